This is an optimization exercise on Yosys and OpenROAD, whose aim is small area, not a production implementation. RTL that was checked went through simulation tests only; none was proved equivalent to the original. Runs are listed by start time; runs that overlapped did not see each other's results, and the first one shown may already differ from the original design. Not every run is shown, and edits may drop behaviour that the tests do not exercise. Function not checked in run 1: the RTL went through the layout flow alone. Power and IR drop assume default switching activity.

--- config.mk ---
export PLATFORM = sky130hd
export DESIGN_NAME = rpirf_pltc
export DESIGN_NICKNAME = rpirf_pltc
export VERILOG_FILES = /design/flow/design.v
export SDC_FILE = /design/flow/constraint.sdc
export NUM_CORES = 4
export LEC_CHECK = 0
export CAP_MARGIN = 20
export CORE_MARGIN = 2
export CORE_UTILIZATION = 40
export SLEW_MARGIN = 20
--- constraint.sdc ---
create_clock -name core_clock -period 12.0 [get_ports {clk}]
set_input_delay 2.4000 -clock core_clock [delete_from_list [all_inputs] [get_ports {clk}]]
set_output_delay 2.4000 -clock core_clock [all_outputs]
set_load 0.01 [all_outputs]
--- design.v ---
module pltc_lut (
    input  wire [2:0]  idx,
    output reg  [31:0] w0,
    output reg  [31:0] w1
);
    always @(*) begin
        case (idx)
            3'd0: begin w0 = 32'h1F01015E; w1 = 32'h01030301; end
            3'd1: begin w0 = 32'h0A01028A; w1 = 32'h01020201; end
            3'd2: begin w0 = 32'h471E0064; w1 = 32'h06090B04; end
            3'd3: begin w0 = 32'h0601017C; w1 = 32'h01030301; end
            3'd4: begin w0 = 32'h0E0601F4; w1 = 32'h01020201; end
            3'd5: begin w0 = 32'h0A0100C8; w1 = 32'h01010501; end
            default: begin w0 = 32'h0; w1 = 32'h0; end
        endcase
    end
endmodule
module pltc_encoder (
    input  wire [63:0] code,
    input  wire [31:0] bitlen,
    output reg  [31:0] llen,
    output wire        widen,
    output wire [31:0] txlen
);
    reg [6:0] w;
    integer i;
    always @(*) begin
        w = 7'd0;
        for (i = 0; i < 64; i = i + 1)
            if (code[i]) w = i[6:0] + 7'd1;
    end
    always @(*) begin
        if ({27'd0, w} > ({2'b00, bitlen} + 34'd2))
            llen = {25'd0, w} - 32'd2;
        else
            llen = bitlen;
    end
    assign widen = (code > 64'd16777216);
    assign txlen = widen ? 32'd32 : bitlen;
endmodule
module rpirf_pltc (
    input  wire        clk,
    input  wire        rst,           
    input  wire        bus_valid,
    input  wire        bus_we,
    input  wire [7:0]  bus_addr,
    input  wire [31:0] bus_wdata,
    output reg  [31:0] bus_rdata,
    output reg         bus_err,
    output reg         drv_req,
    output reg  [1:0]  drv_op,
    input  wire        drv_ack,
    input  wire        drv_err,
    output wire        line_level,
    output wire        line_owned
);
    localparam integer CLK_PER_US = 10;
    localparam [1:0] ST_NONE = 2'd0, ST_ENABLED = 2'd1, ST_DISABLED = 2'd2;
    localparam [1:0] RELEASE_FAIL_STATE = ST_ENABLED;
    localparam [3:0] R_OK = 4'd0, R_NOT_INIT = 4'd1, R_DOUBLE_TEARDOWN = 4'd2,
                     R_IO = 4'd3, R_RELEASE = 4'd4, R_ACQUIRE = 4'd5,
                     R_BAD_PROTOCOL = 4'd6, R_LINE_OWNED = 4'd7, R_BAD_CMD = 4'd8;
    localparam [1:0] OP_SET_LOW = 2'b00, OP_SET_HIGH = 2'b01,
                     OP_ACQUIRE = 2'b10, OP_RELEASE = 2'b11;
    localparam [1:0] CMD_NONE = 2'd0, CMD_INIT = 2'd1, CMD_SEND = 2'd2, CMD_CLEANUP = 2'd3;
    localparam [1:0] SQ_IDLE = 2'd0, SQ_DRV = 2'd1, SQ_HOLD = 2'd2;
    localparam [2:0] PH_SETH = 3'd0, PH_HOLDH = 3'd1, PH_SETL = 3'd2,
                     PH_HOLDL = 3'd3, PH_GAP = 3'd4;
    reg [1:0]  state;
    reg        busy;
    reg        reject;
    reg [3:0]  result;
    reg [31:0] arg_proto, arg_repeat, arg_pulse, arg_bitlen;
    reg [31:0] code_lo, code_hi;
    reg [2:0]  dev_proto;
    reg [31:0] dev_repeat, dev_pulse, dev_bitlen;
    reg        level, owned;
    reg [1:0]  cur_cmd;
    reg [1:0]  sq;
    reg [2:0]  phase;
    reg        in_sync;       
    reg [31:0] bit_idx;       
    reg [31:0] rep_left;      
    reg [63:0] lcode;         
    reg [31:0] llen;          
    reg [40:0] timer_us;      
    reg [3:0]  presc;         
    reg [2:0]  pend_proto;
    reg [31:0] pend_repeat, pend_pulse, pend_bitlen;
    assign line_level = level;
    assign line_owned = owned;
    wire [31:0] dev_w0, dev_w1;
    pltc_lut u_lut_dev (.idx(dev_proto), .w0(dev_w0), .w1(dev_w1));
    wire [2:0]  rd_lut_idx = bus_addr[5:3];
    wire [31:0] rd_w0, rd_w1;
    pltc_lut u_lut_rd (.idx(rd_lut_idx), .w0(rd_w0), .w1(rd_w1));
    wire [7:0] sync_h = dev_w0[23:16];
    wire [7:0] sync_l = dev_w0[31:24];
    wire [7:0] zero_h = dev_w1[7:0];
    wire [7:0] zero_l = dev_w1[15:8];
    wire [7:0] one_h  = dev_w1[23:16];
    wire [7:0] one_l  = dev_w1[31:24];
    wire [63:0] code = {code_hi, code_lo};
    wire [31:0] enc_llen;
    wire        enc_widen;
    wire [31:0] enc_txlen;
    pltc_encoder u_enc (
        .code(code), .bitlen(dev_bitlen),
        .llen(enc_llen), .widen(enc_widen), .txlen(enc_txlen)
    );
    wire [31:0] str_pos  = llen - 32'd1 - bit_idx;    
    wire        in_str   = (bit_idx < llen);
    wire        str_bit  = (str_pos < 32'd64) ? lcode[str_pos[5:0]] : 1'b0;
    wire        is_zero  = in_str && !str_bit;
    wire [7:0] cur_h = in_sync ? sync_h : (is_zero ? zero_h : one_h);
    wire [7:0] cur_l = in_sync ? sync_l : (is_zero ? zero_l : one_l);
    wire [40:0] hold_h = cur_h * dev_pulse;
    wire [40:0] hold_l = cur_l * dev_pulse;
    wire        pulse_zero = (dev_pulse == 32'd0);
    wire        last_bit = (bit_idx + 32'd1 == dev_bitlen);
    wire        tick     = (presc == CLK_PER_US[3:0] - 4'd1);
    wire acc_ok  = bus_valid && (bus_addr[1:0] == 2'b00);
    wire wr_cmd  = acc_ok && bus_we && (bus_addr == 8'h00);
    reg [31:0] rd_val;
    always @(*) begin
        case (bus_addr)
            8'h04: rd_val = {24'd0, result, reject, busy, state};
            8'h08: rd_val = arg_proto;
            8'h0C: rd_val = arg_repeat;
            8'h10: rd_val = arg_pulse;
            8'h14: rd_val = arg_bitlen;
            8'h18: rd_val = code_lo;
            8'h1C: rd_val = code_hi;
            8'h20: rd_val = {29'd0, dev_proto};
            8'h24: rd_val = dev_repeat;
            8'h28: rd_val = dev_pulse;
            8'h2C: rd_val = dev_bitlen;
            8'h30: rd_val = {30'd0, owned, level};
            default: begin
                if (bus_addr >= 8'h40 && bus_addr < 8'h70)
                    rd_val = bus_addr[2] ? rd_w1 : rd_w0;
                else
                    rd_val = 32'd0;
            end
        endcase
    end
    always @(posedge clk) begin
        if (rst) begin
            state       <= ST_NONE;
            busy        <= 1'b0;
            reject      <= 1'b0;
            result      <= R_OK;
            arg_proto   <= 32'd0;
            arg_repeat  <= 32'd0;
            arg_pulse   <= 32'd0;
            arg_bitlen  <= 32'd0;
            code_lo     <= 32'd0;
            code_hi     <= 32'd0;
            dev_proto   <= 3'd0;
            dev_repeat  <= 32'd0;
            dev_pulse   <= 32'd0;
            dev_bitlen  <= 32'd0;
            level       <= 1'b0;
            owned       <= 1'b0;
            cur_cmd     <= CMD_NONE;
            sq          <= SQ_IDLE;
            phase       <= PH_SETH;
            in_sync     <= 1'b0;
            bit_idx     <= 32'd0;
            rep_left    <= 32'd0;
            lcode       <= 64'd0;
            llen        <= 32'd0;
            timer_us    <= 41'd0;
            presc       <= 4'd0;
            pend_proto  <= 3'd0;
            pend_repeat <= 32'd0;
            pend_pulse  <= 32'd0;
            pend_bitlen <= 32'd0;
            drv_req     <= 1'b0;
            drv_op      <= OP_SET_LOW;
            bus_rdata   <= 32'd0;
            bus_err     <= 1'b0;
        end else begin
            bus_err <= bus_valid && (bus_addr[1:0] != 2'b00);
            if (acc_ok && !bus_we)
                bus_rdata <= rd_val;
            if (acc_ok && bus_we) begin
                case (bus_addr)
                    8'h08: arg_proto  <= bus_wdata;
                    8'h0C: arg_repeat <= bus_wdata;
                    8'h10: arg_pulse  <= bus_wdata;
                    8'h14: arg_bitlen <= bus_wdata;
                    8'h18: code_lo    <= bus_wdata;
                    8'h1C: code_hi    <= bus_wdata;
                    default: ;
                endcase
            end
            if (wr_cmd) begin
                if (busy) begin
                    reject <= 1'b1;
                end else begin
                    reject <= 1'b0;
                    case (bus_wdata)
                        32'd1: begin  
                            if (state == ST_ENABLED || owned)
                                result <= R_LINE_OWNED;
                            else if (arg_proto < 32'd1 || arg_proto > 32'd6)
                                result <= R_BAD_PROTOCOL;
                            else begin
                                pend_proto  <= arg_proto[2:0] - 3'd1;
                                pend_repeat <= arg_repeat;
                                pend_pulse  <= arg_pulse;
                                pend_bitlen <= arg_bitlen;
                                busy    <= 1'b1;
                                cur_cmd <= CMD_INIT;
                                sq      <= SQ_DRV;
                                drv_req <= 1'b1;
                                drv_op  <= OP_ACQUIRE;
                            end
                        end
                        32'd2: begin  
                            if (state != ST_ENABLED)
                                result <= R_NOT_INIT;
                            else begin
                                lcode <= code;
                                llen  <= enc_llen;
                                if (enc_widen)
                                    dev_bitlen <= 32'd32;
                                if (dev_repeat == 32'd0)
                                    result <= R_OK;
                                else begin
                                    busy     <= 1'b1;
                                    cur_cmd  <= CMD_SEND;
                                    sq       <= SQ_DRV;
                                    phase    <= PH_SETH;
                                    in_sync  <= (enc_txlen == 32'd0);
                                    bit_idx  <= 32'd0;
                                    rep_left <= dev_repeat;
                                    drv_req  <= 1'b1;
                                    drv_op   <= OP_SET_HIGH;
                                end
                            end
                        end
                        32'd3: begin  
                            if (state == ST_NONE)
                                result <= R_NOT_INIT;
                            else if (state == ST_DISABLED)
                                result <= R_DOUBLE_TEARDOWN;
                            else begin
                                busy    <= 1'b1;
                                cur_cmd <= CMD_CLEANUP;
                                sq      <= SQ_DRV;
                                drv_req <= 1'b1;
                                drv_op  <= OP_RELEASE;
                            end
                        end
                        default: result <= R_BAD_CMD;
                    endcase
                end
            end
            if (busy) begin
                case (sq)
                    SQ_DRV: begin
                        if (drv_ack) begin
                            drv_req <= 1'b0;
                            case (cur_cmd)
                                CMD_INIT: begin
                                    if (drv_err)
                                        result <= R_ACQUIRE;
                                    else begin
                                        dev_proto  <= pend_proto;
                                        dev_repeat <= pend_repeat;
                                        dev_pulse  <= pend_pulse;
                                        dev_bitlen <= pend_bitlen;
                                        state      <= ST_ENABLED;
                                        owned      <= 1'b1;
                                        level      <= 1'b0;
                                        result     <= R_OK;
                                    end
                                    busy    <= 1'b0;
                                    cur_cmd <= CMD_NONE;
                                    sq      <= SQ_IDLE;
                                end
                                CMD_CLEANUP: begin
                                    if (drv_err) begin
                                        state  <= RELEASE_FAIL_STATE;
                                        result <= R_RELEASE;
                                    end else begin
                                        state  <= ST_DISABLED;
                                        owned  <= 1'b0;
                                        result <= R_OK;
                                    end
                                    busy    <= 1'b0;
                                    cur_cmd <= CMD_NONE;
                                    sq      <= SQ_IDLE;
                                end
                                default: begin  
                                    if (drv_err) begin
                                        result  <= R_IO;
                                        busy    <= 1'b0;
                                        cur_cmd <= CMD_NONE;
                                        sq      <= SQ_IDLE;
                                    end else if (phase == PH_SETH) begin
                                        level <= 1'b1;
                                        if (pulse_zero) begin
                                            phase   <= PH_SETL;
                                            drv_req <= 1'b1;
                                            drv_op  <= OP_SET_LOW;
                                        end else begin
                                            phase    <= PH_HOLDH;
                                            sq       <= SQ_HOLD;
                                            timer_us <= hold_h;
                                            presc    <= 4'd0;
                                        end
                                    end else begin  
                                        level <= 1'b0;
                                        if (!pulse_zero) begin
                                            phase    <= PH_HOLDL;
                                            sq       <= SQ_HOLD;
                                            timer_us <= hold_l;
                                            presc    <= 4'd0;
                                        end else if (in_sync) begin
                                            phase    <= PH_GAP;
                                            sq       <= SQ_HOLD;
                                            timer_us <= 41'd1;
                                            presc    <= 4'd0;
                                        end else begin
                                            bit_idx <= bit_idx + 32'd1;
                                            in_sync <= last_bit;
                                            phase   <= PH_SETH;
                                            drv_req <= 1'b1;
                                            drv_op  <= OP_SET_HIGH;
                                        end
                                    end
                                end
                            endcase
                        end
                    end
                    SQ_HOLD: begin
                        if (!tick) begin
                            presc <= presc + 4'd1;
                        end else begin
                            presc    <= 4'd0;
                            timer_us <= timer_us - 41'd1;
                            if (timer_us == 41'd1) begin
                                case (phase)
                                    PH_HOLDH: begin
                                        phase   <= PH_SETL;
                                        sq      <= SQ_DRV;
                                        drv_req <= 1'b1;
                                        drv_op  <= OP_SET_LOW;
                                    end
                                    PH_HOLDL: begin
                                        if (in_sync) begin
                                            phase    <= PH_GAP;
                                            timer_us <= 41'd1;
                                        end else begin
                                            bit_idx <= bit_idx + 32'd1;
                                            in_sync <= last_bit;
                                            phase   <= PH_SETH;
                                            sq      <= SQ_DRV;
                                            drv_req <= 1'b1;
                                            drv_op  <= OP_SET_HIGH;
                                        end
                                    end
                                    default: begin  
                                        if (rep_left == 32'd1) begin
                                            result  <= R_OK;
                                            busy    <= 1'b0;
                                            cur_cmd <= CMD_NONE;
                                            sq      <= SQ_IDLE;
                                        end else begin
                                            rep_left <= rep_left - 32'd1;
                                            bit_idx  <= 32'd0;
                                            in_sync  <= (dev_bitlen == 32'd0);
                                            phase    <= PH_SETH;
                                            sq       <= SQ_DRV;
                                            drv_req  <= 1'b1;
                                            drv_op   <= OP_SET_HIGH;
                                        end
                                    end
                                endcase
                            end
                        end
                    end
                    default: ;
                endcase
            end
        end
    end
endmodule
--- run.sh ---
#!/bin/bash
# synth_recipe.tcl (not shown) runs the flow's synth.tcl, then flattens the netlist and writes it again
# the make line also repeats each setting of config.mk as NAME=value (left out here)
make -C /OpenROAD-flow-scripts/flow DESIGN_CONFIG=/design/flow/config.mk WORK_HOME=/design/flow/orfs CLKGATE_MAP_FILE= SYNTH_SCRIPT=/design/flow/synth_recipe.tcl finish
==> qor.csv, run 1 <==
metric,value,unit
yosys.cell_types.count,95,
ant_nets,0,
worst_slew_pin_slew,1150,ps
status,finished clean,
grt_pass1_wl,268,mm
grt_usage,30.0,%
synthCells,6026,
synth-seq-cells,649,
fill_cells,11433,
cts_resized,0,
drc,0,
irDropWorstVdd,0.0976,mV
place_ws,1630,ps
gp_congestion,0.985,
io_pins,84,
power,4.64,mW
r2r_slack,1610,ps
num_rows,123,
path_max_fanout,24,
nets,6374,
fin_worst_skew,24.3,ps
slowest_stage,fa_1,
fin_crit_sh,86.6,%
grt_max_degree,194,
p_leak,19.3,nW
viasPerCell,6.01,
cts_htree_levels,3,
cts_inserted_buffers,75,
clk_pin_slew,60,ps
required,12520,ps
dp_hpwl,130,mm
fmax,0.0962,GHz
cts_setup_buffers,0,
cpPeakStageDelay,1020,ps
layout_common_cells,"nand2_1 (1326), a21oi_1 (690), dfxtp_1 (649), inv_1 (472), nor2_1 (347)",
num_vias,44608,
ys_seq_area_share,28.6,%
min_path_type,reg2reg,
critPathLaunchType,flip-flop,
wl_per_cell,24.1,um
p_per_area,93.0,nW/um2
synth_edf_count,0,
insertion_delay,650,ps
fin_util,44.3,%
cp.arrival,10910,ps
overflow,0,
clkPwrFrac,50.6,%
syn-cell-area,45400,um2
drive_gt1_share,5.74,%
clkSinkCount,649,
setup_viol,0,
area_growth,9.87,%
drv_cap,0,
setup_tns,0,ps
synth_ff_type,dfxtp_1,
path_common_cell,fa_1,
die_w,341,um
ys_async_sr_fraction,0,%
p_switching,1.09,mW
ctsHoldBuffers,0,
die_area,116000,um2
cts_tree,done,
grt_pass1_vias,42012,
wirelength,179,mm
swShare,23.5,%
antenna_found_initial,5,
core-area,113000,um2
start_util,40.3,%
finalHoldViolations,0,
fin_crit,10390,ps
p_int,3.55,mW
reg2reg_to,timer_us[37]$_SDFFE_PP0P_,
crit_end,timer_us[37]$_SDFFE_PP0P_,
comb_power_share,2.8,%
reg2reg_from,bit_idx[0]$_SDFF_PP0_,
die_h,341,um
synth.avg_cell_area,7.54,um2
cts_buffer_depth,3,
syn_nets,6533,
slew_headroom,23.6,%
worstSetupEndpointType,flip-flop,
io_buffers,83,
grt_setup_unrepaired,no,
r2r.worst_path.cells,31,
ys.warnings.count,3,
clockRootBuffer,clkbuf_16,
dr.pass1.iters,11,
pwr-share-seq,46.6,%
drt_iter0_markers,5272,
finalMaxSlewViolations,0,
cp-startpoint,bit_idx[0]$_SDFF_PP0_,
setup_ws,1610,ps
final_common_cell,nand2_1,
critPathKind,reg2reg,
critical path: cells and delay by family, from the launching register on:
kind            cells  cell delay, ps
compound gates     12            3740
fa+ha+maj           7            3590
buf+inv             3             250
flops               1             380
mux                 4            1500
simple gates        5             770
power by group through the flow:
stage / sequential (mW) / combinational, mW / clock (mW)
after detailed placement: 2.21 / 0.125 / 0
after floorplan: 2.21 / 0.0537 / 0
after global routing: 2.16 / 0.133 / 2.45
final: 2.16 / 0.131 / 2.35
after global placement: 2.21 / 0.125 / 0
after CTS: 2.16 / 0.125 / 2.37
worst min path at each step:
stage | start | endpoint | cells after the start
after floorplan | pend_pulse[10]$_SDFFE_PP0P_ | dev_pulse[10]$_SDFFE_PP0P_ | 2
after global placement | pend_pulse[19]$_SDFFE_PP0P_ | dev_pulse[19]$_SDFFE_PP0P_ | 2
after detailed placement | pend_repeat[15]$_SDFFE_PP0P_ | dev_repeat[15]$_SDFFE_PP0P_ | 2
after CTS | pend_repeat[16]$_SDFFE_PP0P_ | dev_repeat[16]$_SDFFE_PP0P_ | 2
after global routing | pend_repeat[11]$_SDFFE_PP0P_ | dev_repeat[11]$_SDFFE_PP0P_ | 2
final | pend_repeat[4]$_SDFFE_PP0P_ | dev_repeat[4]$_SDFFE_PP0P_ | 2
sequential cells by signal, summed over array words and instances (netlist names), 4 cells and up:
name	flops
arg_bitlen	32
arg_proto	32
arg_pulse	32
arg_repeat	32
bit_idx	32
bus_rdata	32
code_hi	32
code_lo	32
dev_bitlen	32
dev_pulse	32
dev_repeat	32
lcode	64
llen	32
pend_bitlen	32
pend_pulse	32
pend_repeat	32
presc	4
rep_left	32
result	4
timer_us	41
area by class of cell:
type / instances / area, um2 / share of cell area, %
multi-input cells: 4491 / 29200 / 58.6
flip-flops and latches: 649 / 13000 / 26.0
clock buffers: 110 / 2200 / 4.41
well taps: 1500 / 1880 / 3.76
inverters: 475 / 1780 / 3.57
repair buffers: 175 / 1560 / 3.13
clock inverters: 23 / 273 / 0.546
diodes: 1 / 2.50 / 0.00501
Yosys cell counts (all sizes together) (20+ instances only):
cell type     n  area share [%]
mux4         20            0.99
nand4        55            0.76
nor3        127             1.4
nand2      1330              11
a21oi       693             7.6
dfxtp       649              29
a22oi        74             1.2
nor4         98             1.4
a221oi       43            0.83
o21bai       22            0.37
inv         473             3.9
o21a         41            0.68
fa          211             9.3
a222oi       55             1.2
and3         37            0.52
a21o         28            0.46
o21ai       201             2.2
nor2        366             3.1
nor2b        27            0.37
xor2         49            0.94
and2         55            0.76
o221a        29            0.72
or3          36            0.50
a211oi       45            0.75
xnor2        97             1.9
ha          250             6.9
a31oi        44            0.61
nand3       118             1.3
nand2b       47            0.65
or4          21            0.36
buf          45            0.50
clkbuf      366             3.0
through the flow:
step | area [um2] | hold slack (ps) | cells
floorplan | 45400 | 432 | 6026
global placement | 47400 | 438 | 7290
detailed placement | 47400 | 443 | 7290
CTS | 49900 | 450 | 7423
global route | 49900 | 469 | 7423
finish | 49900 | 449 | 7424
kinds of logic (layout without fill, tap and decap cells):
| logic type | Yosys count | after routing | synth area share [%] |
|---|---|---|---|
| adders and majority gates | 461 | 461 | 16.2 |
| AOI/OAI and AO/OA | 1467 | 1467 | 20.4 |
| and+or+nand+nor | 2371 | 2371 | 23.0 |
| other | 0 | 1 | 0 |
| muxes | 46 | 46 | 1.59 |
| DFF | 649 | 649 | 28.6 |
| xor gates and xnor gates | 146 | 146 | 2.81 |
| buffers and inverters | 886 | 783 | 7.45 |
layer usage:
metal,track usage (%),part of all wire (%),up-vias,wire [um]
met4,16.3,6.2,4,11200
met3,4.96,9.6,482,17100
met5,0,0.016,-,29
li1,-,-,20357,-
met1,40.7,41,21432,74000
met2,45.6,43,2333,76700
==> run 2, diff against run 1 <==
==> design.v (replaced) <==
module pltc_lut (
    input  wire [2:0]  idx,
    output reg  [31:0] w0,
    output reg  [31:0] w1
);
    always @(*) begin
        case (idx)
            3'd0: begin w0 = 32'h1F01015E; w1 = 32'h01030301; end
            3'd1: begin w0 = 32'h0A01028A; w1 = 32'h01020201; end
            3'd2: begin w0 = 32'h471E0064; w1 = 32'h06090B04; end
            3'd3: begin w0 = 32'h0601017C; w1 = 32'h01030301; end
            3'd4: begin w0 = 32'h0E0601F4; w1 = 32'h01020201; end
            3'd5: begin w0 = 32'h0A0100C8; w1 = 32'h01010501; end
            default: begin w0 = 32'h0; w1 = 32'h0; end
        endcase
    end
endmodule
module pltc_encoder (
    input  wire [63:0] code,
    input  wire [31:0] bitlen,
    output wire [7:0]  pos0,
    output wire        widen
);
    wire        nz  = |code;
    wire        e5  = |code[63:32];
    wire [31:0] x32 = e5 ? code[63:32] : code[31:0];
    wire        e4  = |x32[31:16];
    wire [15:0] x16 = e4 ? x32[31:16] : x32[15:0];
    wire        e3  = |x16[15:8];
    wire [7:0]  x8  = e3 ? x16[15:8] : x16[7:0];
    wire        e2  = |x8[7:4];
    wire [3:0]  x4  = e2 ? x8[7:4] : x8[3:0];
    wire        e1  = |x4[3:2];
    wire [1:0]  x2  = e1 ? x4[3:2] : x4[1:0];
    wire        e0  = x2[1];
    wire [5:0]  msb = {e5, e4, e3, e2, e1, e0};
    wire [7:0]  m   = nz ? ({2'b00, msb} - 8'd2) : 8'hFD;
    wire        big = |bitlen[31:7];
    wire [7:0]  bm1 = {1'b0, bitlen[6:0]} - 8'd1;        
    wire        mgt = (m ^ 8'h80) > (bm1 ^ 8'h80);      
    assign pos0  = big ? 8'd127 : (mgt ? m : bm1);
    assign widen = (|code[63:25]) | (code[24] & (|code[23:0]));
endmodule
module rpirf_pltc (
    input  wire        clk,
    input  wire        rst,           
    input  wire        bus_valid,
    input  wire        bus_we,
    input  wire [7:0]  bus_addr,
    input  wire [31:0] bus_wdata,
    output reg  [31:0] bus_rdata,
    output reg         bus_err,
    output reg         drv_req,
    output reg  [1:0]  drv_op,
    input  wire        drv_ack,
    input  wire        drv_err,
    output wire        line_level,
    output wire        line_owned
);
    localparam [1:0] ST_NONE = 2'd0, ST_ENABLED = 2'd1, ST_DISABLED = 2'd2;
    localparam [3:0] R_OK = 4'd0, R_NOT_INIT = 4'd1, R_DOUBLE_TEARDOWN = 4'd2,
                     R_IO = 4'd3, R_RELEASE = 4'd4, R_ACQUIRE = 4'd5,
                     R_BAD_PROTOCOL = 4'd6, R_LINE_OWNED = 4'd7, R_BAD_CMD = 4'd8;
    localparam [1:0] OP_SET_LOW = 2'b00, OP_SET_HIGH = 2'b01,
                     OP_ACQUIRE = 2'b10, OP_RELEASE = 2'b11;
    reg [1:0]  state;
    reg        busy;
    reg        reject;
    reg [3:0]  result;
    reg [31:0] arg_proto, arg_repeat, arg_pulse, arg_bitlen;
    reg [31:0] code_lo, code_hi;
    reg [2:0]  dev_proto;
    reg [31:0] dev_repeat, dev_pulse, dev_bitlen;
    reg        level, owned;
    reg [63:0] lcode;         
    reg [31:0] rem;           
    reg [7:0]  pos;           
    reg [7:0]  pos0;          
    reg        in_sync;       
    reg [31:0] rep;           
    reg [31:0] pcnt;          
    reg [6:0]  hcnt;          
    reg [3:0]  presc;         
    assign line_level = level;
    assign line_owned = owned;
    wire [31:0] dev_w0, dev_w1;
    pltc_lut u_lut_dev (.idx(dev_proto), .w0(dev_w0), .w1(dev_w1));
    wire [31:0] rd_w0, rd_w1;
    pltc_lut u_lut_rd (.idx(bus_addr[5:3]), .w0(rd_w0), .w1(rd_w1));
    wire [63:0] code = {code_hi, code_lo};
    wire [7:0]  enc_pos0;
    wire        enc_widen;
    pltc_encoder u_enc (.code(code), .bitlen(dev_bitlen), .pos0(enc_pos0), .widen(enc_widen));
    wire [31:0] txlen = enc_widen ? 32'd32 : dev_bitlen;
    wire       str_bit = lcode[pos[5:0]];
    wire       is_zero = !pos[7] && (pos[6] || !str_bit);
    wire       hold_hi = drv_op[0];
    wire [6:0] cur_n   = in_sync ? (hold_hi ? dev_w0[22:16] : dev_w0[30:24]) :
                         is_zero ? (hold_hi ? dev_w1[6:0]   : dev_w1[14:8])  :
                                   (hold_hi ? dev_w1[22:16] : dev_w1[30:24]);
    wire       pulse_zero = (dev_pulse == 32'd0);
    wire       last_bit   = (rem == 32'd1);
    wire       pos_step   = (rem[31:8] == 24'd0) && !(rem[7] && (rem[6:0] != 7'd0));
    wire       tick       = (presc == 4'd9);
    wire       unit_end   = (pcnt == dev_pulse);
    wire       hold_end   = (hcnt == cur_n);
    wire acc_ok = bus_valid && (bus_addr[1:0] == 2'b00);
    wire wr_cmd = acc_ok && bus_we && (bus_addr == 8'h00);
    reg [31:0] rd_val;
    always @(*) begin
        rd_val = 32'd0;
        if (bus_addr[7:6] == 2'b01)
            rd_val = bus_addr[2] ? rd_w1 : rd_w0;
        else if (bus_addr[7:6] == 2'b00) begin
            case (bus_addr[5:2])
                4'h1: rd_val = {24'd0, result, reject, busy, state};
                4'h2: rd_val = arg_proto;
                4'h3: rd_val = arg_repeat;
                4'h4: rd_val = arg_pulse;
                4'h5: rd_val = arg_bitlen;
                4'h6: rd_val = code_lo;
                4'h7: rd_val = code_hi;
                4'h8: rd_val = {29'd0, dev_proto};
                4'h9: rd_val = dev_repeat;
                4'hA: rd_val = dev_pulse;
                4'hB: rd_val = dev_bitlen;
                4'hC: rd_val = {30'd0, owned, level};
                default: rd_val = 32'd0;
            endcase
        end
    end
    always @(posedge clk)
        bus_rdata <= rd_val;
    wire cmd_ok   = wr_cmd && !busy;
    wire init_acc = cmd_ok && (bus_wdata == 32'd1) && !(state == ST_ENABLED || owned) &&
                    (arg_proto >= 32'd1) && (arg_proto <= 32'd6);
    wire send_acc = cmd_ok && (bus_wdata == 32'd2) && (state == ST_ENABLED);
    wire holding  = busy && !drv_req;
    wire ack_ok   = busy && drv_req && drv_ack && !drv_err && !drv_op[1];
    wire advance  = (ack_ok && !drv_op[0] && pulse_zero && !in_sync) ||
                    (holding && tick && !drv_op[1] && !drv_op[0] && unit_end && hold_end && !in_sync);
    wire restart  = holding && tick && drv_op[1];
    always @(posedge clk) begin
        if (!holding) begin
            presc <= 4'd0;
            pcnt  <= 32'd1;
            hcnt  <= 7'd1;
        end else if (!tick) begin
            presc <= presc + 4'd1;
        end else begin
            presc <= 4'd0;
            if (!unit_end)
                pcnt <= pcnt + 32'd1;
            else begin
                pcnt <= 32'd1;
                hcnt <= hold_end ? 7'd1 : hcnt + 7'd1;
            end
        end
        if (init_acc) begin
            pos0  <= {5'd0, arg_proto[2:0] - 3'd1};
            lcode <= {arg_repeat, arg_pulse};
            rem   <= arg_bitlen;
        end else if (send_acc) begin
            lcode   <= code;
            pos0    <= enc_pos0;
            pos     <= enc_pos0;
            rem     <= txlen;
            in_sync <= (txlen == 32'd0);
            rep     <= 32'd1;
        end else if (advance) begin
            rem     <= rem - 32'd1;
            if (pos_step)
                pos <= pos - 8'd1;
            in_sync <= last_bit;
        end else if (restart) begin
            rep     <= rep + 32'd1;
            rem     <= dev_bitlen;
            pos     <= pos0;
            in_sync <= (dev_bitlen == 32'd0);
        end
    end
    always @(posedge clk) begin
        if (rst) begin
            state       <= ST_NONE;
            busy        <= 1'b0;
            reject      <= 1'b0;
            result      <= R_OK;
            arg_proto   <= 32'd0;
            arg_repeat  <= 32'd0;
            arg_pulse   <= 32'd0;
            arg_bitlen  <= 32'd0;
            code_lo     <= 32'd0;
            code_hi     <= 32'd0;
            dev_proto   <= 3'd0;
            dev_repeat  <= 32'd0;
            dev_pulse   <= 32'd0;
            dev_bitlen  <= 32'd0;
            level       <= 1'b0;
            owned       <= 1'b0;
            drv_req     <= 1'b0;
            bus_err     <= 1'b0;
        end else begin
            bus_err <= bus_valid && (bus_addr[1:0] != 2'b00);
            if (acc_ok && bus_we) begin
                case (bus_addr)
                    8'h08: arg_proto  <= bus_wdata;
                    8'h0C: arg_repeat <= bus_wdata;
                    8'h10: arg_pulse  <= bus_wdata;
                    8'h14: arg_bitlen <= bus_wdata;
                    8'h18: code_lo    <= bus_wdata;
                    8'h1C: code_hi    <= bus_wdata;
                    default: ;
                endcase
            end
            if (wr_cmd) begin
                if (busy) begin
                    reject <= 1'b1;
                end else begin
                    reject <= 1'b0;
                    case (bus_wdata)
                        32'd1: begin  
                            if (state == ST_ENABLED || owned)
                                result <= R_LINE_OWNED;
                            else if (arg_proto < 32'd1 || arg_proto > 32'd6)
                                result <= R_BAD_PROTOCOL;
                            else begin
                                busy    <= 1'b1;
                                drv_req <= 1'b1;
                                drv_op  <= OP_ACQUIRE;
                            end
                        end
                        32'd2: begin  
                            if (state != ST_ENABLED)
                                result <= R_NOT_INIT;
                            else begin
                                if (enc_widen)
                                    dev_bitlen <= 32'd32;
                                if (dev_repeat == 32'd0)
                                    result <= R_OK;
                                else begin
                                    busy    <= 1'b1;
                                    drv_req <= 1'b1;
                                    drv_op  <= OP_SET_HIGH;
                                end
                            end
                        end
                        32'd3: begin  
                            if (state == ST_NONE)
                                result <= R_NOT_INIT;
                            else if (state == ST_DISABLED)
                                result <= R_DOUBLE_TEARDOWN;
                            else begin
                                busy    <= 1'b1;
                                drv_req <= 1'b1;
                                drv_op  <= OP_RELEASE;
                            end
                        end
                        default: result <= R_BAD_CMD;
                    endcase
                end
            end
            if (busy) begin
                if (drv_req) begin
                    if (drv_ack) begin
                        drv_req <= 1'b0;
                        if (drv_op[1]) begin
                            if (!drv_op[0]) begin  
                                if (drv_err)
                                    result <= R_ACQUIRE;
                                else begin
                                    dev_proto  <= pos0[2:0];
                                    dev_repeat <= lcode[63:32];
                                    dev_pulse  <= lcode[31:0];
                                    dev_bitlen <= rem;
                                    state      <= ST_ENABLED;
                                    owned      <= 1'b1;
                                    level      <= 1'b0;
                                    result     <= R_OK;
                                end
                            end else begin         
                                if (drv_err) begin
                                    state  <= ST_ENABLED;
                                    result <= R_RELEASE;
                                end else begin
                                    state  <= ST_DISABLED;
                                    owned  <= 1'b0;
                                    result <= R_OK;
                                end
                            end
                            busy <= 1'b0;
                        end else if (drv_err) begin
                            result <= R_IO;
                            busy   <= 1'b0;
                        end else if (drv_op[0]) begin  
                            level <= 1'b1;
                            if (pulse_zero) begin
                                drv_req <= 1'b1;
                                drv_op  <= OP_SET_LOW;
                            end
                        end else begin                 
                            level <= 1'b0;
                            if (!pulse_zero)
                                ;                      
                            else if (in_sync)
                                drv_op <= OP_ACQUIRE;  
                            else begin
                                drv_req <= 1'b1;
                                drv_op  <= OP_SET_HIGH;
                            end
                        end
                    end
                end else if (tick) begin
                    if (drv_op[1]) begin               
                        if (rep == dev_repeat) begin
                            result <= R_OK;
                            busy   <= 1'b0;
                        end else begin
                            drv_req <= 1'b1;
                            drv_op  <= OP_SET_HIGH;
                        end
                    end else if (unit_end && hold_end) begin
                        if (drv_op[0]) begin           
                            drv_req <= 1'b1;
                            drv_op  <= OP_SET_LOW;
                        end else if (in_sync)
                            drv_op <= OP_ACQUIRE;      
                        else begin
                            drv_req <= 1'b1;
                            drv_op  <= OP_SET_HIGH;
                        end
                    end
                end
            end
        end
    end
endmodule
==> run 2 against run 1 <==
Net effect:
- still clean
- clock-buffer cell count fell by 23
- wire length fell by 33%
- maximum frequency rose by 50%
- utilization rose by 1.7 points
- clock skew fell by 6.1 ps
- final area fell by 39%
- worst hold slack improved by 14 ps
- clock power fell by 18%
- largest power group unchanged
- highest routed layer is now met4
==> qor.csv, run 2 <==
metric,value,unit
grt_pass1_wl,172,mm
cts_setup_buffers,0,
critPathKind,in2reg,
cts_inserted_buffers,60,
ys_seq_area_share,44.5,%
fin_crit_sh,57.8,%
grt_usage,33.7,%
cts_buffer_depth,3,
insertion_delay,650,ps
cts_tree,done,
worstSetupEndpointType,flip-flop,
required,12260,ps
synth_edf_count,142,
status,finished clean,
largest_reg_flops,64,
clockRootBuffer,clkbuf_16,
slew_headroom,21.2,%
area_growth,13.3,%
clkSinkCount,525,
path_max_fanout,67,
regMostFlops,lcode,
overflow,0,
p_per_area,127,nW/um2
cts_resized,0,
power,3.87,mW
cp.arrival,7200,ps
die_h,263,um
dr.pass1.iters,10,
fin_area,30400,um2
ctsHoldBuffers,0,
cp-startpoint,bus_addr[6],
grt_setup_unrepaired,no,
irDropWorstVdd,0.137,mV
p_leak,10.1,nW
syn-cell-area,26800,um2
synthCells,3186,
cts_htree_levels,2,
ant_nets,0,
die_w,263,um
drive_gt1_share,8.84,%
dpl_cell_area,28300,um2
fin_crit,6940,ps
ys.warnings.count,2,
layout_common_cells,"nand2_1 (718), dfxtp_1 (383), a21oi_1 (364), nor2_1 (188), nand3_1 (143)",
final_common_cell,nand2_1,
die_area,69100,um2
start_util,40.6,%
min_path_type,reg2reg,
grt_max_degree,154,
fmax,0.144,GHz
syn_nets,3255,
io_buffers,83,
synth.avg_cell_area,8.42,um2
synth_area_leader_cell,dfxtp_1,
synth_ff_type,dfxtp_1,
gp_congestion,1.03,
wl_per_cell,29.4,um
num_vias,25823,
drv_cap,0,
antenna_found_initial,3,
ys_async_sr_fraction,0,%
finalHoldViolations,0,
holdWs,462,ps
drt_iter0_markers,4108,
dp.cells,3964,
synthTopCellsByCount,"nand2_1 (725), dfxtp_1 (383), a21oi_1 (365)",
clk_pin_slew,60,ps
core-area,66100,um2
drc,0,
viasPerCell,6.33,
nets,3231,
dp_hpwl,85.7,mm
reg2reg_from,code_hi[9]$_SDFFE_PP0P_,
synth-seq-cells,525,
num_rows,94,
worst_slew_pin_slew,1180,ps
finalMaxSlewViolations,0,
synth_most_common_cell,nand2_1,
synthTopCellsByArea,"dfxtp_1 (29%), edfxtp_1 (16%), nand2_1 (10%), a21oi_1 (6.8%), xnor2_1 (3.5%)",
setup_viol,0,
synth_top_area_share,28.6,%
hold_start,pos0[7]$_SDFFE_PP0P_,
fin_worst_skew,18.1,ps
yosys.cell_types.count,89,
grt_pass1_vias,23905,
setup_tns,0,ps
io_pins,84,
critPathLaunchType,input port,
instances_no_fill,4079,
wirelength,120,mm
run 2: where the power goes:
part           leakage [nW]  internal, mW  switching (mW)
Combinational          4.76        0.0327          0.0921
Sequential             4.33          1.81         0.00243
Clock                  1.05          1.12           0.807
run 2: final cells by class:
| cell class | count | area, um2 |
|---|---|---|
| Multi-Input combinational cell | 2403 | 13900 |
| Clock inverter | 27 | 228 |
| Timing Repair Buffer | 128 | 1180 |
| Sequential cell | 525 | 11900 |
| Clock buffer | 87 | 1860 |
| Fill cell | 6488 | 35700 |
| Inverter | 44 | 168 |
| Tap cell | 864 | 1080 |
| Antenna cell | 1 | 2.50 |
run 2: cells by family after synthesis:
family / Yosys count / synth area share (%)
simple gates: 1373 / 23.0
compound gates: 733 / 17.2
flops: 525 / 44.5
buf+inv: 258 / 3.86
xor+xnor: 167 / 5.45
mux: 107 / 4.96
fa+ha+maj: 23 / 1.07
run 2: per-stage QoR:
stage | setup WS, ps | utilization [%]
detailed placement | 4700 | 42.8
floorplan | 6560 | -
CTS | 5350 | 46.0
global route | 4940 | 46.0
finish | 5060 | 46.0
global placement | 4790 | 42.8
run 2: worst paths after layout:
path,endpoint,slack [ps],cells after the start
setup / recovery,lcode[51]$_DFFE_PP_,5060,9
hold / removal,pos0[7]$_SDFFE_PP0P_,460,2
setup reg to reg,pos[7]$_DFFE_PP_,5530,21
hold reg to reg,pos0[7]$_SDFFE_PP0P_,460,2
run 2: critical path: stages:
cell and delay [ps]:
clkdlybuf4s50_1 440, nor2_1 510, and4_1 720, nand2_1 150, nor4_1 740, and2_1 320
and3_1 730, or2_4 240, buf_4 780
run 2: routing by layer:
metal	GRT usage, %	wire [um]	vias up
li1	-	-	11335
met1	43.9	46500	12342
met2	48.8	49700	1745
met3	7.90	13500	401
met4	24.7	10300	0
met5	0	0	-
==> run 3, diff against run 2 <==
--- a/design.v
+++ b/design.v
@@ -81,6 +81,7 @@
     reg [31:0] pcnt;          
     reg [6:0]  hcnt;          
     reg [3:0]  presc;         
+    reg        start;         
     assign line_level = level;
     assign line_owned = owned;
     wire [31:0] dev_w0, dev_w1;
@@ -91,7 +92,6 @@
     wire [7:0]  enc_pos0;
     wire        enc_widen;
     pltc_encoder u_enc (.code(code), .bitlen(dev_bitlen), .pos0(enc_pos0), .widen(enc_widen));
-    wire [31:0] txlen = enc_widen ? 32'd32 : dev_bitlen;
     wire       str_bit = lcode[pos[5:0]];
     wire       is_zero = !pos[7] && (pos[6] || !str_bit);
     wire       hold_hi = drv_op[0];
@@ -102,33 +102,25 @@
     wire       last_bit   = (rem == 32'd1);
     wire       pos_step   = (rem[31:8] == 24'd0) && !(rem[7] && (rem[6:0] != 7'd0));
     wire       tick       = (presc == 4'd9);
-    wire       unit_end   = (pcnt == dev_pulse);
+    wire       unit_end   = (pcnt == 32'd1);
     wire       hold_end   = (hcnt == cur_n);
     wire acc_ok = bus_valid && (bus_addr[1:0] == 2'b00);
     wire wr_cmd = acc_ok && bus_we && (bus_addr == 8'h00);
-    reg [31:0] rd_val;
-    always @(*) begin
-        rd_val = 32'd0;
-        if (bus_addr[7:6] == 2'b01)
-            rd_val = bus_addr[2] ? rd_w1 : rd_w0;
-        else if (bus_addr[7:6] == 2'b00) begin
-            case (bus_addr[5:2])
-                4'h1: rd_val = {24'd0, result, reject, busy, state};
-                4'h2: rd_val = arg_proto;
-                4'h3: rd_val = arg_repeat;
-                4'h4: rd_val = arg_pulse;
-                4'h5: rd_val = arg_bitlen;
-                4'h6: rd_val = code_lo;
-                4'h7: rd_val = code_hi;
-                4'h8: rd_val = {29'd0, dev_proto};
-                4'h9: rd_val = dev_repeat;
-                4'hA: rd_val = dev_pulse;
-                4'hB: rd_val = dev_bitlen;
-                4'hC: rd_val = {30'd0, owned, level};
-                default: rd_val = 32'd0;
-            endcase
-        end
-    end
+    wire [5:0] ra = bus_addr[7:2];
+    wire [31:0] rd_val =
+        ({32{ra == 6'h01}} & {24'd0, result, reject, busy, state}) |
+        ({32{ra == 6'h02}} & arg_proto)  |
+        ({32{ra == 6'h03}} & arg_repeat) |
+        ({32{ra == 6'h04}} & arg_pulse)  |
+        ({32{ra == 6'h05}} & arg_bitlen) |
+        ({32{ra == 6'h06}} & code_lo)    |
+        ({32{ra == 6'h07}} & code_hi)    |
+        ({32{ra == 6'h08}} & {29'd0, dev_proto}) |
+        ({32{ra == 6'h09}} & dev_repeat) |
+        ({32{ra == 6'h0A}} & dev_pulse)  |
+        ({32{ra == 6'h0B}} & dev_bitlen) |
+        ({32{ra == 6'h0C}} & {30'd0, owned, level}) |
+        ({32{ra[5:4] == 2'b01}} & (ra[0] ? rd_w1 : rd_w0));
     always @(posedge clk)
         bus_rdata <= rd_val;
     wire cmd_ok   = wr_cmd && !busy;
@@ -140,44 +132,45 @@
     wire advance  = (ack_ok && !drv_op[0] && pulse_zero && !in_sync) ||
                     (holding && tick && !drv_op[1] && !drv_op[0] && unit_end && hold_end && !in_sync);
     wire restart  = holding && tick && drv_op[1];
+    wire       load_bits = start || restart;
+    wire       unit_tick = tick && unit_end;
+    wire       hold_done = unit_tick && hold_end;
     always @(posedge clk) begin
-        if (!holding) begin
-            presc <= 4'd0;
-            pcnt  <= 32'd1;
-            hcnt  <= 7'd1;
-        end else if (!tick) begin
-            presc <= presc + 4'd1;
-        end else begin
-            presc <= 4'd0;
-            if (!unit_end)
-                pcnt <= pcnt + 32'd1;
-            else begin
-                pcnt <= 32'd1;
-                hcnt <= hold_end ? 7'd1 : hcnt + 7'd1;
-            end
-        end
-        if (init_acc) begin
-            pos0  <= {5'd0, arg_proto[2:0] - 3'd1};
-            lcode <= {arg_repeat, arg_pulse};
-            rem   <= arg_bitlen;
-        end else if (send_acc) begin
-            lcode   <= code;
-            pos0    <= enc_pos0;
-            pos     <= enc_pos0;
-            rem     <= txlen;
-            in_sync <= (txlen == 32'd0);
-            rep     <= 32'd1;
-        end else if (advance) begin
-            rem     <= rem - 32'd1;
-            if (pos_step)
-                pos <= pos - 8'd1;
-            in_sync <= last_bit;
-        end else if (restart) begin
-            rep     <= rep + 32'd1;
-            rem     <= dev_bitlen;
-            pos     <= pos0;
-            in_sync <= (dev_bitlen == 32'd0);
+        start <= send_acc;
+        presc <= (holding && !tick) ? presc + 4'd1 : 4'd0;
+        pcnt  <= (!holding || unit_tick) ? dev_pulse : pcnt - {31'd0, tick};
+        hcnt  <= (!holding || hold_done) ? 7'd1 : hcnt + {6'd0, unit_tick};
+        rep   <= send_acc ? dev_repeat : rep - {31'd0, restart};
+        rem   <= init_acc  ? arg_bitlen :
+                 load_bits ? dev_bitlen : rem - {31'd0, advance};
+        pos   <= load_bits ? pos0 : pos - {7'd0, advance && pos_step};
+        in_sync <= load_bits ? (dev_bitlen == 32'd0) : (advance ? last_bit : in_sync);
+        lcode <= ({64{init_acc}} & {arg_repeat, arg_pulse}) |
+                 ({64{send_acc}} & code) |
+                 ({64{!(init_acc || send_acc)}} & lcode);
+        if (init_acc)
+            pos0 <= {5'd0, arg_proto[2:0] - 3'd1};
+        else if (send_acc)
+            pos0 <= enc_pos0;
+    end
+    wire [31:0] wd     = bus_wdata & {32{~rst}};
+    wire        wr_acc = acc_ok && bus_we;
+    wire        init_done = busy && drv_req && drv_ack && !drv_err && drv_op == OP_ACQUIRE;
+    wire        widen_now = send_acc && enc_widen;
+    always @(posedge clk) begin
+        if (rst || (wr_acc && bus_addr == 8'h08)) arg_proto  <= wd;
+        if (rst || (wr_acc && bus_addr == 8'h0C)) arg_repeat <= wd;
+        if (rst || (wr_acc && bus_addr == 8'h10)) arg_pulse  <= wd;
+        if (rst || (wr_acc && bus_addr == 8'h14)) arg_bitlen <= wd;
+        if (rst || (wr_acc && bus_addr == 8'h18)) code_lo    <= wd;
+        if (rst || (wr_acc && bus_addr == 8'h1C)) code_hi    <= wd;
+        if (rst || init_done) begin
+            dev_proto  <= pos0[2:0]    & {3{~rst}};
+            dev_repeat <= lcode[63:32] & {32{~rst}};
+            dev_pulse  <= lcode[31:0]  & {32{~rst}};
         end
+        if (rst || init_done || widen_now)
+            dev_bitlen <= (init_done ? rem : 32'd32) & {32{~rst}};
     end
     always @(posedge clk) begin
         if (rst) begin
@@ -185,33 +178,12 @@
             busy        <= 1'b0;
             reject      <= 1'b0;
             result      <= R_OK;
-            arg_proto   <= 32'd0;
-            arg_repeat  <= 32'd0;
-            arg_pulse   <= 32'd0;
-            arg_bitlen  <= 32'd0;
-            code_lo     <= 32'd0;
-            code_hi     <= 32'd0;
-            dev_proto   <= 3'd0;
-            dev_repeat  <= 32'd0;
-            dev_pulse   <= 32'd0;
-            dev_bitlen  <= 32'd0;
             level       <= 1'b0;
             owned       <= 1'b0;
             drv_req     <= 1'b0;
             bus_err     <= 1'b0;
         end else begin
             bus_err <= bus_valid && (bus_addr[1:0] != 2'b00);
-            if (acc_ok && bus_we) begin
-                case (bus_addr)
-                    8'h08: arg_proto  <= bus_wdata;
-                    8'h0C: arg_repeat <= bus_wdata;
-                    8'h10: arg_pulse  <= bus_wdata;
-                    8'h14: arg_bitlen <= bus_wdata;
-                    8'h18: code_lo    <= bus_wdata;
-                    8'h1C: code_hi    <= bus_wdata;
-                    default: ;
-                endcase
-            end
             if (wr_cmd) begin
                 if (busy) begin
                     reject <= 1'b1;
@@ -233,8 +205,6 @@
                             if (state != ST_ENABLED)
                                 result <= R_NOT_INIT;
                             else begin
-                                if (enc_widen)
-                                    dev_bitlen <= 32'd32;
                                 if (dev_repeat == 32'd0)
                                     result <= R_OK;
                                 else begin
@@ -268,10 +238,6 @@
                                 if (drv_err)
                                     result <= R_ACQUIRE;
                                 else begin
-                                    dev_proto  <= pos0[2:0];
-                                    dev_repeat <= lcode[63:32];
-                                    dev_pulse  <= lcode[31:0];
-                                    dev_bitlen <= rem;
                                     state      <= ST_ENABLED;
                                     owned      <= 1'b1;
                                     level      <= 1'b0;
@@ -311,7 +277,7 @@
                     end
                 end else if (tick) begin
                     if (drv_op[1]) begin               
-                        if (rep == dev_repeat) begin
+                        if (rep == 32'd1) begin
                             result <= R_OK;
                             busy   <= 1'b0;
                         end else begin
==> flow/run.sh (new file) <==
#!/bin/bash
# The standard layout (standard.sh) with two changes:
#  - clock tree: clkbuf_8 sink buffers on clusters of at most 16 sinks and
#    50 um, and no dummy loads (the tree is not balanced with extra loads)
#  - port buffers: the smallest buffer cell, buf_1
# Each tool's full output is in orfs/logs/ (ORFS) and standard.log here.
export CTS_ARGS="-sink_clustering_enable -repair_clock_nets -dont_use_dummy_load -sink_clustering_size 16 -sink_clustering_max_diameter 50 -buf_list sky130_fd_sc_hd__clkbuf_8"
export BUFFER_PORTS_ARGS="-buffer_cell sky130_fd_sc_hd__buf_1"
bash standard.sh > standard.log 2>&1
==> standard.sh (new file) <==
#!/bin/bash
# synth_recipe.tcl (not shown) runs the flow's synth.tcl, then flattens the netlist and writes it again
# the make line also repeats each setting of config.mk as NAME=value (left out here)
make -C /OpenROAD-flow-scripts/flow DESIGN_CONFIG=/design/flow/config.mk WORK_HOME=/design/flow/orfs CLKGATE_MAP_FILE= SYNTH_SCRIPT=/design/flow/synth_recipe.tcl "${@:-finish}"
--- a/config.mk
+++ b/config.mk
@@ -7,5 +7,5 @@
 export LEC_CHECK = 0
 export CAP_MARGIN = 20
 export CORE_MARGIN = 2
-export CORE_UTILIZATION = 40
+export CORE_UTILIZATION = 60
 export SLEW_MARGIN = 20
removed: run.sh
==> run 3 against run 2 <==
Net effect:
- die area is 39% lower
- sequential power grew 17%
- clock-buffer cell count down 36
- final area shrank 15%
- wire length fell by 26%
- synthesized area fell by 8.9%
==> qor.csv, run 3 <==
metric,value,unit
status,finished clean,
largest_reg_flops,64,
worst_slew_pin_slew,1130,ps
io_buffers,83,
synthTopCellsByArea,"edfxtp_1 (37%), dfxtp_1 (19%), nand2_1 (5.5%), a22oi_1 (3.4%), o21ai_0 (3.2%)",
cts_htree_levels,2,
clkSinkCount,526,
dpl_cell_area,25200,um2
synth_ff_type,edfxtp_1,
wl_per_cell,30.5,um
final_common_cell,nand2_1,
synth_edf_count,297,
synthTopCellsByCount,"nand2_1 (358), edfxtp_1 (297), dfxtp_1 (229)",
clk_pin_slew,70,ps
fin_area,25900,um2
cts_buffer_depth,3,
path_max_fanout,57,
ctsHoldBuffers,0,
io_pins,84,
p_per_area,126,nW/um2
ys.warnings.count,2,
cts_resized,0,
overflow,0,
ys_async_sr_fraction,0,%
die_w,206,um
ys_seq_area_share,55.3,%
fmax,0.145,GHz
finalMaxSlewViolations,0,
fin_util,64.8,%
clockRootBuffer,clkbuf_8,
synth_top_area_share,36.5,%
synth_area_leader_cell,edfxtp_1,
required,12270,ps
synth_most_common_cell,nand2_1,
synth.avg_cell_area,10.4,um2
cp.arrival,7150,ps
grt_pass1_wl,128,mm
nets,2473,
area_growth,5.98,%
viasPerCell,6.92,
fill_cells,3215,
worstSetupEndpointType,flip-flop,
place_ws,4490,ps
grt_usage,42.5,%
fin_crit,6890,ps
die_h,206,um
critPathKind,in2reg,
num_rows,73,
setup_tns,0,ps
insertion_delay,700,ps
drv_cap,0,
dr.pass1.iters,7,
syn-cell-area,24400,um2
regMostFlops,lcode,
min_path_type,reg2reg,
dp_hpwl,65.5,mm
cts_inserted_buffers,51,
critPathLaunchType,input port,
power,3.25,mW
die_area,42300,um2
antenna_found_initial,3,
cts_setup_buffers,0,
ant_nets,0,
synth-seq-cells,526,
setup_viol,0,
irDropWorstVdd,0.114,mV
slew_headroom,24.3,%
cts_tree,done,
setup_ws,5110,ps
layout_common_cells,"nand2_1 (357), edfxtp_1 (297), dfxtp_1 (229), o21ai_0 (157), nor2_1 (136)",
synthCells,2355,
yosys.cell_types.count,90,
finalHoldViolations,0,
wirelength,89.2,mm
fin_worst_skew,114,ps
grt_pass1_vias,18748,
core-area,39900,um2
gp_congestion,1.07,
drt_iter0_markers,3427,
p_leak,9.26,nW
grt_max_degree,90,
start_util,61.2,%
syn_nets,2427,
drive_gt1_share,5.67,%
fin_crit_sh,57.4,%
grt_setup_unrepaired,no,
drc,0,
num_vias,20236,
## run 3: final timing paths
| kind | start | to | slack, ps | cells past startpoint |
|---|---|---|---|---|
| hold reg to reg | lcode[33]$_DFF_P_ | lcode[33]$_DFF_P_ | 460 | 2 |
| setup / recovery | bus_wdata[26] | dev_bitlen[11]$_DFFE_PP_ | 5110 | 10 |
| hold / removal | lcode[33]$_DFF_P_ | lcode[33]$_DFF_P_ | 460 | 2 |
| setup reg to reg | pos[2]$_DFF_P_ | rem[25]$_DFF_P_ | 5730 | 19 |
## run 3: cells by family (layout without fill, tap and decap cells)
kind of cell / Yosys count / after routing / synth area share (%)
other cells: 0 / 1 / 0
simple gates: 948 / 948 / 19.2
xor+xnor: 108 / 108 / 3.87
buf+inv: 163 / 207 / 2.74
mux: 40 / 40 / 2.51
compound gates: 543 / 543 / 15.0
fa+ha+maj: 27 / 27 / 1.37
flops: 526 / 526 / 55.3
## run 3: final cells by class
cell class	count	area, um2	area share (%)
Clock buffer	51	702	2.71
Sequential cell	526	13500	52.2
Tap cell	525	657	2.54
Multi-Input combinational cell	1666	10300	39.8
Antenna cell	1	2.50	0.00967
Timing Repair Buffer	118	576	2.22
Inverter	38	144	0.556
## run 3: stage by stage
stage | instances | hold slack (ps)
finish | 2925 | 460
global route | 2924 | 469
CTS | 2924 | 451
detailed placement | 2873 | 447
global placement | 2872 | 441
floorplan | 2355 | 420
## run 3: metal layers
metal  vias up  global-route usage [%]  routed length, um
met2      1516                    62.6              38200
met4         2                    20.5               4980
met5         -                       0                  7
met1      9691                    57.6              33500
li1       8768                       -                  -
met3       259                    12.5              12500
## run 3: worst max-delay path: stages
cell and delay [ps]:
buf_1 80, nor4_1 890, nand4_1 850, nor3_1 420
buf_4 210, nand3_1 370, clkinv_2 660, buf_4 620
a21o_1 190, buf_4 410
## run 3: report_power, final
part / leakage [nW] / internal [mW] / total (mW) / switching [mW]
Combinational: 4.18 / 0.0542 / 0.186 / 0.132
Clock: 0.367 / 0.377 / 0.958 / 0.581
Sequential: 4.72 / 2.00 / 2.11 / 0.112
==> run 4, diff against run 3 <==
--- a/design.v
+++ b/design.v
@@ -107,6 +107,7 @@
     wire acc_ok = bus_valid && (bus_addr[1:0] == 2'b00);
     wire wr_cmd = acc_ok && bus_we && (bus_addr == 8'h00);
     wire [5:0] ra = bus_addr[7:2];
+    wire       dev_ok = (state != ST_NONE);    
     wire [31:0] rd_val =
         ({32{ra == 6'h01}} & {24'd0, result, reject, busy, state}) |
         ({32{ra == 6'h02}} & arg_proto)  |
@@ -115,10 +116,10 @@
         ({32{ra == 6'h05}} & arg_bitlen) |
         ({32{ra == 6'h06}} & code_lo)    |
         ({32{ra == 6'h07}} & code_hi)    |
-        ({32{ra == 6'h08}} & {29'd0, dev_proto}) |
-        ({32{ra == 6'h09}} & dev_repeat) |
-        ({32{ra == 6'h0A}} & dev_pulse)  |
-        ({32{ra == 6'h0B}} & dev_bitlen) |
+        ({32{ra == 6'h08 && dev_ok}} & {29'd0, dev_proto}) |
+        ({32{ra == 6'h09 && dev_ok}} & dev_repeat) |
+        ({32{ra == 6'h0A && dev_ok}} & dev_pulse)  |
+        ({32{ra == 6'h0B && dev_ok}} & dev_bitlen) |
         ({32{ra == 6'h0C}} & {30'd0, owned, level}) |
         ({32{ra[5:4] == 2'b01}} & (ra[0] ? rd_w1 : rd_w0));
     always @(posedge clk)
@@ -164,13 +165,13 @@
         if (rst || (wr_acc && bus_addr == 8'h14)) arg_bitlen <= wd;
         if (rst || (wr_acc && bus_addr == 8'h18)) code_lo    <= wd;
         if (rst || (wr_acc && bus_addr == 8'h1C)) code_hi    <= wd;
-        if (rst || init_done) begin
-            dev_proto  <= pos0[2:0]    & {3{~rst}};
-            dev_repeat <= lcode[63:32] & {32{~rst}};
-            dev_pulse  <= lcode[31:0]  & {32{~rst}};
+        if (init_done) begin
+            dev_proto  <= pos0[2:0];
+            dev_repeat <= lcode[63:32];
+            dev_pulse  <= lcode[31:0];
         end
-        if (rst || init_done || widen_now)
-            dev_bitlen <= (init_done ? rem : 32'd32) & {32{~rst}};
+        if (init_done || widen_now)
+            dev_bitlen <= widen_now ? 32'd32 : rem;
     end
     always @(posedge clk) begin
         if (rst) begin
==> flow/run.sh (replaced) <==
#!/bin/bash
# The standard layout (standard.sh), with three changes:
#  - synthesis: the standard synthesis script, except that ABC maps the
#    logic with flow/area.abc (area-oriented mapping) in place of the
#    speed script; everything else (flip-flop mapping, flatten, renames)
#    is synth_recipe.tcl unchanged
#  - clock tree: clkbuf_8 sink buffers on clusters of at most 16 sinks and
#    50 um, and no dummy loads
#  - port buffers: the smallest buffer cell, buf_1
# ORFS writes each step's full log under orfs/logs/; make's own output is
# in standard.log here.
set -euo pipefail
W=$PWD
{
  echo "# ABC with the area script in flow/area.abc"
  echo "proc abc {args} {"
  echo "  set i [lsearch -exact \$args -script]"
  echo "  if {\$i >= 0} { lset args [expr {\$i + 1}] $W/flow/area.abc }"
  echo "  yosys abc {*}\$args"
  echo "}"
  cat "$W/synth_recipe.tcl"
} > "$W/flow/my_synth.tcl"
sed "s|SYNTH_SCRIPT=[^ ]*|SYNTH_SCRIPT=$W/flow/my_synth.tcl|" standard.sh > "$W/flow/my_standard.sh"
grep -q "SYNTH_SCRIPT=$W/flow/my_synth.tcl" "$W/flow/my_standard.sh"
export CTS_ARGS="-sink_clustering_enable -repair_clock_nets -dont_use_dummy_load -sink_clustering_size 16 -sink_clustering_max_diameter 50 -buf_list sky130_fd_sc_hd__clkbuf_8"
export BUFFER_PORTS_ARGS="-buffer_cell sky130_fd_sc_hd__buf_1"
bash "$W/flow/my_standard.sh" > standard.log 2>&1
==> flow/area.abc (new file) <==
&get -n
&st
&dc2
&st
&dc2
&st
&dch -f
&nf -a -R 1000
&put
topo
stime -c
--- a/config.mk
+++ b/config.mk
@@ -7,5 +7,5 @@
 export LEC_CHECK = 0
 export CAP_MARGIN = 20
 export CORE_MARGIN = 2
-export CORE_UTILIZATION = 60
+export CORE_UTILIZATION = 70
 export SLEW_MARGIN = 20
==> run 4 against run 3 <==
Net effect:
- still clean on timing, DRC and antenna
- sequential share of layout area increased by 2.9 points
- critical path depth rose by 21
- worst setup slack got worse by 1800 ps
- critical path type is now reg2reg
- critical endpoint is now rem[28]$_DFF_P_
- largest cell class unchanged
- highest routed layer unchanged
==> qor.csv, run 4 <==
metric,value,unit
status,finished clean,
slew_headroom,22.6,%
syn-cell-area,22700,um2
finalHoldViolations,0,
setup_viol,0,
final_common_cell,edfxtp_1,
setup_tns,0,ps
io_pins,84,
holdWs,457,ps
finalMaxSlewViolations,0,
synth_area_leader_cell,edfxtp_1,
place_ws,3660,ps
p_int,2.33,mW
p_per_area,124,nW/um2
drv_cap,0,
instances_no_fill,2694,
dp_hpwl,57.5,mm
irDropWorstVdd,0.147,mV
largest_reg_flops,64,
overflow,0,
path_max_fanout,9,
worstSetupEndpointType,flip-flop,
cpPeakStageDelay,790,ps
grt_pass1_vias,18521,
regMostFlops,lcode,
synth_most_common_cell,edfxtp_1,
r2r_slack,3270,ps
cts_buffer_depth,3,
setup_ws,3270,ps
clk_pin_slew,100,ps
critPathLaunchType,flip-flop,
synthTopCellsByCount,"edfxtp_1 (297), nand2_1 (288), dfxtp_1 (229)",
num_vias,19992,
cts_tree,done,
reg2reg_from,pos[1]$_DFF_P_,
crit_family,simple AND/OR/NAND/NOR gates,
insertion_delay,630,ps
antenna_found_initial,3,
cts_inserted_buffers,45,
cp.arrival,9200,ps
synth_top_area_share,39.2,%
dr.pass1.iters,13,
ys_seq_area_share,59.4,%
cp-startpoint,pos[1]$_DFF_P_,
ys.warnings.count,2,
synth_ff_type,edfxtp_1,
synthCells,2098,
synthTopCellsByArea,"edfxtp_1 (39%), dfxtp_1 (20%), nand2_1 (4.8%), nor2_1 (3.5%), a22oi_1 (3.0%)",
die_area,33900,um2
crit_buf_inv,2,
viasPerCell,7.42,
clkPwrFrac,29.4,%
ant_nets,0,
ys_async_sr_fraction,0,%
required,12470,ps
comb_power_share,3.9,%
dp.cells,2648,
cts_htree_levels,2,
layout_common_cells,"edfxtp_1 (297), nand2_1 (288), dfxtp_1 (229), nor2_1 (199), a21oi_1 (133)",
p_switching,0.701,mW
fill_cells,2152,
cts_setup_buffers,0,
num_rows,65,
grt_usage,47.5,%
fin_crit,8730,ps
clkSinkCount,526,
fin_worst_skew,81.5,ps
synth_edf_count,297,
min_path_type,reg2reg,
fin_crit_sh,72.8,%
start_util,71.5,%
synth.avg_cell_area,10.8,um2
syn_nets,2170,
ctsHoldBuffers,0,
slowest_stage,nor4_1,
die_w,184,um
wl_per_cell,29.8,um
nets,2332,
grt_pass1_wl,117,mm
die_h,184,um
grt_max_degree,87,
gp_congestion,1.11,
synth-seq-cells,526,
clockRootBuffer,clkbuf_8,
io_buffers,83,
cts_resized,0,
yosys.cell_types.count,52,
critPathKind,reg2reg,
drc,0,
core-area,31800,um2
hold_start,pos0[7]$_SDFFE_PP0P_,
wirelength,80.3,mm
fmax,0.115,GHz
power,3.03,mW
p_leak,8.85,nW
grt_setup_unrepaired,no,
drive_gt1_share,4.74,%
pwr-share-seq,66.7,%
drt_iter0_markers,3815,
swShare,23.1,%
area_growth,7.86,%
worst_slew_pin_slew,1160,ps
-- run 4: cell types whose count changed in the layout (fill, tap and decap cells not counted), moves of 18 or more --
cell,before,now
a21oi_1,92,133
a221oi_1,36,18
a222oi_1,18,59
a22o_1,26,8
a22oi_1,110,90
and2_1,34,0
clkinv_1,1,34
inv_1,36,0
nand2_1,357,288
nor2_1,136,199
nor2b_1,106,68
o21ai_0,157,114
xnor2_1,71,49
-- run 4: area by class of cell --
class | instances | area, um2 | share of cell area, %
well taps | 435 | 544 | 2.22
diodes | 1 | 2.50 | 0.0102
repair buffers | 116 | 561 | 2.29
clock buffers | 45 | 619 | 2.53
multi-input cells | 1536 | 9160 | 37.4
flip-flops and latches | 526 | 13500 | 55.1
inverters | 35 | 131 | 0.536
-- run 4: final timing paths --
kind | end | cells after the start
max | rem[28]$_DFF_P_ | 31
min reg2reg | pos[7]$_DFF_P_ | 2
min | pos[7]$_DFF_P_ | 2
max reg2reg | rem[28]$_DFF_P_ | 31
-- run 4: metrics by stage --
stage / utilization (%) / cell area [um2]
CTS: 77.1 / 24500
global route: 77.1 / 24500
floorplan: - / 22700
detailed placement: 75.1 / 23900
finish: 77.1 / 24500
global placement: 75.1 / 23900
-- run 4: power groups by stage --
stage,logic (mW),clock network [mW],registers [mW]
6_report,0.118,0.892,2.02
5_1_grt,0.122,0.945,2.02
4_1_cts,0.113,0.882,2.02
3_5_place_dp,0.112,0,2.06
3_3_place_gp,0.110,0,2.05
2_1_floorplan,0.0539,0,2.03
-- run 4: cell families after synthesis --
logic type / share of synthesized area, %
AO/OA/AOI/OAI: 15.8
XOR/XNOR: 2.73
adder cells (fa/ha/maj): 1.43
buffers and inverters: 0.611
flip-flops: 59.4
multiplexers: 2.09
AND/OR/NAND/NOR: 17.9
-- run 4: tightest hold or removal path, delay by kind of cell (launching register included) --
family,cells,cell delay [ps]
AO/OA/AOI/OAI,1,60
flip-flops,1,320
AND/OR/NAND/NOR,1,60
-- run 4: layer usage --
layer,up-vias,part of all wire (%),global-route usage (%)
met3,435,18,18.0
met1,9276,33,60.6
met4,4,8.2,29.8
met2,1899,41,68.4
met5,-,0.046,1.19
li1,8378,-,-
==> run 5, diff against run 4 <==
--- a/design.v
+++ b/design.v
@@ -106,7 +106,7 @@
     wire       hold_end   = (hcnt == cur_n);
     wire acc_ok = bus_valid && (bus_addr[1:0] == 2'b00);
     wire wr_cmd = acc_ok && bus_we && (bus_addr == 8'h00);
-    wire [5:0] ra = bus_addr[7:2];
+    wire [5:0] ra = bus_addr[7:2] & {6{~rst}};
     wire       dev_ok = (state != ST_NONE);    
     wire [31:0] rd_val =
         ({32{ra == 6'h01}} & {24'd0, result, reject, busy, state}) |
==> run 5 against run 4 <==
Net effect:
- sequential cell count unchanged
- clock power is 2% higher
- die area grew 0.16%
- critical endpoint is now pos0[2]$_DFFE_PP_
- still clean on timing, DRC and antenna
- critical path depth is 3 lower
- clock-buffer cell count increased by 2
- largest power group unchanged
==> qor.csv, run 5 <==
metric,value,unit
fill_cells,2182,
worst_slew_pin_slew,1280,ps
cts_htree_levels,2,
fin_worst_skew,64.7,ps
critPathLaunchType,flip-flop,
grt_pass1_vias,17963,
die_w,184,um
synth_top_area_share,39.2,%
fin_util,76.4,%
synthTopCellsByCount,"edfxtp_1 (297), nand2_1 (283), dfxtp_1 (229)",
num_vias,19795,
yosys.cell_types.count,56,
ys.warnings.count,2,
cts_resized,0,
required,12290,ps
ant_nets,0,
ctsHoldBuffers,0,
ys_async_sr_fraction,0,%
drive_gt1_share,5.07,%
syn-cell-area,22800,um2
drt_iter0_markers,4214,
synth_most_common_cell,edfxtp_1,
setup_tns,0,ps
setup_viol,0,
synth_ff_type,edfxtp_1,
viasPerCell,7.29,
cpPeakStageDelay,840,ps
grt_pass1_wl,113,mm
io_pins,84,
finalMaxSlewViolations,0,
clkSinkCount,526,
clk_pin_slew,90,ps
wl_per_cell,28.6,um
slew_headroom,14.0,%
gp_congestion,1.06,
holdWs,451,ps
final_common_cell,edfxtp_1,
layout_common_cells,"edfxtp_1 (297), nand2_1 (283), dfxtp_1 (229), nor2_1 (202), o21ai_0 (133)",
grt_util_met3,16.5,%
path_common_cell,nor2_1,
worstSetupEndpointType,flip-flop,
synthTopCellsByArea,"edfxtp_1 (39%), dfxtp_1 (20%), nand2_1 (4.7%), nor2_1 (3.6%), a222oi_1 (3.0%)",
fin_area,24700,um2
synth_edf_count,297,
cts_inserted_buffers,47,
cts_tree,done,
die_h,184,um
status,finished clean,
antenna_found_initial,1,
syn_nets,2181,
insertion_delay,610,ps
use_met1,62.8,%
clockRootBuffer,clkbuf_8,
grt_max_degree,70,
wirelength,77.7,mm
min_path_type,reg2reg,
drc,0,
grt_setup_unrepaired,no,
synth-seq-cells,526,
num_rows,66,
nets,2342,
finalHoldViolations,0,
critPathKind,reg2reg,
start_util,70.5,%
core-area,32300,um2
cp.arrival,8350,ps
slowest_stage,or4_1,
dpl_cell_area,24000,um2
cts_setup_buffers,0,
die_area,34000,um2
synthCells,2109,
largest_reg_flops,64,
ys_seq_area_share,59.3,%
p_leak,8.68,nW
cts_buffer_depth,3,
regMostFlops,lcode,
fin_crit_sh,67.2,%
use_met2,66.6,%
irDropWorstVdd,0.128,mV
grt-busiest-layer,met2,
dp_hpwl,56.0,mm
overflow,0,
io_buffers,83,
grt_usage,45.6,%
p_per_area,123,nW/um2
synth_area_leader_cell,edfxtp_1,
path_max_fanout,27,
dr.pass1.iters,14,
fin_crit,8060,ps
fmax,0.124,GHz
synth.avg_cell_area,10.8,um2
power,3.04,mW
drv_cap,0,
area_growth,8.35,%
==> run 5: area by class of cell <==
cell class | count | area [um2] | area share (%)
inverter | 37 | 139 | 0.563
timing repair buffer | 113 | 576 | 2.33
sequential | 526 | 13500 | 54.7
tap | 442 | 553 | 2.24
multi-input combinational | 1545 | 9250 | 37.5
antenna | 4 | 10.0 | 0.0406
clock buffer | 47 | 647 | 2.62
==> run 5: per-stage QoR <==
step | std cells | setup slack [ps]
final | 2714 | 3940
after global routing | 2710 | 3580
after CTS | 2708 | 3940
after detailed placement | 2661 | 4000
after global placement | 2660 | 4180
after floorplan | 2109 | 2980
==> run 5: logic make-up (layout without fill, tap and decap cells) <==
group                    after synthesis  in the layout  share of synthesized area (%)
AND/OR/NAND/NOR                      874            874                           18.2
multiplexers                          37             37                           2.13
flip-flops                           526            526                           59.3
buffers and inverters                 38            197                          0.643
AO/OA/AOI/OAI                        536            536                           15.6
other                                  0              4                              0
XOR/XNOR                              72             72                           2.77
adder cells (fa/ha/maj)               26             26                           1.43
==> run 5: worst max-delay path, delay by kind of cell, from the launching register on <==
kind,cells,cell delay (ps)
buffers and inverters,2,500
DFF,1,440
AOI/OAI and AO/OA,7,1420
muxes,2,560
and+or+nand+nor,15,4310
adders and majority gates,2,510
==> run 5: final timing paths <==
kind | from | end | slack [ps] | depth (start not counted)
max | code_hi[2]$_DFFE_PP_ | pos0[2]$_DFFE_PP_ | 3940 | 28
max reg2reg | code_hi[2]$_DFFE_PP_ | pos0[2]$_DFFE_PP_ | 3940 | 28
min | lcode[37]$_DFF_P_ | lcode[37]$_DFF_P_ | 450 | 2
min reg2reg | lcode[37]$_DFF_P_ | lcode[37]$_DFF_P_ | 450 | 2
==> run 5: metal layers <==
metal	share of wire [%]	up-vias
met1	36	9230
met2	42	1862
li1	-	8429
met4	5.0	0
met5	0	-
met3	17	274
==> run 5: power by group <==
| part | total, mW | internal, mW | leakage, nW | switching [mW] |
|---|---|---|---|---|
| Clock | 0.907 | 0.350 | 0.338 | 0.557 |
| Sequential | 2.02 | 1.96 | 4.62 | 0.0562 |
| Combinational | 0.111 | 0.0292 | 3.72 | 0.0819 |
| Total | 3.04 | 2.34 | 8.68 | 0.695 |
==> run 6, diff against run 5 <==
--- a/flow/run.sh
+++ b/flow/run.sh
@@ -4,8 +4,8 @@
 #    logic with flow/area.abc (area-oriented mapping) in place of the
 #    speed script; everything else (flip-flop mapping, flatten, renames)
 #    is synth_recipe.tcl unchanged
-#  - clock tree: clkbuf_8 sink buffers on clusters of at most 16 sinks and
-#    50 um, and no dummy loads
+#  - clock tree: clkbuf_8 sink buffers on clusters of at most 18 sinks and
+#    55 um, and no dummy loads
 #  - port buffers: the smallest buffer cell, buf_1
 # ORFS writes each step's full log under orfs/logs/; make's own output is
 # in standard.log here.
@@ -22,6 +22,6 @@
 } > "$W/flow/my_synth.tcl"
 sed "s|SYNTH_SCRIPT=[^ ]*|SYNTH_SCRIPT=$W/flow/my_synth.tcl|" standard.sh > "$W/flow/my_standard.sh"
 grep -q "SYNTH_SCRIPT=$W/flow/my_synth.tcl" "$W/flow/my_standard.sh"
-export CTS_ARGS="-sink_clustering_enable -repair_clock_nets -dont_use_dummy_load -sink_clustering_size 16 -sink_clustering_max_diameter 50 -buf_list sky130_fd_sc_hd__clkbuf_8"
+export CTS_ARGS="-sink_clustering_enable -repair_clock_nets -dont_use_dummy_load -sink_clustering_size 18 -sink_clustering_max_diameter 55 -buf_list sky130_fd_sc_hd__clkbuf_8"
 export BUFFER_PORTS_ARGS="-buffer_cell sky130_fd_sc_hd__buf_1"
 bash "$W/flow/my_standard.sh" > standard.log 2>&1
--- a/config.mk
+++ b/config.mk
@@ -7,5 +7,5 @@
 export LEC_CHECK = 0
 export CAP_MARGIN = 20
 export CORE_MARGIN = 2
-export CORE_UTILIZATION = 70
+export CORE_UTILIZATION = 75
 export SLEW_MARGIN = 20
==> run 6 against run 5 <==
Net effect:
- power decreased by 1.9%
- maximum frequency increased by 3.1%
- synthesized cell count unchanged
- final cell count decreased by 2.4%
- utilization increased by 5.8 points
- wire length increased by 2.7%
- first-iteration DRC count increased by 13%
- global-route usage increased by 4.6 points
- sequential share of layout area increased by 0.37 points
- still clean on timing, DRC and antenna
- die area decreased by 6.5%
==> qor.csv, run 6 <==
metric,value,unit
dpl_cell_area,23900,um2
synth_edf_count,297,
final_common_cell,edfxtp_1,
fin_area,24500,um2
overflow,0,
syn-cell-area,22800,um2
io_buffers,83,
ys_async_sr_fraction,0,%
required,12340,ps
critPathLaunchType,flip-flop,
crit_family,simple AND/OR/NAND/NOR gates,
slew_headroom,22.1,%
drc,0,
synth_ff_type,edfxtp_1,
fin_util,82.3,%
worstSetupEndpointType,flip-flop,
ctsHoldBuffers,0,
power,2.98,mW
setup_viol,0,
grt_setup_unrepaired,no,
p_int,2.29,mW
clockRootBuffer,clkbuf_8,
swShare,23.0,%
synth_most_common_cell,edfxtp_1,
slowest_stage,or4_1,
fin_worst_skew,65.1,ps
worst_slew_pin_slew,1170,ps
ys.warnings.count,2,
io_pins,84,
fmax,0.128,GHz
num_vias,20315,
cp.arrival,8160,ps
die_area,31800,um2
path_max_fanout,24,
finalMaxSlewViolations,0,
wirelength,79.8,mm
grt_usage,50.2,%
synth-seq-cells,526,
synthCells,2109,
critPathKind,reg2reg,
p_switching,0.685,mW
grt_max_degree,70,
insertion_delay,610,ps
cts_resized,0,
viasPerCell,7.67,
ant_nets,0,
wl_per_cell,30.1,um
clk_pin_slew,110,ps
synthTopCellsByCount,"edfxtp_1 (297), nand2_1 (283), dfxtp_1 (229)",
grt_pass1_vias,18713,
fin_crit,7820,ps
clkSinkCount,526,
die_h,178,um
p_per_area,122,nW/um2
die_w,178,um
cpPeakStageDelay,820,ps
p_leak,8.63,nW
fill_cells,1627,
status,finished clean,
synthTopCellsByArea,"edfxtp_1 (39%), dfxtp_1 (20%), nand2_1 (4.7%), nor2_1 (3.6%), a222oi_1 (3.0%)",
syn_nets,2181,
cts_inserted_buffers,40,
cts_htree_levels,2,
setup_tns,0,ps
regMostFlops,lcode,
cts_setup_buffers,0,
drv_cap,0,
cts_tree,done,
clkPwrFrac,28.3,%
core-area,29800,um2
dr.pass1.iters,17,
layout_common_cells,"edfxtp_1 (297), nand2_1 (283), dfxtp_1 (229), nor2_1 (202), o21ai_0 (133)",
cts_buffer_depth,3,
synth_top_area_share,39.2,%
grt_pass1_wl,116,mm
path_common_cell,nor2_1,
comb_power_share,3.8,%
largest_reg_flops,64,
area_growth,7.61,%
synth_area_leader_cell,edfxtp_1,
irDropWorstVdd,0.109,mV
ys_seq_area_share,59.3,%
fin_crit_sh,65.2,%
start_util,76.4,%
drive_gt1_share,4.65,%
min_path_type,reg2reg,
synth.avg_cell_area,10.8,um2
yosys.cell_types.count,56,
drt_iter0_markers,4764,
num_rows,63,
gp_congestion,1.08,
antenna_found_initial,4,
diodes,0,
nets,2333,
finalHoldViolations,0,
dp_hpwl,57.2,mm
crit_buf_inv,2,
pwr-share-seq,67.9,%
==> run 6: cell counts after synthesis <==
Identical to the previous run, type by type.
==> run 6: path summary, 6_finish.rpt <==
path | startpoint | endpoint | slack (ps) | depth (start not counted)
setup / recovery | code_hi[4]$_DFFE_PP_ | pos0[2]$_DFFE_PP_ | 4180 | 29
hold / removal | lcode[42]$_DFF_P_ | dev_repeat[10]$_DFFE_PP_ | 380 | 0
hold reg to reg | lcode[42]$_DFF_P_ | dev_repeat[10]$_DFFE_PP_ | 380 | 0
setup reg to reg | code_hi[4]$_DFFE_PP_ | pos0[2]$_DFFE_PP_ | 4180 | 29
==> run 6: routing by layer <==
metal	wire length [um]	track usage, %
met5	148	2.08
met4	4470	21.2
met3	15300	23.5
met2	33500	72.6
met1	26400	65.3
==> run 6: area by class of cell <==
class                      instances  area (um2)  share of cell area, %
inverter                          37         139                  0.567
multi-input combinational       1545        9250                   37.8
clock buffer                      40         551                   2.25
sequential                       526       13500                   55.1
timing repair buffer             111         576                   2.35
tap                              390         488                   1.99
==> run 6: cells by family (layout without fill, tap and decap cells) <==
kind of cell / after synthesis / in the layout / synth area share (%)
mux: 37 / 37 / 2.13
xor+xnor: 72 / 72 / 2.77
fa+ha+maj: 26 / 26 / 1.43
compound gates: 536 / 536 / 15.6
flops: 526 / 526 / 59.3
buf+inv: 38 / 188 / 0.643
simple gates: 874 / 874 / 18.2
==> run 6: per-stage QoR <==
step | hold slack [ps] | instances | worst slack, ps
floorplan | 416 | 2109 | 2980
global placement | 418 | 2606 | 4210
detailed placement | 425 | 2608 | 4070
CTS | 367 | 2648 | 4080
global route | 380 | 2649 | 3600
finish | 377 | 2649 | 4180
==> run 6: power by group through the flow <==
| stage | registers (mW) | clock network [mW] | logic (mW) |
|---|---|---|---|
| finish | 2.02 | 0.843 | 0.114 |
| global route | 2.02 | 0.884 | 0.116 |
| CTS | 2.02 | 0.827 | 0.106 |
| detailed placement | 2.06 | 0 | 0.105 |
| global placement | 2.05 | 0 | 0.101 |
| floorplan | 2.03 | 0 | 0.0503 |

port drivers added, routing unchanged:
The results above use ideal ports. As a check the final layouts listed here were re-extracted and re-timed, cells and wires unchanged. Step 1: set_driving_cell puts a clkbuf_16 on clk and a buf_2 on each other input, an assumption about the parent block. Step 2 moves the port delays by t, midway between the first and last clock arrival at a register: inputs arrive t later, outputs are due t later. That takes back most of the time a late clock gives input paths. Slacks: ideal / step 1 / step 2; pairs: ideal / step 1.
| run | t, ns | setup slack, ns | worst setup path at the end | worst register clock-pin slew, ns | cell pins on the clock port's net |
|---|---|---|---|---|---|
| run 1 | 0.710 | 1.608 / 1.608 / 1.608 | register to register | 0.06 / 0.06 | 1 |
| run 2 | 0.705 | 5.061 / 5.105 / 4.400 | input to register | 0.07 / 0.07 | 1 |
| run 3 | 0.700 | 5.113 / 5.147 / 4.448 | input to register | 0.10 / 0.10 | 1 |
| run 4 | 0.635 | 3.270 / 3.270 / 3.270 | register to register | 0.10 / 0.10 | 1 |
| run 5 | 0.632 | 3.941 / 3.941 / 3.941 | register to register | 0.10 / 0.10 | 1 |
| run 6 | 0.625 | 4.180 / 4.180 / 4.180 | register to register | 0.12 / 0.12 | 1 |
After both steps every run listed still meets setup and hold. The setup slack of run 3, which loses most, moves by +0.034 ns with the drivers and by -0.665 ns with both steps.
